This design comes from an exercise in tuning for small area, a short achievable clock period and few clock cycles on the open sky130 flow, not from production work.
In this exercise RTL edits were held to simulation tests only and were not proved equivalent to the original.
Runs are listed by start time; runs that overlapped did not see each other's results, and the first one shown may already differ from the original design.
The series may have gaps, and a smaller design here may also do less where the tests do not look.
Power figures rest on the tool's default switching activity, not on a simulated workload.

<file path="design/flow/flow/run.sh">
#!/bin/bash
# Standard ORFS layout (standard.sh), with two changes to how the
# layout is made:
#  - port buffers use a small buffer cell instead of the delay cell that
#    buffer_ports picks by default (every port is still buffered);
#  - I/O pins may sit one routing track apart, so the die can be smaller.
cp standard.sh standard_sh.log
export BUFFER_PORTS_ARGS="-buffer_cell sky130_fd_sc_hd__buf_1"
export PLACE_PINS_ARGS="-min_distance 1 -min_distance_in_tracks"
bash standard.sh > standard.log 2>&1
</file>
<file path="design/flow/standard.sh">
#!/bin/bash
# synth_recipe.tcl (not shown) runs the flow's synth.tcl, then flattens the netlist and writes it again
# the make line also repeats each setting of config.mk as NAME=value (left out here)
make -C /OpenROAD-flow-scripts/flow DESIGN_CONFIG=/design/flow/config.mk WORK_HOME=/design/flow/orfs CLKGATE_MAP_FILE= SYNTH_SCRIPT=/design/flow/synth_recipe.tcl "${@:-finish}"
</file>
<file path="design/flow/config.mk">
export PLATFORM = sky130hd
export DESIGN_NAME = ohm64_sysex
export DESIGN_NICKNAME = ohm64_sysex
export VERILOG_FILES = /design/flow/design.v
export SDC_FILE = /design/flow/constraint.sdc
export NUM_CORES = 4
export LEC_CHECK = 0
export CAP_MARGIN = 20
export CORE_MARGIN = 2
export CORE_UTILIZATION = 55
export SETUP_SLACK_MARGIN = 1.2
export SLEW_MARGIN = 20
</file>
<file path="design/flow/constraint.sdc">
create_clock -name core_clock -period 3.6 [get_ports {clk}]
set_input_delay 0.7200 -clock core_clock [delete_from_list [all_inputs] [get_ports {clk}]]
set_output_delay 0.7200 -clock core_clock [all_outputs]
set_load 0.01 [all_outputs]
</file>
<file path="design/flow/design.v">
module ohm64_sysex (
    input  wire          clk,
    input  wire          rst,               
    input  wire          cmd_valid,
    output wire          cmd_ready,
    input  wire [74:0]   cmd,               
    output reg           rsp_valid,
    output reg  [2:0]    rsp_status,
    output reg  [2:0]    rsp_info,
    output reg           rsp_evt_valid,
    output wire [7:0]    rsp_evt_op,
    output reg  [1:0]    rsp_evt_mst,
    output wire [7:0]    rsp_evt_len,
    output wire [1023:0] rsp_evt_payload,   
    output reg           rsp_tx_valid,
    output reg  [4:0]    rsp_tx_len,
    output wire [151:0]  rsp_tx_frame,      
    output reg           rsp_lk_valid,
    output reg  [5:0]    rsp_lk_id
);
    localparam [7:0] SOX = 8'd240;
    localparam [7:0] EOX = 8'd247;
    reg        rx_mode;                  
    reg        rx_ovf;
    reg        rx_hdr_bad;               
    reg        rx_dev_bad;               
    reg [7:0]  rx_l6;
    reg [7:0]  rx_op;                    
    reg        rx_is_map;                
    reg [7:0]  pbuf [0:127];             
    reg        map_valid;
    reg [7:0]  map_note [0:63];
    wire [2:0]  in_op = cmd[2:0];
    wire [7:0]  in_b  = cmd[10:3];
    reg         rdy;
    wire        acc = cmd_valid & rdy;
    assign cmd_ready = rdy;
    wire in_may_commit = (in_op == 3'd1) & (in_b == EOX) & rx_mode & rx_is_map &
                         ~rx_ovf & ((rx_l6 == 8'h7F) | (rx_l6 == 8'h80));
    reg         c_valid;
    reg  [2:0]  op;
    reg  [7:0]  b;
    reg  [63:0] s;
    reg  [63:0] match;                   
    integer i;
    always @(posedge clk) begin
        if (rst) begin
            c_valid <= 1'b0;
            rdy     <= 1'b1;
        end else begin
            c_valid <= acc;
            rdy     <= ~(acc & in_may_commit);
        end
        op <= in_op;
        b  <= in_b;
        s  <= cmd[74:11];
        for (i = 0; i < 64; i = i + 1)
            match[i] <= (map_note[i] == in_b);
    end
    wire c_feed   = c_valid & (op == 3'd1);
    wire c_reset  = c_valid & (op == 3'd6);
    wire b_sox    = (b == SOX);
    wire b_eox    = (b == EOX);
    wire in_hdr = rx_l6[7] & rx_l6[6];   
    wire full   = rx_l6[7] & ~rx_l6[6];  
    wire f_start  = c_feed & b_sox;
    wire f_append = c_feed & rx_mode & ~b_sox & ~b_eox;
    wire f_close  = c_feed & rx_mode & b_eox;
    wire f_write  = f_append & ~full;
    wire frame_ok = ~rx_ovf & ~in_hdr & ~rx_hdr_bad & ~rx_dev_bad;
    wire commit   = f_close & frame_ok & rx_is_map & rx_l6[7];
    always @(posedge clk) begin
        if (rst) begin
            rx_mode   <= 1'b0;
            map_valid <= 1'b0;
        end else begin
            if (f_start)
                rx_mode <= 1'b1;
            else if (f_close | c_reset)
                rx_mode <= 1'b0;
            if (c_reset)
                map_valid <= 1'b0;
            else if (commit)
                map_valid <= 1'b1;
        end
    end
    always @(posedge clk) begin
        if (f_start) begin
            rx_l6      <= 8'hFB;
            rx_ovf     <= 1'b0;
            rx_hdr_bad <= 1'b0;
        end else if (f_append) begin
            if (full)
                rx_ovf <= 1'b1;
            else
                rx_l6 <= rx_l6 + 8'd1;
        end
        if (f_write & in_hdr) begin
            case (rx_l6[2:0])
                3'd3: if (b != 8'd0)  rx_hdr_bad <= 1'b1;
                3'd4: if (b != 8'd1)  rx_hdr_bad <= 1'b1;
                3'd5: if (b != 8'd97) rx_hdr_bad <= 1'b1;
                3'd6: rx_dev_bad <= (b != 8'd2);
                default: begin
                    rx_op     <= b;
                    rx_is_map <= (b == 8'd11);
                end
            endcase
        end
        for (i = 0; i < 128; i = i + 1)
            if (f_write & ~in_hdr & (rx_l6[6:0] == i))
                pbuf[i] <= b;
        if (commit)
            for (i = 0; i < 64; i = i + 1)
                map_note[i] <= pbuf[2*i];
    end
    genvar gp;
    generate
        for (gp = 0; gp < 128; gp = gp + 1) begin : g_payload
            assign rsp_evt_payload[8*gp +: 8] = pbuf[gp];
        end
    endgenerate
    assign rsp_evt_op  = rx_op;
    assign rsp_evt_len = rx_l6;
    wire [31:0] f1;  wire [31:0] x1;             
    wire [15:0] f2;  wire [31:0] x2;
    wire [7:0]  f3;  wire [23:0] x3;
    wire [3:0]  f4;  wire [15:0] x4;
    wire [1:0]  f5;  wire [9:0]  x5;
    genvar gt;
    generate
        for (gt = 0; gt < 32; gt = gt + 1) begin : g_t1
            assign f1[gt] = match[2*gt+1] | match[2*gt];
            assign x1[gt] = match[2*gt+1];
        end
        for (gt = 0; gt < 16; gt = gt + 1) begin : g_t2
            assign f2[gt] = f1[2*gt+1] | f1[2*gt];
            assign x2[2*gt +: 2] = f1[2*gt+1] ? {1'b1, x1[2*gt+1]} : {1'b0, x1[2*gt]};
        end
        for (gt = 0; gt < 8; gt = gt + 1) begin : g_t3
            assign f3[gt] = f2[2*gt+1] | f2[2*gt];
            assign x3[3*gt +: 3] = f2[2*gt+1] ? {1'b1, x2[2*(2*gt+1) +: 2]} : {1'b0, x2[2*(2*gt) +: 2]};
        end
        for (gt = 0; gt < 4; gt = gt + 1) begin : g_t4
            assign f4[gt] = f3[2*gt+1] | f3[2*gt];
            assign x4[4*gt +: 4] = f3[2*gt+1] ? {1'b1, x3[3*(2*gt+1) +: 3]} : {1'b0, x3[3*(2*gt) +: 3]};
        end
        for (gt = 0; gt < 2; gt = gt + 1) begin : g_t5
            assign f5[gt] = f4[2*gt+1] | f4[2*gt];
            assign x5[5*gt +: 5] = f4[2*gt+1] ? {1'b1, x4[4*(2*gt+1) +: 4]} : {1'b0, x4[4*(2*gt) +: 4]};
        end
    endgenerate
    wire       lk_found = f5[1] | f5[0];
    wire [5:0] lk_idx   = f5[1] ? {1'b1, x5[9:5]} : {1'b0, x5[4:0]};
    reg [2:0]  tx_b5;
    reg [7:0]  tx_b6, tx_b7;
    reg [49:0] tx_s;                     
    always @(posedge clk) begin
        if (rst)
            rsp_valid <= 1'b0;
        else
            rsp_valid <= c_valid;
    end
    always @(posedge clk) begin
        rsp_status    <= 3'd0;
        rsp_info      <= 3'd0;
        rsp_evt_valid <= 1'b0;
        rsp_evt_mst   <= 2'd0;
        rsp_tx_valid  <= 1'b0;
        rsp_lk_valid  <= 1'b0;
        rsp_lk_id     <= lk_idx;
        case (op)
            3'd1: begin
                if (~rx_mode & b_eox) begin
                    rsp_status <= 3'd1;
                    rsp_info   <= 3'd1;
                end else if (rx_mode & b_eox) begin
                    if (rx_ovf) begin
                        rsp_status <= 3'd1;
                        rsp_info   <= 3'd2;
                    end else if (in_hdr) begin
                        rsp_status <= 3'd1;
                        rsp_info   <= 3'd3;
                    end else if (rx_hdr_bad) begin
                        rsp_status <= 3'd1;
                        rsp_info   <= 3'd4;
                    end else if (rx_dev_bad) begin
                        rsp_status <= 3'd1;
                        rsp_info   <= 3'd5;
                    end else begin
                        rsp_evt_valid <= 1'b1;
                        if (rx_is_map) begin
                            if (rx_l6[7]) begin
                                rsp_evt_mst <= 2'd1;
                            end else begin
                                rsp_evt_mst <= 2'd2;
                                rsp_status  <= 3'd2;
                            end
                        end
                    end
                end
            end
            3'd2, 3'd3, 3'd4: rsp_tx_valid <= 1'b1;
            3'd5: begin
                if (~map_valid) begin
                    rsp_status <= 3'd3;
                    rsp_info   <= 3'd1;
                end else if (~lk_found) begin
                    rsp_status <= 3'd3;
                    rsp_info   <= 3'd2;
                end else begin
                    rsp_lk_valid <= 1'b1;
                end
            end
            3'd7: rsp_status <= 3'd4;
            default: ;
        endcase
        rsp_tx_len <= (op == 3'd2) ? 5'd19 : (op == 3'd3) ? 5'd7 : 5'd8;
        tx_b5   <= (op == 3'd2) ? 3'd4 : (op == 3'd3) ? 3'd6 : 3'd7;
        tx_b6   <= (op == 3'd2) ? {1'b0, ~s[6:0]}  : (op == 3'd3) ? EOX : 8'd11;
        tx_b7   <= (op == 3'd2) ? {1'b0, ~s[13:7]} : EOX;
        tx_s    <= ~s[63:14];
    end
    wire [79:0] sync_cols;
    genvar gc, gk;
    generate
        for (gc = 1; gc < 6; gc = gc + 1) begin : g_col
            for (gk = 0; gk < 14; gk = gk + 1) begin : g_slot
                if (14*gc + gk <= 63) begin : g_used
                    if (gk < 7) assign sync_cols[16*(gc-1) + gk]         = tx_s[14*gc + gk - 14];
                    else        assign sync_cols[16*(gc-1) + 8 + gk - 7] = tx_s[14*gc + gk - 14];
                end else begin : g_empty
                    if (gk < 7) assign sync_cols[16*(gc-1) + gk]         = 1'b0;
                    else        assign sync_cols[16*(gc-1) + 8 + gk - 7] = 1'b0;
                end
            end
            assign sync_cols[16*(gc-1) + 7]  = 1'b0;
            assign sync_cols[16*(gc-1) + 15] = 1'b0;
        end
    endgenerate
    assign rsp_tx_frame = {EOX, sync_cols, tx_b7, tx_b6,
                           5'd0, tx_b5,
                           8'd2, 8'd97, 8'd1, 8'd0, SOX};
endmodule
</file>
==> results of run 1 <==
worst min-delay path by stage:
stage               slack (ns)        to  startpoint  cells after the start
CTS                     0.0001     s[31]     cmd[42]                      1
global placement          0.34   tx_s[5]       s[19]                      1
detailed placement        0.34  tx_s[38]       s[52]                      1
floorplan                 0.34   tx_s[0]       s[14]                      1
logic make-up after synthesis:
| logic type | synth area share, % |
|---|---|
| AOI/OAI and AO/OA | 0.7701 |
| adders and majority gates | 0.1041 |
| buffers and inverters | 2.021 |
| other | 0.01249 |
| xor gates and xnor gates | 7.503 |
| DFF | 85.25 |
| muxes | 0.03330 |
| and+or+nand+nor | 4.306 |
layer usage:
metal / GRT usage, % / GRT overflow
met4: 18.34 / 0
met1: 38.38 / 0
met3: 11.49 / 0
met5: 0.08684 / 0
met2: 50.58 / 3
per-stage QoR:
stage / total power [W] / hold WS [ns]
after floorplan: 0.02359 / 0.3379
after detailed placement: 0.02404 / 0.3408
after global placement: 0.02403 / 0.3377
after CTS: 0.04148 / 0.0001256
power by group through the flow:
stage	registers [W]	clock network, W	logic [W]
floorplan	0.0230	0	0.000547
global placement	0.0230	0	0.00108
detailed placement	0.0230	0	0.00109
CTS	0.0225	0.0179	0.00111
what timing repair did:
item                                    in CTS
cloned                                       4
setup buffers                               15
pin swaps                                    8
hold buffers                                 9
resized for setup                          112
endpoints found under the setup margin    1464
hold endpoints to repair                     9
==> results.sh, run 1 <==
export IMPL_outcome="did not finish"
export IMPL_lastStage="global routing"
export IMPL_grt_ovfl_total=3
export IMPL_clock_path_buffers=3
export IMPL_cts_root_buf="clkbuf_16"
export IMPL_dp_cells=5746
export IMPL_start_util_pct=55.30
export IMPL_error="[ERROR GRT-0116] Global routing finished with congestion. Check the congestion regions in the DRC Viewer."
export IMPL_grt_pass1_wl_microns=246900
export IMPL_yosysWarnings=3
export IMPL_yosysMostFrequentCell="edfxtp_1"
export IMPL_grt_max_degree=133
export IMPL_dpl_cell_area_sq_mm=0.06696
export IMPL_numCtsBuffers=174
export IMPL_synth_cell_types=63
export IMPL_htree_levels=4
export IMPL_seq_area_frac_synth_pct=85.25
export IMPL_synth_top_cells_by_area="edfxtp_1, dfxtp_1, xnor2_1"
export IMPL_synth_seq_cells=1787
export IMPL_grt_pass1_vias=34582
export IMPL_gp_congestion=0.9328
export IMPL_yosys_area_top_type="edfxtp_1"
export IMPL_synth_commonest_cells="edfxtp_1, xnor2_1, dfxtp_1, nor2_1, nand4_1"
export IMPL_cts_sinks=1787
export IMPL_syn_area_sq_mm=0.06012
export IMPL_die_y_microns=334.6
export IMPL_synth_edff_count=1546
export IMPL_netlist_instances=3114
export IMPL_ys_async_sr_fraction_pct=0
export IMPL_post_dp_hpwl_microns=118200
export IMPL_synthFlopType="edfxtp_1"
export IMPL_grt_total_usage_pct=32.06
export IMPL_die_w_microns=334.6
export IMPL_pre_cts_ws_ns=0.7460
export IMPL_netlist_area_leader_share_pct=77.22
export IMPL_port_buffers=1209
export IMPL_boundaryPins=1294
export IMPL_core_rowCount=121
export IMPL_avgSynthCellArea_sq_um=19.31
Testbench counts, summed over its fixed seeds: cycles 35,152.
==> run 2, diff against run 1 <==
--- a/design/flow/config.mk
+++ b/design/flow/config.mk
@@ -9,4 +9,3 @@
 export CORE_MARGIN = 2
 export CORE_UTILIZATION = 55
-export SETUP_SLACK_MARGIN = 1.2
 export SLEW_MARGIN = 20
==> run 2 against run 1 <==
Now clean on timing, DRC and antenna. Synthesized area stayed put. Synthesized cell count stayed put.
==> results.sh, run 2 <==
export IMPL_top_register="pbuf"
export IMPL_netlist_area_leader_share_pct=77.22
export IMPL_final_cell_mix="edfxtp_1, buf_1, xnor2_1"
export IMPL_p_int_w=0.03261
export IMPL_synth_edff_count=1546
export IMPL_port_buffers=1209
export IMPL_switching_share_pct=20.38
export IMPL_final_antenna_net_count=0
export IMPL_largestRegisters="pbuf (1024), map_note (512)"
export IMPL_timing_final_crit_share_pct=88.15
export IMPL_avgViaCountPerCell=5.464
export IMPL_cts_sinks=1787
export IMPL_clockPowerShare_pct=42.4
export IMPL_clk_insertion_delay_late_ns=0.77
export IMPL_largest_reg_flops=1024
export IMPL_dp_cells=5737
export IMPL_synth_commonest_cells="edfxtp_1, xnor2_1, dfxtp_1, nor2_1, nand4_1"
export IMPL_critPathSlowestCell="nor2_1"
export IMPL_syn_area_sq_mm=0.06012
export IMPL_crit_top_cell="nand3_2"
export IMPL_seq_area_frac_synth_pct=85.25
export IMPL_cts_root_buf="clkbuf_16"
export IMPL_combPwrFrac_pct=2.7
export IMPL_period_minus_slack_ns=3.173
export IMPL_clk_pin_slew_ns=0.06
export IMPL_clock_path_buffers=3
export IMPL_p_leak_nw=22.91
export IMPL_yosysWarnings=3
export IMPL_avgSynthCellArea_sq_um=19.31
export IMPL_coreArea_sq_mm=0.1087
export IMPL_crit_arrival_ns=3.56
export IMPL_netlist_instances=3114
export IMPL_crit_path_start_kind="register"
export IMPL_yosys_area_top_type="edfxtp_1"
export IMPL_drive_gt1_share_pct=7.638
export IMPL_boundaryPins=1294
export IMPL_p_sw_w=0.008346
export IMPL_multiInputGateArea_sq_mm=0.007973
export IMPL_numCtsBuffers=174
export IMPL_outcome="no timing/DRC/antenna violations"
export IMPL_cts_resized=0
export IMPL_ys_async_sr_fraction_pct=0
export IMPL_grt_ovfl_total=0
export IMPL_synthFlopType="edfxtp_1"
export IMPL_core_rowCount=121
export IMPL_nNetsFinal=4584
export IMPL_path_class="register to register"
export IMPL_seqPwrFrac_pct=55.0
export IMPL_tightest_slew_ns=0.9261
export IMPL_grt_max_degree=134
export IMPL_endpoint_kind="register"
export IMPL_cts_setup_buffers=0
export IMPL_first_iter_violations=3050
export IMPL_power_density_mw_per_mm2=567.0
export IMPL_via_count=33151
export IMPL_cts_tree="done"
export IMPL_setup_viol=0
export IMPL_slew_viol_final=0
export IMPL_peakVddDrop_mv=0.4429
export IMPL_nFillCells=7581
export IMPL_post_dp_hpwl_microns=117200
export IMPL_htree_levels=4
export IMPL_synth_cell_types=63
export IMPL_wl_microns=178900
export IMPL_grt_pass1_vias=31740
export IMPL_synth_top_cells_by_area="edfxtp_1, dfxtp_1, xnor2_1"
export IMPL_fmax_mhz=315.1
export IMPL_ff_latch_area_sq_mm=0.05128
export IMPL_yosysMostFrequentCell="edfxtp_1"
export IMPL_synth_seq_cells=1787
export IMPL_cp_data_required_time_ns=3.98
export IMPL_routedWlPerCell_microns=29.48
export IMPL_grt_total_usage_pct=31.51
export IMPL_finalHoldViolCount=0
export IMPL_die_y_microns=334.6
export IMPL_stdcell_count=6067
export IMPL_die_w_microns=334.6
export IMPL_crit_fanout=8
export IMPL_grt_pass1_wl_microns=243400
export IMPL_first_pass_iters=7
export IMPL_hold_class="primary input to register"
export IMPL_rsz0062_at_grt="false"
export IMPL_start_util_pct=55.30
export IMPL_final_common_cell="edfxtp_1"
export IMPL_drv_cap=0
export IMPL_drc_errors=0
export IMPL_area_growth_syn_to_layout_pct=20.16
export IMPL_finClkSkew_ns=0.02609
export IMPL_slew_limit_headroom_pct=38.26
export IMPL_dieArea_sq_mm=0.1120
export IMPL_grt_antenna_before_repair=4
export IMPL_total_power_w=0.04096
export IMPL_slowest_delay_ns=0.53
export IMPL_cp_cell_sequence="nor3b_2 > nand3_2 > nor2_2 > nand3_2 > buf_4 > nor2_1"
export IMPL_gp_congestion=0.8981
## run 2: cell counts after synthesis
No cell type changed its count.
## run 2: timing repair
item | 4_1_cts | 5_1_grt
hold buffers | 2 | 0
endpoints found under the hold margin | 2 | 0
endpoints found under the setup margin | 0 | 0
## run 2: cells by family after synthesis
| family | after synthesis | synth area share [%] |
|---|---|---|
| compound gates | 66 | 0.7701 |
| simple gates | 506 | 4.306 |
| mux | 2 | 0.03330 |
| other cells | 2 | 0.01249 |
| flops | 1787 | 85.25 |
| xor+xnor | 515 | 7.503 |
| fa+ha+maj | 5 | 0.1041 |
| buf+inv | 231 | 2.021 |
## run 2: final cells by class
cell class | instances | share of cell area (%)
well taps | 1414 | 2.449
clock buffers | 229 | 6.470
clock inverters | 94 | 1.083
repair buffers | 1287 | 7.575
multi-input cells | 1178 | 11.04
diodes | 5 | 0.01732
flip-flops and latches | 1787 | 70.99
inverters | 73 | 0.3793
## run 2: power by group through the flow
| stage | Clock (W) | Sequential, W | Combinational [W] |
|---|---|---|---|
| CTS | 0.0176 | 0.0225 | 0.00111 |
| global route | 0.0184 | 0.0225 | 0.00117 |
| finish | 0.0174 | 0.0225 | 0.00109 |
| global placement | 0 | 0.0229 | 0.00110 |
| detailed placement | 0 | 0.0229 | 0.00110 |
| floorplan | 0 | 0.0230 | 0.000545 |
## run 2: final timing paths
kind                            slack (ns)  startpoint     endpoint  depth (start not counted)
worst max-delay path                  0.43       op[0]  pbuf[68][1]                          6
worst min-delay path                  0.06     cmd[38]        s[27]                          1
worst max register to register        0.43       op[0]  pbuf[68][1]                          6
worst min register to register        0.35       s[35]     tx_s[21]                          1
## run 2: per-stage QoR
stage	instance area (sq um)	util (%)	hold WS, ns	TNS [ns]	setup WS [ns]
floorplan	60460	-	0.3379	-3040.89	-5.928
global placement	66750	61.40	0.3379	0	0.5117
detailed placement	66750	61.40	0.3408	0	0.4104
CTS	72220	66.44	0.0008063	0	0.4133
global route	72230	66.45	0.007772	0	0.2389
finish	72230	66.45	0.05535	0	0.4266
## run 2: critical path: cells and delay by family, from the launching register on
family                 cells  cell delay, ns
buffers and inverters      1            0.39
and+or+nand+nor            5            1.97
DFF                        1            0.43
## run 2: routing by layer
metal	global-route usage, %	share of wire (%)	vias up
met2	47.74	45	1899
met4	20.15	7.5	0
met3	11.24	10	462
met1	38.72	37	16690
li1	-	-	14100
met5	0	0	-
==> run 3, diff against run 2 <==
--- a/design/flow/design.v
+++ b/design/flow/design.v
@@ -31,4 +31,12 @@
     reg        map_valid;
     reg [7:0]  map_note [0:63];
+    reg [7:0]  q_lo;                     
+    reg [15:0] q_hi;                     
+    reg        q_hdr;                    
+    reg        q_pay;                    
+    reg        q_full;                   
+    reg [2:0]  q_info;                   
+    reg        q_map_ok;                 
+    reg [1:0]  q_mst;                    
     wire [2:0]  in_op = cmd[2:0];
     wire [7:0]  in_b  = cmd[10:3];
@@ -43,4 +51,9 @@
     reg  [63:0] s;
     reg  [63:0] match;                   
+    reg         k_start;                 
+    reg         k_data;                  
+    reg         k_eox;                   
+    reg         k_reset;                 
+    reg         k_eq0, k_eq1, k_eq97, k_eq2, k_eq11;
     integer i;
     always @(posedge clk) begin
@@ -52,22 +65,64 @@
             rdy     <= ~(acc & in_may_commit);
         end
-        op <= in_op;
-        b  <= in_b;
-        s  <= cmd[74:11];
+        op      <= in_op;
+        b       <= in_b;
+        s       <= cmd[74:11];
+        k_start <= acc & (in_op == 3'd1) & (in_b == SOX);
+        k_data  <= acc & (in_op == 3'd1) & (in_b != SOX) & (in_b != EOX);
+        k_eox   <= (in_op == 3'd1) & (in_b == EOX);
+        k_reset <= acc & (in_op == 3'd6);
+        k_eq0   <= (in_b == 8'd0);
+        k_eq1   <= (in_b == 8'd1);
+        k_eq97  <= (in_b == 8'd97);
+        k_eq2   <= (in_b == 8'd2);
+        k_eq11  <= (in_b == 8'd11);
         for (i = 0; i < 64; i = i + 1)
             match[i] <= (map_note[i] == in_b);
     end
-    wire c_feed   = c_valid & (op == 3'd1);
-    wire c_reset  = c_valid & (op == 3'd6);
-    wire b_sox    = (b == SOX);
-    wire b_eox    = (b == EOX);
-    wire in_hdr = rx_l6[7] & rx_l6[6];   
-    wire full   = rx_l6[7] & ~rx_l6[6];  
-    wire f_start  = c_feed & b_sox;
-    wire f_append = c_feed & rx_mode & ~b_sox & ~b_eox;
-    wire f_close  = c_feed & rx_mode & b_eox;
-    wire f_write  = f_append & ~full;
-    wire frame_ok = ~rx_ovf & ~in_hdr & ~rx_hdr_bad & ~rx_dev_bad;
-    wire commit   = f_close & frame_ok & rx_is_map & rx_l6[7];
+    wire f_start  = k_start;
+    wire f_append = k_data & rx_mode;
+    wire f_close  = c_valid & k_eox & rx_mode;
+    wire f_write  = f_append & ~q_full;
+    wire hdr_w    = f_write & q_hdr;
+    wire pay_w    = f_write & q_pay;
+    wire commit   = f_close & q_map_ok;
+    reg [7:0] n_l6;
+    reg       n_ovf, n_hdr_bad, n_dev_bad, n_is_map;
+    reg [7:0] n_lo;
+    reg [15:0] n_hi;
+    always @(*) begin
+        n_l6      = rx_l6;
+        n_ovf     = rx_ovf;
+        n_hdr_bad = rx_hdr_bad;
+        n_dev_bad = rx_dev_bad;
+        n_is_map  = rx_is_map;
+        n_lo      = q_lo;
+        n_hi      = q_hi;
+        if (f_start) begin
+            n_l6      = 8'hFB;
+            n_ovf     = 1'b0;
+            n_hdr_bad = 1'b0;
+            n_lo      = 8'b0000_1000;
+            n_hi      = 16'h8000;
+        end else if (f_append) begin
+            if (q_full) begin
+                n_ovf = 1'b1;
+            end else begin
+                n_l6 = rx_l6 + 8'd1;
+                n_lo = {q_lo[6:0], q_lo[7]};
+                if (q_lo[7]) n_hi = {q_hi[14:0], q_hi[15]};
+            end
+        end
+        if (hdr_w) begin
+            if ((q_lo[3] & ~k_eq0) | (q_lo[4] & ~k_eq1) | (q_lo[5] & ~k_eq97))
+                n_hdr_bad = 1'b1;
+            if (q_lo[6])
+                n_dev_bad = ~k_eq2;
+            if (q_lo[7])
+                n_is_map = k_eq11;
+        end
+    end
+    wire n_hdr  = n_l6[7] & n_l6[6];
+    wire n_full = n_l6[7] & ~n_l6[6];
     always @(posedge clk) begin
         if (rst) begin
@@ -77,7 +132,7 @@
             if (f_start)
                 rx_mode <= 1'b1;
-            else if (f_close | c_reset)
+            else if (f_close | k_reset)
                 rx_mode <= 1'b0;
-            if (c_reset)
+            if (k_reset)
                 map_valid <= 1'b0;
             else if (commit)
@@ -86,28 +141,22 @@
     end
     always @(posedge clk) begin
-        if (f_start) begin
-            rx_l6      <= 8'hFB;
-            rx_ovf     <= 1'b0;
-            rx_hdr_bad <= 1'b0;
-        end else if (f_append) begin
-            if (full)
-                rx_ovf <= 1'b1;
-            else
-                rx_l6 <= rx_l6 + 8'd1;
-        end
-        if (f_write & in_hdr) begin
-            case (rx_l6[2:0])
-                3'd3: if (b != 8'd0)  rx_hdr_bad <= 1'b1;
-                3'd4: if (b != 8'd1)  rx_hdr_bad <= 1'b1;
-                3'd5: if (b != 8'd97) rx_hdr_bad <= 1'b1;
-                3'd6: rx_dev_bad <= (b != 8'd2);
-                default: begin
-                    rx_op     <= b;
-                    rx_is_map <= (b == 8'd11);
-                end
-            endcase
-        end
+        rx_l6      <= n_l6;
+        rx_ovf     <= n_ovf;
+        rx_hdr_bad <= n_hdr_bad;
+        rx_dev_bad <= n_dev_bad;
+        rx_is_map  <= n_is_map;
+        q_lo       <= n_lo;
+        q_hi       <= n_hi;
+        q_hdr      <= n_hdr;
+        q_pay      <= ~n_l6[7];
+        q_full     <= n_full;
+        q_info     <= n_ovf ? 3'd2 : n_hdr ? 3'd3 : n_hdr_bad ? 3'd4 :
+                      n_dev_bad ? 3'd5 : 3'd0;
+        q_map_ok   <= ~n_ovf & ~n_hdr_bad & ~n_dev_bad & n_is_map & n_full;
+        q_mst      <= ~n_is_map ? 2'd0 : n_full ? 2'd1 : 2'd2;
+        if (hdr_w & q_lo[7])
+            rx_op <= b;
         for (i = 0; i < 128; i = i + 1)
-            if (f_write & ~in_hdr & (rx_l6[6:0] == i))
+            if (pay_w & q_hi[i / 8] & q_lo[i % 8])
                 pbuf[i] <= b;
         if (commit)
@@ -172,30 +221,16 @@
         case (op)
             3'd1: begin
-                if (~rx_mode & b_eox) begin
-                    rsp_status <= 3'd1;
-                    rsp_info   <= 3'd1;
-                end else if (rx_mode & b_eox) begin
-                    if (rx_ovf) begin
+                if (k_eox) begin
+                    if (~rx_mode) begin
                         rsp_status <= 3'd1;
-                        rsp_info   <= 3'd2;
-                    end else if (in_hdr) begin
+                        rsp_info   <= 3'd1;
+                    end else if (q_info != 3'd0) begin
                         rsp_status <= 3'd1;
-                        rsp_info   <= 3'd3;
-                    end else if (rx_hdr_bad) begin
-                        rsp_status <= 3'd1;
-                        rsp_info   <= 3'd4;
-                    end else if (rx_dev_bad) begin
-                        rsp_status <= 3'd1;
-                        rsp_info   <= 3'd5;
+                        rsp_info   <= q_info;
                     end else begin
                         rsp_evt_valid <= 1'b1;
-                        if (rx_is_map) begin
-                            if (rx_l6[7]) begin
-                                rsp_evt_mst <= 2'd1;
-                            end else begin
-                                rsp_evt_mst <= 2'd2;
-                                rsp_status  <= 3'd2;
-                            end
-                        end
+                        rsp_evt_mst   <= q_mst;
+                        if (q_mst[1])
+                            rsp_status <= 3'd2;
                     end
                 end
--- a/design/flow/config.mk
+++ b/design/flow/config.mk
@@ -8,4 +8,5 @@
 export CAP_MARGIN = 20
 export CORE_MARGIN = 2
-export CORE_UTILIZATION = 55
+export CORE_UTILIZATION = 50
+export SETUP_SLACK_MARGIN = 1.5
 export SLEW_MARGIN = 20
==> run 3 against run 2 <==
Combinational power about the same. Worst setup slack better by 0.93 ns. Synthesized cell count rose by 4.0%. Final area up 11%. Hold slack improved by 0.044 ns. Cell count up 11%. Largest power group unchanged.
==> results.sh, run 3 <==
export IMPL_outcome="no timing/DRC/antenna violations"
export IMPL_clock_path_buffers=3
export IMPL_synth_seq_cells=1829
export IMPL_final_antenna_net_count=0
export IMPL_start_util_pct=50.43
export IMPL_routedWlPerCell_microns=28.25
export IMPL_finalHoldViolCount=0
export IMPL_area_growth_syn_to_layout_pct=30.31
export IMPL_top_register="pbuf"
export IMPL_crit_fanout=3
export IMPL_nNetsFinal=5053
export IMPL_wl_microns=190700
export IMPL_boundaryPins=1294
export IMPL_period_minus_slack_ns=2.247
export IMPL_largestRegisters="pbuf (1024), map_note (512)"
export IMPL_netlist_instances=3238
export IMPL_first_iter_violations=3327
export IMPL_via_count=36021
export IMPL_grt_pass1_vias=34906
export IMPL_final_cell_mix="edfxtp_1, xnor2_1, buf_1"
export IMPL_post_dp_hpwl_microns=123000
export IMPL_ys_async_sr_fraction_pct=0
export IMPL_grt_ovfl_total=0
export IMPL_die_w_microns=354.8
export IMPL_grt_max_degree=113
export IMPL_htree_levels=4
export IMPL_setup_viol=0
export IMPL_drc_errors=0
export IMPL_largest_reg_flops=1024
export IMPL_final_util_pct=65.71
export IMPL_rsz0062_at_grt="true"
export IMPL_grt_pass1_wl_microns=259100
export IMPL_port_buffers=1209
export IMPL_drive_gt1_share_pct=29.86
export IMPL_netlist_area_leader_share_pct=75.34
export IMPL_grt_total_usage_pct=29.45
export IMPL_endpoint_kind="register"
export IMPL_tightest_slew_ns=1.083
export IMPL_die_y_microns=354.8
export IMPL_drv_cap=0
export IMPL_slew_limit_headroom_pct=27.79
export IMPL_yosysWarnings=3
export IMPL_final_cell_area_sq_mm=0.08019
export IMPL_synth_top_cells_by_area="edfxtp_1, dfxtp_1, xnor2_1"
export IMPL_avgViaCountPerCell=5.336
export IMPL_cp_data_required_time_ns=4.27
export IMPL_gp_congestion=0.9022
export IMPL_syn_area_sq_mm=0.06154
export IMPL_peakVddDrop_mv=0.5044
export IMPL_seq_area_frac_synth_pct=84.61
export IMPL_cts_root_buf="clkbuf_16"
export IMPL_timing_final_crit_share_pct=62.43
export IMPL_dieArea_sq_mm=0.1259
export IMPL_first_pass_iters=5
export IMPL_core_rowCount=128
export IMPL_synth_edff_count=1544
export IMPL_path_class="register to register"
export IMPL_avgSynthCellArea_sq_um=19.00
export IMPL_crit_arrival_ns=2.92
export IMPL_fmax_mhz=445.0
export IMPL_nFillCells=8440
export IMPL_finClkSkew_ns=0.04367
export IMPL_dpl_cell_area_sq_mm=0.06830
export IMPL_hold_class="primary input to register"
export IMPL_cts_tree="done"
export IMPL_coreArea_sq_mm=0.1220
export IMPL_cts_sinks=1829
export IMPL_power_density_mw_per_mm2=531.3
export IMPL_slew_viol_final=0
export IMPL_grt_antenna_before_repair=9
export IMPL_yosysMostFrequentCell="edfxtp_1"
export IMPL_synth_commonest_cells="edfxtp_1, xnor2_1, dfxtp_1, and3_1, nand4_1"
export IMPL_finalSetupTns_ns=0
export IMPL_p_leak_nw=28.50
export IMPL_clk_pin_slew_ns=0.06
export IMPL_crit_path_start_kind="register"
export IMPL_synth_cell_types=63
export IMPL_yosys_area_top_type="edfxtp_1"
export IMPL_clk_insertion_delay_late_ns=0.82
export IMPL_synthFlopType="edfxtp_1"
export IMPL_numCtsBuffers=179
export IMPL_final_common_cell="edfxtp_1"
-- run 3: cell types whose count changed after synthesis, moves of 4 or more --
cell,change
nand3_2,-5
nand2_1,+39
o21ai_0,+4
buf_1,+12
o22ai_1,-4
clkbuf_1,+13
a21oi_1,+23
nand4_1,-6
dfxtp_1,+44
nor3_1,-4
and3_1,+129
nor2_1,-120
-- run 3: timing repair --
action / CTS / global route
resized for setup: 1034 / 412
hold buffers: 64 / 0
hold endpoints to repair: 64 / 0
setup endpoints to repair: 1592 / 1551
cloned: 2 / 0
pin swaps: 8 / 9
setup buffers: 195 / 116
-- run 3: worst paths after layout --
path	from	endpoint	slack, ns	cells after the start
hold / removal	cmd[0]	op[0]	0.1	1
hold reg to reg	s[20]	tx_s[6]	0.36	1
setup reg to reg	match[25]	rsp_lk_id[0]	1.35	6
setup / recovery	match[25]	rsp_lk_id[0]	1.35	6
-- run 3: through the flow --
stage / hold WS (ns) / setup WS, ns / std cells / power [W]
after floorplan: 0.3379 / -4.851 / 3320 / 0.02407
after global placement: 0.3379 / 0.9160 / 6040 / 0.02451
after detailed placement: 0.3414 / 0.9259 / 6040 / 0.02452
after CTS: 0.03792 / 1.299 / 6633 / 0.04286
after global routing: 0.07915 / 1.343 / 6751 / 0.04372
final: 0.09955 / 1.353 / 6751 / 0.04261
-- run 3: area by class of cell --
type / count / area, sq um / area share (%)
Antenna cell: 2 / 5.005 / 0.006241
Clock buffer: 238 / 5002 / 6.238
Clock inverter: 94 / 848.3 / 1.058
Inverter: 73 / 277.8 / 0.3464
Multi-Input combinational cell: 1236 / 8866 / 11.06
Sequential cell: 1829 / 52160 / 65.04
Tap cell: 1625 / 2033 / 2.535
Timing Repair Buffer: 1654 / 11000 / 13.72
-- run 3: critical path, stage by stage (launching register included) --
cell and delay (ns):
dfxtp_2 0.34, or4_4 0.57, nor4_4 0.37, buf_6 0.15
o211ai_1 0.10, o22a_2 0.27, o211ai_1 0.32
-- run 3: layer usage --
metal  routed length (microns)  track usage (%)
met1                     70320            36.25
met2                     89660            47.07
met3                     19620            9.267
met4                     10970            15.02
met5                       138           0.8302
-- run 3: cell families (layout without fill, tap and decap cells) --
kind of cell / after synthesis / count (layout) / synth area share [%]
flip-flops: 1829 / 1829 / 84.61
AND/OR/NAND/NOR: 540 / 541 / 4.874
XOR/XNOR: 518 / 518 / 7.372
buffers and inverters: 256 / 2059 / 2.137
AO/OA/AOI/OAI: 87 / 87 / 0.8845
multiplexers: 4 / 4 / 0.06507
adder cells (fa/ha/maj): 2 / 2 / 0.04066
other: 2 / 86 / 0.01220
-- run 3: power breakdown --
| group | switching (W) | leakage [nW] | internal (W) |
|---|---|---|---|
| sequential | 0.000105 | 16.2 | 0.0229 |
| combinational | 0.000722 | 9.39 | 0.000382 |
| clock | 0.00778 | 2.87 | 0.0107 |
Testbench counts for the RTL of run 3, summed over its fixed seeds: cycles 35,152.
==> run 4, diff against run 3 <==
--- a/design/flow/design.v
+++ b/design/flow/design.v
@@ -50,5 +50,6 @@
     reg  [7:0]  b;
     reg  [63:0] s;
-    reg  [63:0] match;                   
+    reg  [7:0]  g_any;                   
+    reg  [23:0] g_idx;                   
     reg         k_start;                 
     reg         k_data;                  
@@ -56,4 +57,21 @@
     reg         k_reset;                 
     reg         k_eq0, k_eq1, k_eq97, k_eq2, k_eq11;
+    wire [63:0] in_match;
+    wire [7:0]  in_g_any;
+    wire [23:0] in_g_idx;
+    genvar gm, gg;
+    generate
+        for (gm = 0; gm < 64; gm = gm + 1) begin : g_match
+            assign in_match[gm] = (map_note[gm] == in_b);
+        end
+        for (gg = 0; gg < 8; gg = gg + 1) begin : g_grp
+            wire [7:0] m = in_match[8*gg +: 8];
+            wire       a1 = m[7] | m[6] | m[5] | m[4];
+            wire [1:0] s1 = a1 ? {m[7] | m[6], m[7] | (~m[6] & m[5])}
+                               : {m[3] | m[2], m[3] | (~m[2] & m[1])};
+            assign in_g_any[gg]         = |m;
+            assign in_g_idx[3*gg +: 3]  = {a1, s1};
+        end
+    endgenerate
     integer i;
     always @(posedge clk) begin
@@ -77,6 +95,6 @@
         k_eq2   <= (in_b == 8'd2);
         k_eq11  <= (in_b == 8'd11);
-        for (i = 0; i < 64; i = i + 1)
-            match[i] <= (map_note[i] == in_b);
+        g_any <= in_g_any;
+        g_idx <= in_g_idx;
     end
     wire f_start  = k_start;
@@ -172,34 +190,9 @@
     assign rsp_evt_op  = rx_op;
     assign rsp_evt_len = rx_l6;
-    wire [31:0] f1;  wire [31:0] x1;             
-    wire [15:0] f2;  wire [31:0] x2;
-    wire [7:0]  f3;  wire [23:0] x3;
-    wire [3:0]  f4;  wire [15:0] x4;
-    wire [1:0]  f5;  wire [9:0]  x5;
-    genvar gt;
-    generate
-        for (gt = 0; gt < 32; gt = gt + 1) begin : g_t1
-            assign f1[gt] = match[2*gt+1] | match[2*gt];
-            assign x1[gt] = match[2*gt+1];
-        end
-        for (gt = 0; gt < 16; gt = gt + 1) begin : g_t2
-            assign f2[gt] = f1[2*gt+1] | f1[2*gt];
-            assign x2[2*gt +: 2] = f1[2*gt+1] ? {1'b1, x1[2*gt+1]} : {1'b0, x1[2*gt]};
-        end
-        for (gt = 0; gt < 8; gt = gt + 1) begin : g_t3
-            assign f3[gt] = f2[2*gt+1] | f2[2*gt];
-            assign x3[3*gt +: 3] = f2[2*gt+1] ? {1'b1, x2[2*(2*gt+1) +: 2]} : {1'b0, x2[2*(2*gt) +: 2]};
-        end
-        for (gt = 0; gt < 4; gt = gt + 1) begin : g_t4
-            assign f4[gt] = f3[2*gt+1] | f3[2*gt];
-            assign x4[4*gt +: 4] = f3[2*gt+1] ? {1'b1, x3[3*(2*gt+1) +: 3]} : {1'b0, x3[3*(2*gt) +: 3]};
-        end
-        for (gt = 0; gt < 2; gt = gt + 1) begin : g_t5
-            assign f5[gt] = f4[2*gt+1] | f4[2*gt];
-            assign x5[5*gt +: 5] = f4[2*gt+1] ? {1'b1, x4[4*(2*gt+1) +: 4]} : {1'b0, x4[4*(2*gt) +: 4]};
-        end
-    endgenerate
-    wire       lk_found = f5[1] | f5[0];
-    wire [5:0] lk_idx   = f5[1] ? {1'b1, x5[9:5]} : {1'b0, x5[4:0]};
+    wire       lk_found = |g_any;
+    wire       h2 = g_any[7] | g_any[6] | g_any[5] | g_any[4];
+    wire [2:0] lk_grp = {h2, h2 ? {g_any[7] | g_any[6], g_any[7] | (~g_any[6] & g_any[5])}
+                                : {g_any[3] | g_any[2], g_any[3] | (~g_any[2] & g_any[1])}};
+    wire [5:0] lk_idx = {lk_grp, g_idx[3*lk_grp +: 3]};
     reg [2:0]  tx_b5;
     reg [7:0]  tx_b6, tx_b7;
==> run 4 against run 3 <==
Still clean on timing, DRC and antenna. Hold slack got worse by 0.011 ns. Clock skew down 0.0086 ns. Final area shrank 0.71%. Clock power about the same. First-iteration DRC count is 1.3% higher. Synthesized cell count hardly changed. Die area fell by 0.36%. Worst setup slack got worse by 0.014 ns.
==> results.sh, run 4 <==
export IMPL_outcome="no timing/DRC/antenna violations"
export IMPL_grt_total_usage_pct=30.34
export IMPL_setup_viol=0
export IMPL_first_iter_violations=3369
export IMPL_port_buffers=1209
export IMPL_avgSynthCellArea_sq_um=18.92
export IMPL_first_pass_iters=7
export IMPL_grt_pass1_wl_microns=264600
export IMPL_netlist_instances=3241
export IMPL_cts_root_buf="clkbuf_16"
export IMPL_path_class="register to primary output"
export IMPL_drive_gt1_share_pct=30.15
export IMPL_largest_reg_flops=1024
export IMPL_top_register="pbuf"
export IMPL_dieArea_sq_mm=0.1254
export IMPL_area_growth_syn_to_layout_pct=29.86
export IMPL_timing_hold_ws_ns=0.08836
export IMPL_netlist_area_leader_share_pct=75.62
export IMPL_slowest_delay_ns=0.55
export IMPL_die_w_microns=354.2
export IMPL_final_cell_mix="edfxtp_1, buf_1, buf_4"
export IMPL_yosys_area_top_type="edfxtp_1"
export IMPL_final_common_cell="edfxtp_1"
export IMPL_synth_edff_count=1544
export IMPL_timing_final_crit_share_pct=62.81
export IMPL_start_util_pct=50.37
export IMPL_finalSetupTns_ns=0
export IMPL_dp_cells=6063
export IMPL_fmax_mhz=442.2
export IMPL_numCtsBuffers=181
export IMPL_grt_ovfl_total=0
export IMPL_critPathSlowestCell="edfxtp_1"
export IMPL_slew_viol_final=0
export IMPL_final_antenna_net_count=0
export IMPL_gp_congestion=0.8761
export IMPL_clk_insertion_delay_late_ns=0.82
export IMPL_routedWlPerCell_microns=28.84
export IMPL_coreArea_sq_mm=0.1217
export IMPL_path_buf_inv=1
export IMPL_core_rowCount=128
export IMPL_clk_pin_slew_ns=0.06
export IMPL_power_density_mw_per_mm2=532.7
export IMPL_slew_limit_headroom_pct=27.55
export IMPL_synthFlopType="edfxtp_1"
export IMPL_crit_fanout=2
export IMPL_yosysWarnings=3
export IMPL_htree_levels=4
export IMPL_grt_antenna_before_repair=9
export IMPL_grt_pass1_vias=35232
export IMPL_synth_top_cells_by_area="edfxtp_1, dfxtp_1, xor2_1"
export IMPL_crit_path_start_kind="register"
export IMPL_synth_commonest_cells="edfxtp_1, xor2_1, dfxtp_1, xnor2_1, and3_1"
export IMPL_p_leak_nw=29.46
export IMPL_peakVddDrop_mv=0.5438
export IMPL_seq_area_frac_synth_pct=83.88
export IMPL_finClkSkew_ns=0.03510
export IMPL_period_minus_slack_ns=2.261
export IMPL_synth_cell_types=53
export IMPL_cts_tree="done"
export IMPL_post_dp_hpwl_microns=128900
export IMPL_via_count=36517
export IMPL_wl_microns=196600
export IMPL_cts_sinks=1797
export IMPL_boundaryPins=1294
export IMPL_syn_area_sq_mm=0.06131
export IMPL_grt_max_degree=90
export IMPL_die_y_microns=354.2
export IMPL_ys_async_sr_fraction_pct=0
export IMPL_endpoint_kind="primary output"
export IMPL_drc_errors=0
export IMPL_synth_seq_cells=1797
export IMPL_cp_cell_sequence="buf_1"
export IMPL_final_util_pct=65.42
export IMPL_cp_data_required_time_ns=2.88
export IMPL_rsz0062_at_grt="true"
export IMPL_largestRegisters="pbuf (1024), map_note (512), s (64)"
export IMPL_nNetsFinal=5116
export IMPL_crit_arrival_ns=1.54
export IMPL_stdcell_count=6816
export IMPL_hold_class="primary input to register"
export IMPL_avgViaCountPerCell=5.358
export IMPL_drv_cap=0
export IMPL_tightest_slew_ns=1.085
export IMPL_finalHoldViolCount=0
export IMPL_crit_family="flip-flops"
export IMPL_clock_path_buffers=3
export IMPL_yosysMostFrequentCell="edfxtp_1"
[run 4: layer usage]
metal | wire length, microns | GRT usage [%] | vias to the layer above
li1 | - | - | 15413
met1 | 71490 | 37.13 | 18492
met2 | 90840 | 46.73 | 2157
met3 | 21680 | 10.88 | 451
met4 | 12460 | 17.64 | 4
met5 | 127 | 0.2264 | -
[run 4: layout make-up]
cell class                      instances  area, sq um
Tap cell                             1625         2033
Inverter                               66        247.7
Clock inverter                         93        934.6
Antenna cell                            1        2.502
Multi-Input combinational cell       1274         8761
Timing Repair Buffer                 1716        11160
Sequential cell                      1797        51490
Clock buffer                          244         4996
Fill cell                            8603        42090
[run 4: worst paths after layout]
kind	start	endpoint	slack, ns	depth (start not counted)
worst max-delay path	pbuf[20][4]	rsp_evt_payload[164]	1.34	1
worst min-delay path	cmd[2]	op[2]	0.09	1
worst max register to register	q_lo[4]	pbuf[116][7]	1.58	2
worst min register to register	s[35]	tx_s[21]	0.35	1
[run 4: repair_timing]
action,4_1_cts,5_1_grt
gates resized for setup,774,467
hold buffers,64,0
setup endpoints to repair,1905,1383
endpoints found under the hold margin,64,0
setup buffers,226,123
gates cloned,2,0
pin swaps,2,1
[run 4: cells by family after synthesis]
family,after synthesis,share of synthesized area (%)
compound gates,108,1.108
simple gates,558,4.957
flops,1797,83.88
mux,2,0.03265
other cells,2,0.01225
fa+ha+maj,2,0.04081
buf+inv,254,2.569
xor+xnor,518,7.400
[run 4: where the power goes]
part | total (W) | internal (W) | switching [W]
Clock | 0.0187 | 0.0107 | 0.00799
Combinational | 0.00107 | 0.000348 | 0.000718
Sequential | 0.0227 | 0.0226 | 0.000118
Total | 0.0424 | 0.0336 | 0.00882
[run 4: metrics by stage]
step,cell area (sq um),power [W],setup WS (ns)
floorplan,61650,0.02374,-4.852
global route,79620,0.04349,1.317
global placement,68030,0.02413,0.4393
detailed placement,68040,0.02414,0.4691
finish,79620,0.04242,1.339
CTS,77870,0.04261,1.310
Testbench counts for the RTL of run 4, summed over its fixed seeds: cycles 35,152.
==> run 5, diff against run 4 <==
--- a/design/flow/config.mk
+++ b/design/flow/config.mk
@@ -9,4 +9,6 @@
 export CORE_MARGIN = 2
 export CORE_UTILIZATION = 50
+export CTS_CLUSTER_DIAMETER = 100
+export CTS_CLUSTER_SIZE = 30
 export SETUP_SLACK_MARGIN = 1.5
 export SLEW_MARGIN = 20
==> run 5 against run 4 <==
Still clean on timing, DRC and antenna. Critical path depth did not move. Synthesized area did not move. Sequential power barely moved. Utilization fell by 7.2 points. Flip-flop and latch count did not move. Worst setup slack improved by 0.12 ns. Clock-buffer cell count fell by 121. Synthesized cell count did not move. Routed wire length fell by 3.7%. Die area did not move. First-iteration DRC count fell by 2.6%. Global-route usage fell by 1.1 points.
==> results.sh, run 5 <==
export IMPL_final_cell_area_sq_mm=0.07091
export IMPL_timing_final_crit_share_pct=59.50
export IMPL_slew_limit_headroom_pct=29.62
export IMPL_reg2reg_slack_ns=1.59
export IMPL_synthFlopType="edfxtp_1"
export IMPL_crit_fanout=2
export IMPL_reg2regPathDepth=4
export IMPL_final_util_pct=58.26
export IMPL_start_util_pct=50.37
export IMPL_grt_pass1_vias=32803
export IMPL_yosysWarnings=3
export IMPL_largest_reg_flops=1024
export IMPL_seq_area_frac_synth_pct=83.88
export IMPL_final_cell_mix="edfxtp_1, buf_1, xor2_1"
export IMPL_grt_antenna_before_repair=9
export IMPL_synth_cell_types=53
export IMPL_grt_max_degree=90
export IMPL_finalHoldViolCount=0
export IMPL_p_leak_nw=23.73
export IMPL_ys_async_sr_fraction_pct=0
export IMPL_rsz0062_at_grt="true"
export IMPL_endpoint_kind="primary output"
export IMPL_gp_congestion=0.8761
export IMPL_largestRegisters="pbuf (1024), map_note (512), s (64)"
export IMPL_drc_errors=0
export IMPL_clk_pin_slew_ns=0.11
export IMPL_final_antenna_net_count=0
export IMPL_path_buf_inv=1
export IMPL_port_buffers=1209
export IMPL_netlist_instances=3241
export IMPL_netlist_area_leader_share_pct=75.62
export IMPL_boundaryPins=1294
export IMPL_yosys_area_top_type="edfxtp_1"
export IMPL_total_power_w=0.03375
export IMPL_drive_gt1_share_pct=10.50
export IMPL_dpl_cell_area_sq_mm=0.06804
export IMPL_nFillCells=9567
export IMPL_hold_class="primary input to register"
export IMPL_grt_pass1_wl_microns=254300
export IMPL_period_minus_slack_ns=2.142
export IMPL_routedWlPerCell_microns=30.32
export IMPL_ff_latch_area_sq_mm=0.05147
export IMPL_synth_top_cells_by_area="edfxtp_1, dfxtp_1, xor2_1"
export IMPL_cts_root_buf="clkbuf_16"
export IMPL_core_rowCount=128
export IMPL_r2r_end="rsp_lk_id[0]"
export IMPL_numCtsBuffers=70
export IMPL_dieArea_sq_mm=0.1254
export IMPL_htree_levels=3
export IMPL_wl_microns=189300
export IMPL_timing_rr_start="g_any[7]"
export IMPL_drv_cap=0
export IMPL_cp_startpoint="pbuf[20][4]"
export IMPL_cts_tree="done"
export IMPL_synth_commonest_cells="edfxtp_1, xor2_1, dfxtp_1, xnor2_1, and3_1"
export IMPL_cp_cell_sequence="buf_1"
export IMPL_nNetsFinal=4641
export IMPL_finClkSkew_ns=0.03106
export IMPL_first_iter_violations=3281
export IMPL_die_w_microns=354.2
export IMPL_peakVddDrop_mv=0.4397
export IMPL_synth_seq_cells=1797
export IMPL_area_growth_syn_to_layout_pct=15.66
export IMPL_first_pass_iters=7
export IMPL_tightest_slew_ns=1.054
export IMPL_clk_insertion_delay_late_ns=0.69
export IMPL_syn_area_sq_mm=0.06131
export IMPL_power_density_mw_per_mm2=475.9
export IMPL_critPathSlowestCell="edfxtp_1"
export IMPL_multiInputGateArea_sq_mm=0.008806
export IMPL_hold_buffers=0
export IMPL_die_y_microns=354.2
export IMPL_avgViaCountPerCell=5.464
export IMPL_yosysMostFrequentCell="edfxtp_1"
export IMPL_cp_data_required_time_ns=2.88
export IMPL_crit_path_start_kind="register"
export IMPL_path_class="register to primary output"
export IMPL_hold_depth=1
export IMPL_outcome="no timing/DRC/antenna violations"
export IMPL_via_count=34116
export IMPL_fmax_mhz=466.9
export IMPL_cts_sinks=1797
export IMPL_cp_depth=1
export IMPL_crit_path_end="rsp_evt_payload[164]"
export IMPL_dp_cells=6063
export IMPL_slowest_delay_ns=0.55
export IMPL_finalSetupTns_ns=0
export IMPL_post_dp_hpwl_microns=128900
export IMPL_setup_viol=0
export IMPL_slew_viol_final=0
export IMPL_crit_arrival_ns=1.42
export IMPL_top_register="pbuf"
export IMPL_clock_path_buffers=3
export IMPL_coreArea_sq_mm=0.1217
export IMPL_final_common_cell="edfxtp_1"
export IMPL_crit_family="flip-flops"
export IMPL_avgSynthCellArea_sq_um=18.92
export IMPL_synth_edff_count=1544
export IMPL_grt_total_usage_pct=29.20
export IMPL_grt_ovfl_total=0
export IMPL_stdcell_count=6244
-- run 5: worst min path at each step --
stage	from	slack (ns)	to
2_1_floorplan	s[14]	0.34	tx_s[0]
3_3_place_gp	s[25]	0.34	tx_s[11]
3_5_place_dp	s[38]	0.34	tx_s[24]
4_1_cts	cmd[64]	0.06	s[53]
5_1_grt	cmd[40]	0.08	s[29]
6_report	cmd[12]	0.12	s[1]
-- run 5: routing by layer --
layer / share of wire [%] / vias up / GRT usage, %
li1: - / 14334 / -
met3: 11 / 360 / 9.285
met1: 37 / 17438 / 36.62
met5: 0 / - / 0
met4: 6.0 / 0 / 15.53
met2: 46 / 1984 / 45.58
-- run 5: logic make-up (layout without fill, tap and decap cells) --
family | after synthesis | after routing | share of synthesized area, %
compound gates | 108 | 108 | 1.108
simple gates | 558 | 560 | 4.957
flops | 1797 | 1797 | 83.88
buf+inv | 254 | 1547 | 2.569
mux | 2 | 2 | 0.03265
xor+xnor | 518 | 518 | 7.400
other cells | 2 | 85 | 0.01225
fa+ha+maj | 2 | 2 | 0.04081
-- run 5: repair_timing --
| item | CTS | global route |
|---|---|---|
| cloned | 2 | 0 |
| pin swaps | 2 | 1 |
| endpoints found under the hold margin | 0 | 0 |
| setup buffers | 33 | 16 |
| resized for setup | 187 | 56 |
| endpoints found under the setup margin | 1398 | 812 |
-- run 5: cell type report --
class	instances	share of cell area, %
Timing Repair Buffer	1352	8.824
Antenna cell	1	0.003529
Inverter	66	0.3493
Multi-Input combinational cell	1274	12.42
Sequential cell	1797	72.58
Clock buffer	123	2.855
Clock inverter	6	0.1059
Tap cell	1625	2.867
-- run 5: through the flow --
| step | setup WS, ns | hold slack, ns |
|---|---|---|
| 2_1_floorplan | -4.852 | 0.3379 |
| 3_3_place_gp | 0.4393 | 0.3376 |
| 3_5_place_dp | 0.4691 | 0.3408 |
| 4_1_cts | 1.417 | 0.06358 |
| 5_1_grt | 1.406 | 0.07862 |
| 6_report | 1.458 | 0.1185 |
-- run 5: power by group --
| group | internal (W) | switching (W) | leakage, nW |
|---|---|---|---|
| Clock | 0.00395 | 0.00614 | 0.999 |
| Combinational | 0.000301 | 0.000703 | 6.76 |
| Sequential | 0.0225 | 0.000115 | 16.0 |
| Total | 0.0268 | 0.00695 | 23.7 |
==> run 6, diff against run 5 <==
--- a/design/flow/config.mk
+++ b/design/flow/config.mk
@@ -8,5 +8,5 @@
 export CAP_MARGIN = 20
 export CORE_MARGIN = 2
-export CORE_UTILIZATION = 50
+export CORE_UTILIZATION = 60
 export CTS_CLUSTER_DIAMETER = 100
 export CTS_CLUSTER_SIZE = 30
==> run 6 against run 5 <==
Total power fell by 0.66%. Highest routed layer is now met5. Sequential share of layout area rose by 0.70 points. First-iteration DRC count rose by 18%. Clock power barely moved. Die area fell by 16%. Global-route usage rose by 4.8 points. Routed wire length fell by 3.6%. Clock skew barely moved. Sequential power barely moved. Critical path depth did not move.
==> results.sh, run 6 <==
export IMPL_r2r_end="pbuf[120][6]"
export IMPL_drive_gt1_share_pct=9.446
export IMPL_ys_async_sr_fraction_pct=0
export IMPL_seq_area_frac_synth_pct=83.88
export IMPL_cp_startpoint="pbuf[82][0]"
export IMPL_stdcell_count=5957
export IMPL_die_w_microns=323.7
export IMPL_outcome="no timing/DRC/antenna violations"
export IMPL_area_growth_syn_to_layout_pct=14.57
export IMPL_first_iter_violations=3857
export IMPL_dieArea_sq_mm=0.1048
export IMPL_synth_edff_count=1544
export IMPL_endpoint_kind="primary output"
export IMPL_nNetsFinal=4611
export IMPL_clock_path_buffers=3
export IMPL_syn_area_sq_mm=0.06131
export IMPL_period_minus_slack_ns=2.145
export IMPL_grt_ovfl_total=0
export IMPL_final_antenna_net_count=0
export IMPL_hold_class="primary input to register"
export IMPL_start_util_pct=60.35
export IMPL_timing_hold_ws_ns=0.1146
export IMPL_numCtsBuffers=69
export IMPL_synth_top_cells_by_area="edfxtp_1, dfxtp_1, xor2_1"
export IMPL_final_common_cell="edfxtp_1"
export IMPL_synth_simple_gate_area_share_pct=4.957
export IMPL_timing_rr_start="rx_mode"
export IMPL_slew_limit_headroom_pct=19.46
export IMPL_path_class="register to primary output"
export IMPL_grt_antenna_before_repair=11
export IMPL_cts_sinks=1797
export IMPL_grt_pass1_vias=32130
export IMPL_critPathSlowestCell="edfxtp_1"
export IMPL_crit_family="flip-flops"
export IMPL_yosysWarnings=3
export IMPL_dp_cells=5787
export IMPL_tightest_slew_ns=1.207
export IMPL_pre_cts_ws_ns=0.6670
export IMPL_crit_path_end="rsp_evt_payload[656]"
export IMPL_synth_adder_area_share_pct=0.04081
export IMPL_drc_errors=0
export IMPL_drv_cap=0
export IMPL_crit_path_start_kind="register"
export IMPL_synth_xor_area_share_pct=7.400
export IMPL_largest_reg_flops=1024
export IMPL_power_density_mw_per_mm2=477.3
export IMPL_die_y_microns=323.7
export IMPL_post_dp_hpwl_microns=123900
export IMPL_hold_buffers=0
export IMPL_crit_fanout=2
export IMPL_final_util_pct=69.14
export IMPL_synth_seq_cells=1797
export IMPL_netlist_area_leader_share_pct=75.62
export IMPL_final_cell_mix="edfxtp_1, buf_1, xor2_1"
export IMPL_clk_pin_slew_ns=0.12
export IMPL_p_leak_nw=23.53
export IMPL_netlist_instances=3241
export IMPL_slowest_delay_ns=0.55
export IMPL_muxShareOfSynthArea_pct=0.03265
export IMPL_wl_microns=182500
export IMPL_fin_ws_ns=1.455
export IMPL_fmax_mhz=466.3
export IMPL_boundaryPins=1294
export IMPL_synth_compound_area_share_pct=1.108
export IMPL_cts_root_buf="clkbuf_16"
export IMPL_coreArea_sq_mm=0.1016
export IMPL_setup_viol=0
export IMPL_crit_arrival_ns=1.42
export IMPL_yosysMostFrequentCell="edfxtp_1"
export IMPL_gp_congestion=1.026
export IMPL_peakVddDrop_mv=0.4244
export IMPL_cp_cell_sequence="buf_1"
export IMPL_reg2regPathDepth=4
export IMPL_synth_comb_area_leader="XOR/XNOR gates"
export IMPL_core_rowCount=117
export IMPL_top_register="pbuf"
export IMPL_nFillCells=6976
export IMPL_grt_total_usage_pct=34.02
export IMPL_synth_commonest_cells="edfxtp_1, xor2_1, dfxtp_1, xnor2_1, and3_1"
export IMPL_finalSetupTns_ns=0
export IMPL_path_buf_inv=1
export IMPL_yosys_area_top_type="edfxtp_1"
export IMPL_avgViaCountPerCell=5.755
export IMPL_grt_max_degree=130
export IMPL_synthFlopType="edfxtp_1"
export IMPL_port_buffers=1209
export IMPL_routedWlPerCell_microns=30.63
export IMPL_clk_insertion_delay_late_ns=0.70
export IMPL_avgSynthCellArea_sq_um=18.92
export IMPL_cp_depth=1
export IMPL_synth_cell_types=53
export IMPL_slew_viol_final=0
export IMPL_via_count=34284
export IMPL_first_pass_iters=6
export IMPL_largestRegisters="pbuf (1024), map_note (512), s (64)"
export IMPL_finalHoldViolCount=0
export IMPL_finClkSkew_ns=0.03080
export IMPL_rsz0062_at_grt="true"
export IMPL_grt_pass1_wl_microns=244700
export IMPL_timing_final_crit_share_pct=59.58
export IMPL_htree_levels=3
export IMPL_cts_tree="done"
export IMPL_cp_data_required_time_ns=2.88
export IMPL_reg2reg_slack_ns=1.57
[run 6: cell types whose count changed in the layout (fill, tap and decap cells not counted), moves of 3 or more]
| cell | change |
|---|---|
| diode_2 | +4 |
| buf_12 | -7 |
| clkbuf_2 | +30 |
| dfxtp_1 | -5 |
| and3_4 | +9 |
| dfxtp_2 | +4 |
| and3_1 | +19 |
| buf_2 | -30 |
| and2_4 | -3 |
| and3_2 | -28 |
| buf_4 | -24 |
| inv_6 | -3 |
[run 6: cell type report]
class,count,area [sq um],area share (%)
diodes,5,12.51,0.01781
clock buffers,123,2014,2.868
clock inverters,1,5.005,0.007125
inverters,66,247.7,0.3527
multi-input cells,1273,8803,12.53
flip-flops and latches,1797,51480,73.28
well taps,1368,1712,2.437
repair buffers,1324,5973,8.503
[run 6: worst min-delay path by stage]
| stage | startpoint | endpoint | slack [ns] | cells after the start |
|---|---|---|---|---|
| after floorplan | s[14] | tx_s[0] | 0.34 | 1 |
| after global placement | s[42] | tx_s[28] | 0.34 | 1 |
| after detailed placement | s[54] | tx_s[40] | 0.34 | 1 |
| after CTS | cmd[74] | s[63] | 0.08 | 1 |
| after global routing | cmd[47] | s[36] | 0.09 | 1 |
| final | cmd[74] | s[63] | 0.11 | 1 |
[run 6: logic make-up after synthesis]
| group | count (synthesis) |
|---|---|
| AO/OA/AOI/OAI | 108 |
| multiplexers | 2 |
| other | 2 |
| flip-flops | 1797 |
| XOR/XNOR | 518 |
| AND/OR/NAND/NOR | 558 |
| adder cells (fa/ha/maj) | 2 |
| buffers and inverters | 254 |
[run 6: stage by stage]
| step | power, W | instance area, sq um |
|---|---|---|
| floorplan | 0.02374 | 61650 |
| global placement | 0.02411 | 67480 |
| detailed placement | 0.02412 | 67490 |
| CTS | 0.03360 | 69950 |
| global route | 0.03434 | 70230 |
| finish | 0.03353 | 70240 |
[run 6: timing repair]
action | CTS | global route
cloned | 1 | 0
gates resized for setup | 152 | 85
setup buffers | 20 | 20
endpoints found under the setup margin | 920 | 1103
pin swaps | 1 | 1
[run 6: metal layers]
| layer | wire, microns | GRT usage, % | up-vias |
|---|---|---|---|
| met2 | 83700 | 51.93 | 2179 |
| met5 | 57 | 0 | - |
| met1 | 65310 | 43.87 | 17422 |
| met3 | 21660 | 11.21 | 413 |
| li1 | - | - | 14262 |
| met4 | 11740 | 17.96 | 8 |
[run 6: where the power goes]
part,total [W],switching [W],internal (W)
clock,0.00987,0.00599,0.00388
combinational,0.00100,0.000699,0.000301
sequential,0.0227,0.000110,0.0225
==> run 7, diff against run 6 <==
--- a/design/flow/config.mk
+++ b/design/flow/config.mk
@@ -11,4 +11,4 @@
 export CTS_CLUSTER_DIAMETER = 100
 export CTS_CLUSTER_SIZE = 30
-export SETUP_SLACK_MARGIN = 1.5
+export SETUP_SLACK_MARGIN = 1.7
 export SLEW_MARGIN = 20
==> run 7 against run 6 <==
Total power is 0.23% higher. Combinational power is 7% higher. Synthesized cell count stayed put. Clock skew is 0.0053 ns lower. Clock-buffer cell count stayed put. Cell count is 4.8% higher.
==> results.sh, run 7 <==
export IMPL_largestRegisters="pbuf (1024), map_note (512), s (64)"
export IMPL_synthFlopType="edfxtp_1"
export IMPL_avgViaCountPerCell=5.702
export IMPL_port_buffers=1209
export IMPL_ys_async_sr_fraction_pct=0
export IMPL_final_util_pct=74.81
export IMPL_via_count=35586
export IMPL_grt_pass1_wl_microns=248200
export IMPL_grt_ovfl_total=0
export IMPL_cp_cell_sequence="buf_1"
export IMPL_stdcell_count=6241
export IMPL_p_leak_nw=28.19
export IMPL_avgSynthCellArea_sq_um=18.92
export IMPL_setup_viol=0
export IMPL_finalHoldViolCount=0
export IMPL_crit_path_start_kind="register"
export IMPL_finClkSkew_ns=0.02548
export IMPL_outcome="no timing/DRC/antenna violations"
export IMPL_rsz0062_at_grt="true"
export IMPL_cp_data_required_time_ns=2.88
export IMPL_fmax_mhz=461.6
export IMPL_timing_final_crit_share_pct=60.18
export IMPL_seq_area_frac_synth_pct=83.88
export IMPL_reg2reg_slack_ns=1.71
export IMPL_syn_area_sq_mm=0.06131
export IMPL_final_antenna_net_count=0
export IMPL_htree_levels=3
export IMPL_clock_path_buffers=3
export IMPL_critPathSlowestCell="edfxtp_1"
export IMPL_crit_family="flip-flops"
export IMPL_clk_pin_slew_ns=0.12
export IMPL_dp_cells=5787
export IMPL_p_sw_w=0.006817
export IMPL_seqPwrFrac_pct=67.4
export IMPL_slowest_delay_ns=0.56
export IMPL_synth_commonest_cells="edfxtp_1, xor2_1, dfxtp_1, xnor2_1, and3_1"
export IMPL_clockPowerShare_pct=29.4
export IMPL_start_util_pct=60.35
export IMPL_die_w_microns=323.7
export IMPL_yosysMostFrequentCell="edfxtp_1"
export IMPL_p_int_w=0.02678
export IMPL_netlist_area_leader_share_pct=75.62
export IMPL_path_buf_inv=1
export IMPL_grt_total_usage_pct=34.45
export IMPL_first_pass_iters=5
export IMPL_final_common_cell="edfxtp_1"
export IMPL_top_register="pbuf"
export IMPL_boundaryPins=1294
export IMPL_peakVddDrop_mv=0.4457
export IMPL_fin_ws_ns=1.434
export IMPL_drc_errors=0
export IMPL_wl_microns=187200
export IMPL_crit_arrival_ns=1.45
export IMPL_cts_tree="done"
export IMPL_yosys_area_top_type="edfxtp_1"
export IMPL_synth_seq_cells=1797
export IMPL_gp_congestion=1.026
export IMPL_drive_gt1_share_pct=36.56
export IMPL_core_rowCount=117
export IMPL_slew_viol_final=0
export IMPL_hold_class="primary input to register"
export IMPL_final_cell_mix="edfxtp_1, clkbuf_2, buf_4"
export IMPL_synth_edff_count=1544
export IMPL_switching_share_pct=20.29
export IMPL_period_minus_slack_ns=2.166
export IMPL_dieArea_sq_mm=0.1048
export IMPL_tightest_slew_ns=1.133
export IMPL_pre_cts_ws_ns=0.6670
export IMPL_combPwrFrac_pct=3.2
export IMPL_hold_buffers=0
export IMPL_cts_root_buf="clkbuf_16"
export IMPL_grt_antenna_before_repair=6
export IMPL_numCtsBuffers=69
export IMPL_synth_top_cells_by_area="edfxtp_1, dfxtp_1, xor2_1"
export IMPL_grt_max_degree=130
export IMPL_power_density_mw_per_mm2=442.1
export IMPL_yosysWarnings=3
export IMPL_routedWlPerCell_microns=29.99
export IMPL_largest_reg_flops=1024
export IMPL_netlist_instances=3241
export IMPL_clk_insertion_delay_late_ns=0.70
export IMPL_synth_cell_types=53
export IMPL_path_class="register to primary output"
export IMPL_endpoint_kind="primary output"
export IMPL_first_iter_violations=3891
export IMPL_crit_fanout=2
export IMPL_slew_limit_headroom_pct=24.37
export IMPL_die_y_microns=323.7
export IMPL_drv_cap=0
export IMPL_post_dp_hpwl_microns=123900
export IMPL_cts_sinks=1797
export IMPL_nNetsFinal=4898
export IMPL_nFillCells=6295
export IMPL_coreArea_sq_mm=0.1016
export IMPL_area_growth_syn_to_layout_pct=23.96
export IMPL_grt_pass1_vias=33398
[run 7: kinds of logic after synthesis]
logic type / share of synthesized area [%]
other: 0.01225
buffers and inverters: 2.569
AOI/OAI and AO/OA: 1.108
xor gates and xnor gates: 7.400
and+or+nand+nor: 4.957
muxes: 0.03265
adders and majority gates: 0.04081
DFF: 83.88
[run 7: routing by layer]
| layer | up-vias | GRT usage (%) | routed length, microns |
|---|---|---|---|
| met2 | 2145 | 52.20 | 85930 |
| met4 | 6 | 20.00 | 12890 |
| met1 | 18129 | 43.92 | 67570 |
| met5 | - | 0.3704 | 80 |
| li1 | 14853 | - | - |
| met3 | 453 | 11.36 | 20700 |
[run 7: repair_timing]
| action | 4_1_cts | 5_1_grt |
|---|---|---|
| gates resized for setup | 1144 | 797 |
| gates cloned | 3 | 1 |
| endpoints found under the setup margin | 2611 | 1989 |
| setup buffers | 208 | 116 |
| pin swaps | 2 | 3 |
[run 7: power by group through the flow]
stage	logic [W]	clock network (W)	registers, W
4_1_cts	0.00104	0.00994	0.0227
3_3_place_gp	0.000983	0	0.0231
6_report	0.00107	0.00987	0.0227
3_5_place_dp	0.000989	0	0.0231
5_1_grt	0.00114	0.0106	0.0227
2_1_floorplan	0.000567	0	0.0232
[run 7: final timing paths]
check                                       endpoint         from  depth (start not counted)
worst min-delay path                           s[63]      cmd[74]                          1
worst max register to register           pbuf[43][6]      q_hi[5]                          1
worst min register to register              tx_s[23]        s[37]                          1
worst max-delay path            rsp_evt_payload[662]  pbuf[82][6]                          1
[run 7: cell type report]
| cell class | instances | area, sq um | share of cell area [%] |
|---|---|---|---|
| flip-flops and latches | 1797 | 51560 | 67.84 |
| well taps | 1368 | 1712 | 2.252 |
| clock buffers | 123 | 2014 | 2.650 |
| inverters | 66 | 251.5 | 0.3309 |
| diodes | 2 | 5.005 | 0.006585 |
| repair buffers | 1611 | 11270 | 14.82 |
| multi-input cells | 1273 | 9189 | 12.09 |
| clock inverters | 1 | 5.005 | 0.006585 |
[run 7: stage by stage]
step / power [W] / hold WS (ns) / TNS, ns / area, sq um
finish: 0.03360 / 0.1011 / 0 / 76000
global route: 0.03442 / 0.08089 / 0 / 76000
CTS: 0.03364 / 0.07965 / 0 / 73560
detailed placement: 0.02412 / 0.3408 / 0 / 67490
global placement: 0.02411 / 0.3376 / 0 / 67480
floorplan: 0.02374 / 0.3379 / -2489.04 / 61650
==> run 8, diff against run 7 <==
--- a/design/flow/config.mk
+++ b/design/flow/config.mk
@@ -11,4 +11,4 @@
 export CTS_CLUSTER_DIAMETER = 100
 export CTS_CLUSTER_SIZE = 30
-export SETUP_SLACK_MARGIN = 1.7
+export SETUP_SLACK_MARGIN = 1.3
 export SLEW_MARGIN = 20
==> run 8 against run 7 <==
Still clean. Total power down 0.26%. Largest power group unchanged. Critical path depth grew 6. Critical path type is now primary input to register. Non-clock buffer count is 324 lower. Clock power about the same. Highest routed layer unchanged. Worst setup slack got worse by 0.089 ns. Sequential power about the same.
==> results.sh, run 8 <==
export IMPL_power_density_mw_per_mm2=481.5
export IMPL_nNetsFinal=4574
export IMPL_grt_antenna_before_repair=12
export IMPL_timing_hold_ws_ns=0.1056
export IMPL_clock_path_buffers=3
export IMPL_timing_rr_start="q_lo[2]"
export IMPL_endpoint_kind="register"
export IMPL_finClkSkew_ns=0.02437
export IMPL_worstHoldEndpoint="s[63]"
export IMPL_grtUsageMet1_pct=43.89
export IMPL_largest_reg_flops=1024
export IMPL_dp_cells=5787
export IMPL_cp_data_required_time_ns=4.19
export IMPL_p_int_w=0.02672
export IMPL_synth_edff_count=1544
export IMPL_ys_async_sr_fraction_pct=0
export IMPL_seq_area_frac_synth_pct=83.88
export IMPL_netlist_area_leader_share_pct=75.62
export IMPL_p_leak_nw=22.95
export IMPL_setup_viol=0
export IMPL_dpl_cell_area_sq_mm=0.06749
export IMPL_boundaryPins=1294
export IMPL_crit_arrival_ns=2.85
export IMPL_top_register="pbuf"
export IMPL_port_buffers=1209
export IMPL_period_minus_slack_ns=2.255
export IMPL_final_util_pct=68.51
export IMPL_grt_pass1_vias=32018
export IMPL_gp_congestion=1.026
export IMPL_stdcell_count=5917
export IMPL_final_antenna_net_count=0
export IMPL_synth_commonest_cells="edfxtp_1, xor2_1, dfxtp_1, xnor2_1, and3_1"
export IMPL_yosysMostFrequentCell="edfxtp_1"
export IMPL_post_dp_hpwl_microns=123900
export IMPL_grt_total_usage_pct=33.90
export IMPL_clk_insertion_delay_late_ns=0.70
export IMPL_core_rowCount=117
export IMPL_routedWlPerCell_microns=30.74
export IMPL_clockPowerShare_pct=29.4
export IMPL_first_pass_iters=7
export IMPL_final_common_cell="edfxtp_1"
export IMPL_numCtsBuffers=69
export IMPL_avgSynthCellArea_sq_um=18.92
export IMPL_first_iter_violations=3768
export IMPL_cts_root_buf="clkbuf_16"
export IMPL_drv_cap=0
export IMPL_synth_cell_types=53
export IMPL_hold_depth=1
export IMPL_syn_area_sq_mm=0.06131
export IMPL_crit_path_start_kind="primary input"
export IMPL_netlist_instances=3241
export IMPL_synth_seq_cells=1797
export IMPL_cts_tree="done"
export IMPL_busiest_layer="met2"
export IMPL_finalSetupTns_ns=0
export IMPL_ff_latch_area_sq_mm=0.05146
export IMPL_crit_fanout=19
export IMPL_global_route_usage_met2_pct=51.43
export IMPL_reg2regPathDepth=2
export IMPL_reg2reg_slack_ns=1.41
export IMPL_slew_viol_final=0
export IMPL_drc_errors=0
export IMPL_grt_max_degree=130
export IMPL_min_from="cmd[74]"
export IMPL_die_y_microns=323.7
export IMPL_start_util_pct=60.35
export IMPL_coreArea_sq_mm=0.1016
export IMPL_slew_limit_headroom_pct=17.57
export IMPL_synthFlopType="edfxtp_1"
export IMPL_hold_class="primary input to register"
export IMPL_fmax_mhz=443.4
export IMPL_finalHoldViolCount=0
export IMPL_drive_gt1_share_pct=5.124
export IMPL_via_count=34120
export IMPL_clk_pin_slew_ns=0.12
export IMPL_grtUsageMet3_pct=11.33
export IMPL_largestRegisters="pbuf (1024), map_note (512), s (64)"
export IMPL_area_growth_syn_to_layout_pct=13.52
export IMPL_wl_microns=181900
export IMPL_timing_final_crit_share_pct=62.65
export IMPL_combPwrFrac_pct=3.0
export IMPL_rsz0062_at_grt="false"
export IMPL_die_w_microns=323.7
export IMPL_path_class="primary input to register"
export IMPL_outcome="no timing/DRC/antenna violations"
export IMPL_avgViaCountPerCell=5.766
export IMPL_grt_ovfl_total=0
export IMPL_synth_top_cells_by_area="edfxtp_1, dfxtp_1, xor2_1"
export IMPL_nFillCells=7019
export IMPL_htree_levels=3
export IMPL_seqPwrFrac_pct=67.6
export IMPL_tightest_slew_ns=1.235
export IMPL_dieArea_sq_mm=0.1048
export IMPL_r2r_end="pbuf[50][1]"
export IMPL_yosysWarnings=3
export IMPL_p_sw_w=0.006791
export IMPL_peakVddDrop_mv=0.4261
export IMPL_switching_share_pct=20.26
export IMPL_grt_pass1_wl_microns=243800
export IMPL_final_cell_area_sq_mm=0.06960
export IMPL_cts_sinks=1797
export IMPL_yosys_area_top_type="edfxtp_1"
export IMPL_final_cell_mix="edfxtp_1, buf_1, xor2_1"
export IMPL_multiInputGateArea_sq_mm=0.008696
==> run 8: cell count changes in the layout (fill, tap and decap cells not counted), sizes merged <==
cell	previous run	this run
buf	1136	1279
inv	64	65
bufbuf	1	0
clkbuf	597	131
clkinvlp	1	0
==> run 8: area by class of cell <==
class                           instances  area share, %
Inverter                               66         0.3559
Tap cell                             1368          2.459
Clock inverter                          1       0.007191
Sequential cell                      1797          73.94
Timing Repair Buffer                 1287          7.841
Clock buffer                          123          2.894
Multi-Input combinational cell       1273          12.49
Antenna cell                            2       0.007191
==> run 8: worst max path at each step <==
stage	start	to	cells past startpoint
6_report	cmd[3]	g_idx[6]	7
2_1_floorplan	rx_mode	map_note[0][0]	3
4_1_cts	rx_mode	pbuf[35][6]	4
3_5_place_dp	cmd[3]	g_idx[6]	7
3_3_place_gp	cmd[10]	g_idx[6]	6
5_1_grt	rx_mode	pbuf[103][2]	5
==> run 8: power by group through the flow <==
stage | registers [W] | logic [W] | clock network, W
floorplan | 0.0232 | 0.000567 | 0
global placement | 0.0231 | 0.000983 | 0
detailed placement | 0.0231 | 0.000989 | 0
CTS | 0.0227 | 0.000993 | 0.00994
global route | 0.0227 | 0.00106 | 0.0106
finish | 0.0227 | 0.000990 | 0.00987
==> run 8: cell families (layout without fill, tap and decap cells) <==
kind of cell | Yosys count | in the layout | synth area share (%)
AOI/OAI and AO/OA | 108 | 108 | 1.108
xor gates and xnor gates | 518 | 518 | 7.400
adders and majority gates | 2 | 2 | 0.04081
buffers and inverters | 254 | 1477 | 2.569
DFF | 1797 | 1797 | 83.88
muxes | 2 | 2 | 0.03265
other | 2 | 86 | 0.01225
and+or+nand+nor | 558 | 559 | 4.957
==> run 8: what timing repair did <==
action                                  in CTS  in global routing
pin swaps                                    1                  0
gates cloned                                 0                  1
hold buffers                                 0                  0
gates resized for setup                     12                 34
endpoints found under the setup margin     145                633
setup buffers                                0                  3
==> run 8: routing by layer <==
metal	up-vias	wire length, microns
met3	378	21850
met5	-	38
met2	2141	83270
met4	6	11550
met1	17402	65200
li1	14193	-
==> run 8: stage by stage <==
step	total power, W	setup slack [ns]
floorplan	0.02374	-4.852
global placement	0.02411	0.6851
detailed placement	0.02412	0.6670
CTS	0.03359	1.286
global route	0.03434	1.301
finish	0.03351	1.345
==> run 8: worst max-delay path, cell delays in order <==
cell      delay (ns)
clkbuf_4        0.41
buf_12          0.28
xor2_1          0.11
nor4_2          0.59
nand2_1         0.15
a21o_1          0.22
a311o_1         0.34
==> run 9, diff against run 8 <==
--- a/design/flow/design.v
+++ b/design/flow/design.v
@@ -79,15 +79,18 @@
             c_valid <= 1'b0;
             rdy     <= 1'b1;
+            k_start <= 1'b0;
+            k_data  <= 1'b0;
+            k_reset <= 1'b0;
         end else begin
             c_valid <= acc;
             rdy     <= ~(acc & in_may_commit);
+            k_start <= acc & (in_op == 3'd1) & (in_b == SOX);
+            k_data  <= acc & (in_op == 3'd1) & (in_b != SOX) & (in_b != EOX);
+            k_reset <= acc & (in_op == 3'd6);
         end
         op      <= in_op;
         b       <= in_b;
         s       <= cmd[74:11];
-        k_start <= acc & (in_op == 3'd1) & (in_b == SOX);
-        k_data  <= acc & (in_op == 3'd1) & (in_b != SOX) & (in_b != EOX);
         k_eox   <= (in_op == 3'd1) & (in_b == EOX);
-        k_reset <= acc & (in_op == 3'd6);
         k_eq0   <= (in_b == 8'd0);
         k_eq1   <= (in_b == 8'd1);
--- a/design/flow/config.mk
+++ b/design/flow/config.mk
@@ -11,4 +11,4 @@
 export CTS_CLUSTER_DIAMETER = 100
 export CTS_CLUSTER_SIZE = 30
-export SETUP_SLACK_MARGIN = 1.3
+export SETUP_SLACK_MARGIN = 1.5
 export SLEW_MARGIN = 20
==> run 9 against run 8 <==
Synthesized area about the same. Largest cell class unchanged. Largest power group unchanged. Clock power decreased by 0.6%. Total power decreased by 0.16%. Clock skew decreased by 0.0023 ns.
==> results.sh, run 9 <==
export IMPL_dieArea_sq_mm=0.1048
export IMPL_crit_fanout=2
export IMPL_netlist_instances=3237
export IMPL_yosysWarnings=3
export IMPL_synth_comb_area_leader="XOR/XNOR gates"
export IMPL_period_minus_slack_ns=2.159
export IMPL_grt_pass1_wl_microns=242900
export IMPL_synth_seq_cells=1797
export IMPL_tightest_slew_ns=1.199
export IMPL_finalHoldViolCount=0
export IMPL_cp_depth=1
export IMPL_clk_insertion_delay_late_ns=0.70
export IMPL_final_util_pct=69.36
export IMPL_seq_area_frac_synth_pct=83.89
export IMPL_largestRegisters="pbuf (1024), map_note (512), s (64)"
export IMPL_drive_gt1_share_pct=11.19
export IMPL_grt_max_degree=113
export IMPL_synth_cell_types=60
export IMPL_synth_simple_gate_area_share_pct=5.047
export IMPL_netlist_area_leader_share_pct=75.63
export IMPL_slowest_delay_ns=0.54
export IMPL_antenna_cells=0
export IMPL_drv_cap=0
export IMPL_via_count=34387
export IMPL_coreArea_sq_mm=0.1016
export IMPL_grt_pass1_vias=32005
export IMPL_largest_reg_flops=1024
export IMPL_boundaryPins=1294
export IMPL_nNetsFinal=4616
export IMPL_grt_total_usage_pct=33.74
export IMPL_cp_data_required_time_ns=2.88
export IMPL_routedWlPerCell_microns=30.57
export IMPL_post_dp_hpwl_microns=124300
export IMPL_gp_congestion=0.9611
export IMPL_hold_depth=1
export IMPL_crit_arrival_ns=1.44
export IMPL_hold_buffers=0
export IMPL_grt_ovfl_total=0
export IMPL_avgViaCountPerCell=5.775
export IMPL_drc_errors=0
export IMPL_rsz0062_at_grt="true"
export IMPL_outcome="no timing/DRC/antenna violations"
export IMPL_die_w_microns=323.7
export IMPL_ys_async_sr_fraction_pct=0
export IMPL_timing_hold_ws_ns=0.1104
export IMPL_wl_microns=182000
export IMPL_avgSynthCellArea_sq_um=18.94
export IMPL_port_buffers=1209
export IMPL_htree_levels=3
export IMPL_timing_final_crit_share_pct=59.97
export IMPL_cp_cell_sequence="buf_1"
export IMPL_synth_compound_area_share_pct=1.057
export IMPL_path_class="register to primary output"
export IMPL_peakVddDrop_mv=0.4435
export IMPL_reg2regPathDepth=4
export IMPL_hold_class="primary input to register"
export IMPL_final_antenna_net_count=0
export IMPL_fmax_mhz=463.2
export IMPL_crit_path_start_kind="register"
export IMPL_start_util_pct=60.35
export IMPL_synthFlopType="edfxtp_1"
export IMPL_slew_limit_headroom_pct=19.96
export IMPL_final_common_cell="edfxtp_1"
export IMPL_cts_root_buf="clkbuf_16"
export IMPL_clk_pin_slew_ns=0.11
export IMPL_finClkSkew_ns=0.02211
export IMPL_yosys_area_top_type="edfxtp_1"
export IMPL_synth_xor_area_share_pct=7.414
export IMPL_clock_path_buffers=3
export IMPL_muxShareOfSynthArea_pct=0.03265
export IMPL_critPathSlowestCell="edfxtp_1"
export IMPL_syn_area_sq_mm=0.06131
export IMPL_die_y_microns=323.7
export IMPL_core_rowCount=117
export IMPL_crit_family="flip-flops"
export IMPL_power_density_mw_per_mm2=474.9
export IMPL_cts_sinks=1797
export IMPL_p_leak_nw=23.50
export IMPL_synth_top_cells_by_area="edfxtp_1, dfxtp_1, xor2_1"
export IMPL_cts_tree="done"
export IMPL_reg2reg_slack_ns=1.56
export IMPL_synth_commonest_cells="edfxtp_1, xor2_1, dfxtp_1, xnor2_1, and3_1"
export IMPL_synth_adder_area_share_pct=0.04082
export IMPL_slew_viol_final=0
export IMPL_yosysMostFrequentCell="edfxtp_1"
export IMPL_area_growth_syn_to_layout_pct=14.94
export IMPL_top_register="pbuf"
export IMPL_first_iter_violations=3718
export IMPL_setup_viol=0
export IMPL_first_pass_iters=5
export IMPL_total_power_w=0.03346
export IMPL_numCtsBuffers=69
export IMPL_endpoint_kind="primary output"
export IMPL_synth_edff_count=1544
export IMPL_path_buf_inv=1
export IMPL_grt_antenna_before_repair=8
export IMPL_final_cell_mix="edfxtp_1, buf_1, xor2_1"
-- run 9: cell count changes after synthesis, sizes merged, moves of 2 or more --
cell and change:
nor2 -7, a21o -2, and4 -2, nand3 -4, nand4b +2, nand4 +2
or4 +2, or2 +4, o21ai -3
-- run 9: power by group --
group | internal [W] | total, W | switching (W)
logic | 0.000306 | 0.000983 | 0.000677
registers | 0.0225 | 0.0227 | 0.000128
clock network | 0.00379 | 0.00981 | 0.00602
-- run 9: final cells by class --
cell class | instances | area, sq um
clock inverters | 6 | 48.80
well taps | 1368 | 1712
multi-input cells | 1268 | 8935
clock buffers | 115 | 1942
inverters | 66 | 247.7
fillers | 6934 | 31130
flip-flops and latches | 1797 | 51480
repair buffers | 1334 | 6101
-- run 9: per-stage QoR --
stage	instances	setup slack [ns]	cell area [sq um]	setup TNS (ns)
final	5954	1.441	70470	0
after global routing	5954	1.370	70470	0
after detailed placement	5784	0.6778	67570	0
after CTS	5931	1.424	70040	0
after floorplan	3319	-0.9189	61630	-471.33
after global placement	5784	0.7026	67570	0
-- run 9: metal layers --
layer | vias to the layer above | wire [microns] | GRT usage [%]
met5 | - | 126 | 0.7407
met4 | 6 | 12400 | 19.17
met3 | 409 | 20640 | 11.14
met2 | 2231 | 81820 | 50.53
met1 | 17467 | 67030 | 43.72
li1 | 14274 | - | -
-- run 9: path summary, 6_finish.rpt --
check | startpoint | endpoint
worst max register to register | q_full | pbuf[122][6]
worst max-delay path | pbuf[58][7] | rsp_evt_payload[471]
worst min register to register | s[49] | tx_s[35]
worst min-delay path | cmd[14] | s[3]
-- run 9: timing repair --
action                      CTS  global route
gates resized for setup     190           134
cloned                        0             1
setup buffers                26            22
setup endpoints to repair  1145          1062
-- run 9: cell families after synthesis --
kind of cell             Yosys count
XOR/XNOR                         519
AND/OR/NAND/NOR                  557
other                              2
multiplexers                       2
buffers and inverters            255
AO/OA/AOI/OAI                    103
flip-flops                      1797
adder cells (fa/ha/maj)            2
Testbench counts for the RTL of run 9, summed over its fixed seeds: cycles 35,152.
==> run 10, diff against run 9 <==
--- a/design/flow/config.mk
+++ b/design/flow/config.mk
@@ -9,6 +9,6 @@
 export CORE_MARGIN = 2
 export CORE_UTILIZATION = 60
-export CTS_CLUSTER_DIAMETER = 100
-export CTS_CLUSTER_SIZE = 30
+export CTS_CLUSTER_DIAMETER = 80
+export CTS_CLUSTER_SIZE = 24
 export SETUP_SLACK_MARGIN = 1.5
 export SLEW_MARGIN = 20
==> run 10 against run 9 <==
Still clean on timing, DRC and antenna. Via count rose by 0.22%. Synthesized cell count did not move. Routed wire length rose by 0.49%. Clock power rose by 9%. Combinational power barely moved. Total power rose by 2.8%. Hold slack got worse by 0.0020 ns. Register-to-register slack barely moved. First-iteration DRC count fell by 0.43%. Utilization rose by 0.40 points. Clock skew rose by 0.0047 ns.
==> results.sh, run 10 <==
export IMPL_synthFlopType="edfxtp_1"
export IMPL_synth_simple_gate_area_share_pct=5.047
export IMPL_clk_pin_slew_ns=0.09
export IMPL_core_rowCount=117
export IMPL_drc_errors=0
export IMPL_hold_class="primary input to register"
export IMPL_critPathSlowestCell="edfxtp_1"
export IMPL_synth_adder_area_share_pct=0.04082
export IMPL_timing_rr_start="q_lo[5]"
export IMPL_htree_levels=3
export IMPL_p_sw_w=0.007004
export IMPL_syn_area_sq_mm=0.06131
export IMPL_synth_seq_cells=1797
export IMPL_dpl_cell_area_sq_mm=0.06757
export IMPL_final_antenna_net_count=0
export IMPL_path_buf_inv=1
export IMPL_avgSynthCellArea_sq_um=18.94
export IMPL_largestRegisters="pbuf (1024), map_note (512), s (64)"
export IMPL_boundaryPins=1294
export IMPL_cp_data_required_time_ns=2.88
export IMPL_synth_compound_area_share_pct=1.057
export IMPL_seq_area_frac_synth_pct=83.89
export IMPL_routedWlPerCell_microns=30.60
export IMPL_gp_congestion=0.9611
export IMPL_avgViaCountPerCell=5.765
export IMPL_slew_limit_headroom_pct=20.22
export IMPL_worstHoldEndpoint="s[7]"
export IMPL_yosysMostFrequentCell="edfxtp_1"
export IMPL_clk_insertion_delay_late_ns=0.71
export IMPL_cts_sinks=1797
export IMPL_timing_final_crit_share_pct=61.07
export IMPL_grt_antenna_before_repair=7
export IMPL_port_buffers=1209
export IMPL_cts_root_buf="clkbuf_16"
export IMPL_grt_total_usage_pct=33.85
export IMPL_p_leak_nw=23.69
export IMPL_grt_max_degree=113
export IMPL_grt_pass1_wl_microns=243500
export IMPL_post_dp_hpwl_microns=124300
export IMPL_slew_viol_final=0
export IMPL_coreArea_sq_mm=0.1016
export IMPL_reg2reg_slack_ns=1.57
export IMPL_fmax_mhz=454.9
export IMPL_crit_path_start_kind="register"
export IMPL_first_iter_violations=3702
export IMPL_final_common_cell="edfxtp_1"
export IMPL_clockPowerShare_pct=31.2
export IMPL_final_cell_mix="edfxtp_1, buf_1, xor2_1"
export IMPL_slowest_delay_ns=0.57
export IMPL_netlist_area_leader_share_pct=75.63
export IMPL_path_class="register to primary output"
export IMPL_largest_reg_flops=1024
export IMPL_grt_pass1_vias=32110
export IMPL_synth_cell_types=60
export IMPL_final_util_pct=69.76
export IMPL_die_y_microns=323.7
export IMPL_drive_gt1_share_pct=11.45
export IMPL_numCtsBuffers=84
export IMPL_top_register="pbuf"
export IMPL_peakVddDrop_mv=0.4417
export IMPL_power_density_mw_per_mm2=485.3
export IMPL_start_util_pct=60.35
export IMPL_ys_async_sr_fraction_pct=0
export IMPL_yosysWarnings=3
export IMPL_crit_fanout=2
export IMPL_grt_ovfl_total=0
export IMPL_finalHoldViolCount=0
export IMPL_via_count=34462
export IMPL_finalSetupTns_ns=0
export IMPL_crit_arrival_ns=1.48
export IMPL_clock_path_buffers=3
export IMPL_drv_cap=0
export IMPL_rsz0062_at_grt="true"
export IMPL_synth_xor_area_share_pct=7.414
export IMPL_synth_top_cells_by_area="edfxtp_1, dfxtp_1, xor2_1"
export IMPL_crit_family="flip-flops"
export IMPL_reg2regPathDepth=5
export IMPL_area_growth_syn_to_layout_pct=15.60
export IMPL_cp_cell_sequence="buf_2"
export IMPL_period_minus_slack_ns=2.198
export IMPL_die_w_microns=323.7
export IMPL_netlist_instances=3237
export IMPL_hold_depth=1
export IMPL_p_int_w=0.02739
export IMPL_final_cell_area_sq_mm=0.07087
export IMPL_seqPwrFrac_pct=65.9
export IMPL_switching_share_pct=20.36
export IMPL_min_from="cmd[18]"
export IMPL_nNetsFinal=4627
export IMPL_synth_comb_area_leader="XOR/XNOR gates"
export IMPL_yosys_area_top_type="edfxtp_1"
export IMPL_outcome="no timing/DRC/antenna violations"
export IMPL_cts_tree="done"
export IMPL_synth_commonest_cells="edfxtp_1, xor2_1, dfxtp_1, xnor2_1, and3_1"
export IMPL_wl_microns=182900
export IMPL_first_pass_iters=5
export IMPL_antenna_cells=0
export IMPL_tightest_slew_ns=1.195
export IMPL_r2r_end="q_info[0]"
export IMPL_synth_edff_count=1544
export IMPL_endpoint_kind="primary output"
export IMPL_muxShareOfSynthArea_pct=0.03265
export IMPL_combPwrFrac_pct=2.9
export IMPL_setup_viol=0
export IMPL_finClkSkew_ns=0.02682
export IMPL_dieArea_sq_mm=0.1048
==> run 10: layer usage <==
| layer | up-vias | routed length (microns) | GRT usage, % |
|---|---|---|---|
| li1 | 14312 | - | - |
| met1 | 17612 | 67900 | 44.07 |
| met2 | 2165 | 83030 | 50.84 |
| met3 | 371 | 20210 | 11.06 |
| met4 | 2 | 11700 | 18.73 |
| met5 | - | 61 | 0.4167 |
==> run 10: layout make-up <==
class	instances	area [sq um]
sequential	1797	51480
fill	6878	30720
multi-input combinational	1268	8937
timing repair buffer	1330	6077
clock buffer	143	2366
tap	1368	1712
inverter	66	247.7
clock inverter	6	56.30
==> run 10: metrics by stage <==
stage	std cells	hold WS [ns]	power, W	worst slack, ns
final	5978	0.1084	0.03440	1.402
after global routing	5978	0.06998	0.03520	1.335
after CTS	5960	0.06543	0.03449	1.422
after detailed placement	5784	0.3421	0.02412	0.6778
after global placement	5784	0.3377	0.02411	0.7026
after floorplan	3319	0.3379	0.02373	-0.9189
==> run 10: what timing repair did <==
item                       4_1_cts  5_1_grt
gates resized for setup        204      127
hold buffers                     0        0
setup buffers                   27       17
gates cloned                     0        1
setup endpoints to repair     1137     1032
==> run 10: how the worst max path moves through the flow <==
stage / from / to / cells past startpoint
3_5_place_dp: cmd[3] / g_idx[0] / 6
3_3_place_gp: cmd[3] / g_idx[0] / 6
4_1_cts: pbuf[58][2] / rsp_evt_payload[466] / 1
2_1_floorplan: rx_mode / map_note[0][0] / 1
6_report: pbuf[46][0] / rsp_evt_payload[368] / 1
5_1_grt: pbuf[46][0] / rsp_evt_payload[368] / 1
==> run 10: power groups by stage <==
stage	Combinational [W]	Sequential [W]	Clock, W
CTS	0.000982	0.0227	0.0108
global route	0.00105	0.0227	0.0115
detailed placement	0.000976	0.0231	0
floorplan	0.000565	0.0232	0
finish	0.000983	0.0227	0.0107
global placement	0.000967	0.0231	0
==> run 10: cell families after synthesis <==
family	Yosys count
flops	1797
simple gates	557
xor+xnor	519
buf+inv	255
compound gates	103
fa+ha+maj	2
other cells	2
mux	2
==> run 11, diff against run 10 <==
--- a/design/flow/config.mk
+++ b/design/flow/config.mk
@@ -8,7 +8,7 @@
 export CAP_MARGIN = 20
 export CORE_MARGIN = 2
-export CORE_UTILIZATION = 60
-export CTS_CLUSTER_DIAMETER = 80
-export CTS_CLUSTER_SIZE = 24
+export CORE_UTILIZATION = 70
+export CTS_CLUSTER_DIAMETER = 100
+export CTS_CLUSTER_SIZE = 30
 export SETUP_SLACK_MARGIN = 1.5
 export SLEW_MARGIN = 20
==> run 11 against run 10 <==
Flip-flop and latch count did not move. First-iteration DRC count rose by 16%. Non-clock buffer count fell by 41. Still clean. Register-to-register slack got worse by 0.02 ns. Clock power fell by 9.8%. Worst setup slack got worse by 0.0081 ns. Final area fell by 1.9%. Global-route usage rose by 4.4 points. Sequential power barely moved.
==> results.sh, run 11 <==
export IMPL_synth_comb_area_leader="XOR/XNOR gates"
export IMPL_timing_hold_ws_ns=0.1275
export IMPL_p_int_w=0.02664
export IMPL_stdcell_count=5703
export IMPL_netlist_instances=3237
export IMPL_grt_pass1_wl_microns=239500
export IMPL_synth_edff_count=1544
export IMPL_switching_share_pct=19.99
export IMPL_ff_latch_area_sq_mm=0.05147
export IMPL_htree_levels=3
export IMPL_muxShareOfSynthArea_pct=0.03265
export IMPL_slew_viol_final=0
export IMPL_dieArea_sq_mm=0.08996
export IMPL_cts_sinks=1797
export IMPL_synth_simple_gate_area_share_pct=5.047
export IMPL_period_minus_slack_ns=2.207
export IMPL_crit_arrival_ns=1.49
export IMPL_boundaryPins=1294
export IMPL_p_sw_w=0.006655
export IMPL_ys_async_sr_fraction_pct=0
export IMPL_grt_antenna_before_repair=11
export IMPL_yosysMostFrequentCell="edfxtp_1"
export IMPL_synth_seq_cells=1797
export IMPL_cp_depth=1
export IMPL_grt_total_usage_pct=38.30
export IMPL_synthFlopType="edfxtp_1"
export IMPL_combPwrFrac_pct=2.9
export IMPL_top_register="pbuf"
export IMPL_reg2regPathDepth=4
export IMPL_largestRegisters="pbuf (1024), map_note (512), s (64)"
export IMPL_synth_commonest_cells="edfxtp_1, xor2_1, dfxtp_1, xnor2_1, and3_1"
export IMPL_fin_ws_ns=1.393
export IMPL_fmax_mhz=453.2
export IMPL_drv_cap=0
export IMPL_cp_data_required_time_ns=2.88
export IMPL_start_util_pct=70.67
export IMPL_rsz0062_at_grt="true"
export IMPL_slowest_delay_ns=0.63
export IMPL_power_density_mw_per_mm2=479.0
export IMPL_cts_tree="done"
export IMPL_numCtsBuffers=69
export IMPL_final_cell_mix="edfxtp_1, buf_1, xor2_1"
export IMPL_final_common_cell="edfxtp_1"
export IMPL_hold_class="primary input to register"
export IMPL_coreArea_sq_mm=0.08675
export IMPL_yosysWarnings=3
export IMPL_nFillCells=4639
export IMPL_clk_insertion_delay_late_ns=0.68
export IMPL_drc_errors=0
export IMPL_core_rowCount=108
export IMPL_final_util_pct=80.11
export IMPL_via_count=34662
export IMPL_hold_buffers=0
export IMPL_p_leak_nw=22.95
export IMPL_die_w_microns=299.9
export IMPL_timing_final_crit_share_pct=61.29
export IMPL_seqPwrFrac_pct=68.1
export IMPL_area_growth_syn_to_layout_pct=13.37
export IMPL_pre_cts_ws_ns=0.6416
export IMPL_clk_pin_slew_ns=0.11
export IMPL_first_iter_violations=4282
export IMPL_routedWlPerCell_microns=30.74
export IMPL_crit_fanout=2
export IMPL_avgViaCountPerCell=6.078
export IMPL_die_y_microns=299.9
export IMPL_largest_reg_flops=1024
export IMPL_wl_microns=175300
export IMPL_nNetsFinal=4572
export IMPL_final_antenna_net_count=0
export IMPL_avgSynthCellArea_sq_um=18.94
export IMPL_slew_limit_headroom_pct=15.69
export IMPL_path_class="register to primary output"
export IMPL_syn_area_sq_mm=0.06131
export IMPL_outcome="no timing/DRC/antenna violations"
export IMPL_port_buffers=1209
export IMPL_drive_gt1_share_pct=6.628
export IMPL_peakVddDrop_mv=0.4476
export IMPL_gp_congestion=1.038
export IMPL_endpoint_kind="primary output"
export IMPL_finalHoldViolCount=0
export IMPL_synth_adder_area_share_pct=0.04082
export IMPL_netlist_area_leader_share_pct=75.63
export IMPL_finClkSkew_ns=0.03207
export IMPL_grt_max_degree=124
export IMPL_path_buf_inv=1
export IMPL_cp_cell_sequence="buf_1"
export IMPL_critPathSlowestCell="edfxtp_1"
export IMPL_synth_compound_area_share_pct=1.057
export IMPL_grt_ovfl_total=0
export IMPL_clockPowerShare_pct=29.0
export IMPL_tightest_slew_ns=1.263
export IMPL_first_pass_iters=6
export IMPL_dp_cells=5571
export IMPL_finalSetupTns_ns=0
export IMPL_post_dp_hpwl_microns=120000
export IMPL_crit_family="flip-flops"
export IMPL_cts_root_buf="clkbuf_16"
export IMPL_synth_top_cells_by_area="edfxtp_1, dfxtp_1, xor2_1"
export IMPL_clock_path_buffers=3
export IMPL_synth_xor_area_share_pct=7.414
export IMPL_synth_cell_types=60
export IMPL_multiInputGateArea_sq_mm=0.008803
export IMPL_crit_path_start_kind="register"
export IMPL_setup_viol=0
export IMPL_seq_area_frac_synth_pct=83.89
export IMPL_grt_pass1_vias=32813
export IMPL_hold_depth=1
export IMPL_yosys_area_top_type="edfxtp_1"
## run 11: per-stage QoR
step                      instance area (sq um)  power (W)
after global routing                      69490    0.03398
after CTS                                 69360    0.03326
after global placement                    67240    0.02407
after floorplan                           61630    0.02373
final                                     69500    0.03329
after detailed placement                  67240    0.02409
## run 11: worst register-to-register path, stage by stage (launching register included)
cell and delay (ns):
dfxtp_1 0.34, and3b_4 0.42, and2_4 0.28, buf_12 0.23
and3_1 0.44
## run 11: what timing repair did
item,4_1_cts,5_1_grt
cloned,2,0
pin swaps,1,0
gates resized for setup,32,86
setup endpoints to repair,1054,692
setup buffers,2,1
## run 11: power by group through the flow
stage	clock network (W)	logic, W	registers [W]
after detailed placement	0	0.000955	0.0231
after global routing	0.0103	0.00103	0.0227
after CTS	0.00964	0.000966	0.0227
after floorplan	0	0.000565	0.0232
final	0.00965	0.000974	0.0227
after global placement	0	0.000942	0.0231
## run 11: area by class of cell
type / instances / share of cell area, %
inverters: 66 / 0.3564
clock buffers: 115 / 2.794
well taps: 1155 / 2.079
clock inverters: 5 / 0.07921
flip-flops and latches: 1797 / 74.06
diodes: 7 / 0.02520
repair buffers: 1289 / 7.941
multi-input cells: 1269 / 12.67
## run 11: logic make-up (layout without fill, tap and decap cells)
group | Yosys count | in the layout
AO/OA/AOI/OAI | 103 | 103
XOR/XNOR | 519 | 519
adder cells (fa/ha/maj) | 2 | 2
buffers and inverters | 255 | 1475
flip-flops | 1797 | 1797
multiplexers | 2 | 2
other | 2 | 91
AND/OR/NAND/NOR | 557 | 559
## run 11: worst paths after layout
kind	start	endpoint	slack [ns]
setup / recovery	pbuf[58][5]	rsp_evt_payload[469]	1.39
hold / removal	cmd[21]	s[10]	0.13
setup reg to reg	q_full	pbuf[62][5]	1.55
hold reg to reg	s[15]	tx_s[1]	0.36
## run 11: metal layers
layer	wire length [microns]	vias to the layer above	global-route usage (%)	share of wire [%]
li1	-	14174	-	-
met1	59700	17209	50.22	34
met2	78020	2776	56.05	45
met3	26100	495	14.01	15
met4	11370	8	22.06	6.5
met5	108	-	0.8995	0.062
==> run 12, diff against run 11 <==
--- a/design/flow/config.mk
+++ b/design/flow/config.mk
@@ -8,7 +8,8 @@
 export CAP_MARGIN = 20
 export CORE_MARGIN = 2
-export CORE_UTILIZATION = 70
+export CORE_UTILIZATION = 60
 export CTS_CLUSTER_DIAMETER = 100
 export CTS_CLUSTER_SIZE = 30
+export PLACE_DENSITY = 0.72
 export SETUP_SLACK_MARGIN = 1.5
 export SLEW_MARGIN = 20
==> run 12 against run 11 <==
Flip-flop and latch count is the same. Utilization shrank 11 points. Non-clock buffer count increased by 36. Synthesized area unchanged. Sequential power about the same. Final area grew 1.2%. Critical path depth unchanged. Synthesized cell count stayed put. Clock-buffer cell count is 4 higher. Cell count up 4.6%. Die area rose by 16%. Clock power is 2.5% higher. Critical path type unchanged. Critical endpoint is now rsp_evt_payload[512]. Highest routed layer unchanged.
==> results.sh, run 12 <==
export IMPL_outcome="no timing/DRC/antenna violations"
export IMPL_grt_max_degree=99
export IMPL_synth_cell_types=60
export IMPL_endpoint_kind="primary output"
export IMPL_path_class="register to primary output"
export IMPL_yosysMostFrequentCell="edfxtp_1"
export IMPL_die_y_microns=323.7
export IMPL_htree_levels=3
export IMPL_gp_congestion=0.9492
export IMPL_top_register="pbuf"
export IMPL_drive_gt1_share_pct=10.37
export IMPL_hold_class="primary input to register"
export IMPL_period_minus_slack_ns=2.223
export IMPL_first_pass_iters=5
export IMPL_cts_root_buf="clkbuf_16"
export IMPL_synth_seq_cells=1797
export IMPL_clock_path_buffers=3
export IMPL_r2r_end="rsp_status[0]"
export IMPL_rsz0062_at_grt="true"
export IMPL_cp_cell_sequence="buf_1"
export IMPL_final_util_pct=69.24
export IMPL_nNetsFinal=4611
export IMPL_multiInputGateArea_sq_mm=0.008823
export IMPL_reg2reg_slack_ns=1.58
export IMPL_post_dp_hpwl_microns=121900
export IMPL_grt_antenna_before_repair=11
export IMPL_coreArea_sq_mm=0.1016
export IMPL_netlist_instances=3237
export IMPL_final_antenna_net_count=0
export IMPL_final_common_cell="edfxtp_1"
export IMPL_cp_startpoint="pbuf[64][0]"
export IMPL_finalHoldViolCount=0
export IMPL_grt_total_usage_pct=33.54
export IMPL_grt_ovfl_total=0
export IMPL_numCtsBuffers=70
export IMPL_dieArea_sq_mm=0.1048
export IMPL_crit_family="flip-flops"
export IMPL_hold_depth=1
export IMPL_slew_viol_final=0
export IMPL_path_buf_inv=1
export IMPL_slowest_delay_ns=0.60
export IMPL_clk_insertion_delay_late_ns=0.71
export IMPL_seq_area_frac_synth_pct=83.89
export IMPL_largestRegisters="pbuf (1024), map_note (512), s (64)"
export IMPL_ys_async_sr_fraction_pct=0
export IMPL_routedWlPerCell_microns=30.33
export IMPL_yosys_area_top_type="edfxtp_1"
export IMPL_wl_microns=180800
export IMPL_tightest_slew_ns=1.078
export IMPL_cts_sinks=1797
export IMPL_hold_buffers=0
export IMPL_avgViaCountPerCell=5.800
export IMPL_cp_depth=1
export IMPL_largest_reg_flops=1024
export IMPL_final_cell_mix="edfxtp_1, buf_1, xor2_1"
export IMPL_finalSetupTns_ns=0
export IMPL_nFillCells=6636
export IMPL_drc_errors=0
export IMPL_slew_limit_headroom_pct=28.01
export IMPL_yosysWarnings=3
export IMPL_grt_pass1_vias=32388
export IMPL_first_iter_violations=4069
export IMPL_boundaryPins=1294
export IMPL_timing_hold_ws_ns=0.09945
export IMPL_power_density_mw_per_mm2=476.8
export IMPL_p_leak_nw=23.54
export IMPL_ff_latch_area_sq_mm=0.05148
export IMPL_start_util_pct=60.35
export IMPL_crit_path_start_kind="register"
export IMPL_crit_fanout=2
export IMPL_crit_arrival_ns=1.50
export IMPL_setup_viol=0
export IMPL_synth_commonest_cells="edfxtp_1, xor2_1, dfxtp_1, xnor2_1, and3_1"
export IMPL_synthFlopType="edfxtp_1"
export IMPL_grt_pass1_wl_microns=242300
export IMPL_cp_data_required_time_ns=2.88
export IMPL_die_w_microns=323.7
export IMPL_fmax_mhz=449.9
export IMPL_area_growth_syn_to_layout_pct=14.75
export IMPL_peakVddDrop_mv=0.4745
export IMPL_avgSynthCellArea_sq_um=18.94
export IMPL_worstHoldEndpoint="s[10]"
export IMPL_cts_tree="done"
export IMPL_reg2regPathDepth=6
export IMPL_port_buffers=1209
export IMPL_core_rowCount=117
export IMPL_via_count=34588
export IMPL_min_from="cmd[21]"
export IMPL_synth_edff_count=1544
export IMPL_syn_area_sq_mm=0.06131
export IMPL_clk_pin_slew_ns=0.11
export IMPL_timing_final_crit_share_pct=61.74
export IMPL_timing_rr_start="g_any[6]"
export IMPL_synth_top_cells_by_area="edfxtp_1, dfxtp_1, xor2_1"
export IMPL_critPathSlowestCell="edfxtp_1"
export IMPL_drv_cap=0
export IMPL_finClkSkew_ns=0.02760
export IMPL_netlist_area_leader_share_pct=75.63
==> run 12: cell counts after synthesis <==
No cell type changed its count.
==> run 12: timing repair <==
item,4_1_cts,5_1_grt
endpoints found under the setup margin,1230,775
resized for setup,185,59
setup buffers,22,14
pin swaps,2,0
gates cloned,4,0
==> run 12: worst max-delay path by stage <==
stage	end	slack (ns)
detailed placement	g_any[1]	0.61
finish	rsp_evt_payload[512]	1.38
floorplan	map_note[0][0]	-0.92
global route	rsp_evt_payload[512]	1.32
global placement	g_idx[12]	0.69
CTS	rsp_evt_payload[4]	1.41
==> run 12: final cells by class <==
cell class,instances,share of cell area [%]
Sequential cell,1797,73.17
Multi-Input combinational cell,1271,12.54
Timing Repair Buffer,1325,8.530
Clock buffer,119,2.751
Tap cell,1368,2.433
Inverter,66,0.3522
Clock inverter,11,0.1974
Antenna cell,6,0.02134
==> run 12: power breakdown <==
group / leakage, nW / switching [W] / internal, W
Clock: 0.980 / 0.00607 / 0.00382
Sequential: 16.0 / 0.000136 / 0.0225
Combinational: 6.59 / 0.000667 / 0.000305
Total: 23.5 / 0.00688 / 0.0267
==> run 12: metrics by stage <==
step           cells  cell area (sq um)  worst slack (ns)  power, W
2_1_floorplan   3319              61630           -0.9189   0.02373
3_3_place_gp    5787              67590            0.6922   0.02410
3_5_place_dp    5787              67600            0.6074   0.02412
4_1_cts         5943              70130             1.408   0.03362
5_1_grt         5957              70330             1.324   0.03432
6_report        5963              70350             1.377   0.03354
==> run 12: cells by family after synthesis <==
kind of cell / Yosys count / synth area share [%]
flip-flops: 1797 / 83.89
AND/OR/NAND/NOR: 557 / 5.047
XOR/XNOR: 519 / 7.414
buffers and inverters: 255 / 2.508
AO/OA/AOI/OAI: 103 / 1.057
adder cells (fa/ha/maj): 2 / 0.04081
other: 2 / 0.01225
multiplexers: 2 / 0.03266
==> run 12: metal layers <==
metal  share of wire (%)  global-route usage (%)  routed length, microns
met1                  35                   42.56                   64150
met2                  45                   51.30                   82040
met3                  11                   9.771                   20460
met4                 7.8                   20.96                   14090
met5               0.056                  0.7407                     101
==> run 13, diff against run 12 <==
--- a/design/flow/config.mk
+++ b/design/flow/config.mk
@@ -9,7 +9,6 @@
 export CORE_MARGIN = 2
 export CORE_UTILIZATION = 60
-export CTS_CLUSTER_DIAMETER = 100
+export CTS_CLUSTER_DIAMETER = 120
 export CTS_CLUSTER_SIZE = 30
-export PLACE_DENSITY = 0.72
 export SETUP_SLACK_MARGIN = 1.5
 export SLEW_MARGIN = 20
==> run 13 against run 12 <==
Synthesized cell count did not move. Total power shrank 0.28%. Global-route usage increased by 0.17 points. Critical endpoint is now rsp_evt_payload[246]. Largest power group unchanged.
==> results.sh, run 13 <==
export IMPL_crit_fanout=2
export IMPL_die_w_microns=323.7
export IMPL_yosys_area_top_type="edfxtp_1"
export IMPL_muxShareOfSynthArea_pct=0.03265
export IMPL_tightest_slew_ns=1.208
export IMPL_area_growth_syn_to_layout_pct=14.85
export IMPL_first_iter_violations=3825
export IMPL_syn_area_sq_mm=0.06131
export IMPL_seq_area_frac_synth_pct=83.89
export IMPL_first_pass_iters=5
export IMPL_cp_cell_sequence="clkbuf_2"
export IMPL_setup_viol=0
export IMPL_pre_cts_ws_ns=0.6778
export IMPL_synth_commonest_cells="edfxtp_1, xor2_1, dfxtp_1, xnor2_1, and3_1"
export IMPL_hold_depth=1
export IMPL_netlist_area_leader_share_pct=75.63
export IMPL_p_int_w=0.02664
export IMPL_synth_simple_gate_area_share_pct=5.047
export IMPL_endpoint_kind="primary output"
export IMPL_start_util_pct=60.35
export IMPL_synth_seq_cells=1797
export IMPL_yosysWarnings=3
export IMPL_finClkSkew_ns=0.02417
export IMPL_cts_sinks=1797
export IMPL_grt_pass1_vias=31986
export IMPL_peakVddDrop_mv=0.4563
export IMPL_numCtsBuffers=69
export IMPL_cp_data_required_time_ns=2.88
export IMPL_routedWlPerCell_microns=30.60
export IMPL_period_minus_slack_ns=2.164
export IMPL_total_power_w=0.03345
export IMPL_grt_pass1_wl_microns=242700
export IMPL_synth_top_cells_by_area="edfxtp_1, dfxtp_1, xor2_1"
export IMPL_top_register="pbuf"
export IMPL_post_dp_hpwl_microns=124300
export IMPL_synth_cell_types=60
export IMPL_grt_ovfl_total=0
export IMPL_power_density_mw_per_mm2=475.0
export IMPL_outcome="no timing/DRC/antenna violations"
export IMPL_synth_xor_area_share_pct=7.414
export IMPL_synth_compound_area_share_pct=1.057
export IMPL_grt_total_usage_pct=33.71
export IMPL_final_antenna_net_count=0
export IMPL_gp_congestion=0.9611
export IMPL_p_sw_w=0.006808
export IMPL_combPwrFrac_pct=2.9
export IMPL_final_cell_mix="edfxtp_1, buf_1, xor2_1"
export IMPL_htree_levels=3
export IMPL_avgSynthCellArea_sq_um=18.94
export IMPL_cts_root_buf="clkbuf_16"
export IMPL_r2r_end="q_info[0]"
export IMPL_dieArea_sq_mm=0.1048
export IMPL_crit_path_start_kind="register"
export IMPL_min_from="cmd[59]"
export IMPL_boundaryPins=1294
export IMPL_hold_buffers=0
export IMPL_port_buffers=1209
export IMPL_rsz0062_at_grt="true"
export IMPL_grt_antenna_before_repair=10
export IMPL_timing_final_crit_share_pct=60.12
export IMPL_finalHoldViolCount=0
export IMPL_avgViaCountPerCell=5.754
export IMPL_crit_family="flip-flops"
export IMPL_stdcell_count=5950
export IMPL_seqPwrFrac_pct=67.8
export IMPL_reg2regPathDepth=5
export IMPL_synthFlopType="edfxtp_1"
export IMPL_crit_arrival_ns=1.44
export IMPL_critPathSlowestCell="edfxtp_1"
export IMPL_coreArea_sq_mm=0.1016
export IMPL_reg2reg_slack_ns=1.57
export IMPL_grt_max_degree=113
export IMPL_drive_gt1_share_pct=11.00
export IMPL_drc_errors=0
export IMPL_worstHoldEndpoint="s[48]"
export IMPL_ys_async_sr_fraction_pct=0
export IMPL_hold_class="primary input to register"
export IMPL_core_rowCount=117
export IMPL_p_leak_nw=23.47
export IMPL_netlist_instances=3237
export IMPL_nNetsFinal=4610
export IMPL_final_common_cell="edfxtp_1"
export IMPL_clk_pin_slew_ns=0.12
export IMPL_fin_ws_ns=1.436
export IMPL_timing_hold_ws_ns=0.1132
export IMPL_path_class="register to primary output"
export IMPL_die_y_microns=323.7
export IMPL_clockPowerShare_pct=29.3
export IMPL_synth_comb_area_leader="XOR/XNOR gates"
export IMPL_wl_microns=182000
export IMPL_synth_edff_count=1544
export IMPL_dp_cells=5784
export IMPL_largest_reg_flops=1024
export IMPL_slew_viol_final=0
export IMPL_slowest_delay_ns=0.54
export IMPL_yosysMostFrequentCell="edfxtp_1"
export IMPL_cts_tree="done"
export IMPL_drv_cap=0
export IMPL_path_buf_inv=1
export IMPL_slew_limit_headroom_pct=19.35
export IMPL_clk_insertion_delay_late_ns=0.70
export IMPL_switching_share_pct=20.35
export IMPL_synth_adder_area_share_pct=0.04082
export IMPL_largestRegisters="pbuf (1024), map_note (512), s (64)"
export IMPL_fmax_mhz=462.0
export IMPL_via_count=34239
export IMPL_timing_rr_start="q_lo[5]"
export IMPL_clock_path_buffers=3
run 13: layout make-up:
class,count,area [sq um]
inverters,66,247.7
clock buffers,115,1942
clock inverters,6,48.80
fillers,6929,31180
repair buffers,1328,6050
well taps,1368,1712
flip-flops and latches,1797,51480
multi-input cells,1268,8925
diodes,2,5.005
run 13: layer usage:
layer  GRT usage, %  wire length, microns  up-vias
met2          50.71                 83040     2157
met1          43.72                 66700    17440
met3          10.92                 20460      376
met5         0.6944                   119        -
li1               -                     -    14260
met4          18.98                 11720        6
run 13: per-stage QoR:
stage	util (%)	cell area (sq um)	setup TNS [ns]
floorplan	-	61630	-471.33
global placement	66.51	67570	0
detailed placement	66.51	67570	0
CTS	68.95	70050	0
global route	69.30	70410	0
finish	69.30	70410	0
run 13: how the worst max path moves through the flow:
stage          slack, ns                   end   startpoint  cells after the start
2_1_floorplan      -0.92        map_note[0][0]      rx_mode                      1
3_3_place_gp        0.70              g_idx[0]       cmd[3]                      6
3_5_place_dp        0.68              g_idx[0]       cmd[3]                      6
4_1_cts             1.43  rsp_evt_payload[515]  pbuf[64][3]                      1
5_1_grt             1.40  rsp_evt_payload[246]  pbuf[30][6]                      1
6_report            1.44  rsp_evt_payload[246]  pbuf[30][6]                      1
run 13: cell families (layout without fill, tap and decap cells):
kind of cell / count (synthesis) / count (layout)
muxes: 2 / 2
DFF: 1797 / 1797
AOI/OAI and AO/OA: 103 / 103
adders and majority gates: 2 / 2
xor gates and xnor gates: 519 / 519
other: 2 / 86
buffers and inverters: 255 / 1515
and+or+nand+nor: 557 / 558
run 13: power by group through the flow:
stage	Sequential (W)	Combinational (W)	Clock, W
finish	0.0227	0.000984	0.00980
global placement	0.0231	0.000967	0
CTS	0.0227	0.000983	0.00987
global route	0.0227	0.00105	0.0105
floorplan	0.0232	0.000565	0
detailed placement	0.0231	0.000976	0
run 13: repair_timing:
item,4_1_cts,5_1_grt
setup endpoints to repair,1135,934
setup buffers,24,18
resized for setup,198,121
gates cloned,0,1
==> run 14, diff against run 13 <==
--- a/design/flow/config.mk
+++ b/design/flow/config.mk
@@ -9,6 +9,6 @@
 export CORE_MARGIN = 2
 export CORE_UTILIZATION = 60
-export CTS_CLUSTER_DIAMETER = 120
+export CTS_CLUSTER_DIAMETER = 100
 export CTS_CLUSTER_SIZE = 30
-export SETUP_SLACK_MARGIN = 1.5
+export SETUP_SLACK_MARGIN = 1.45
 export SLEW_MARGIN = 20
==> run 14 against run 13 <==
Critical path depth did not move. Utilization down 0.41 points. Cell count is 0.57% lower. Global-route usage barely moved. Combinational power decreased by 0.4%. Via count shrank 0.16%. Total power is essentially flat. Routed wire length hardly changed. Sequential share of layout area increased by 0.42 points. Worst setup slack barely moved. Hold slack gained 0.0011 ns. Critical path type unchanged. Largest power group unchanged. Highest routed layer unchanged.
==> results.sh, run 14 <==
export IMPL_outcome="no timing/DRC/antenna violations"
export IMPL_htree_levels=3
export IMPL_synth_seq_cells=1797
export IMPL_yosys_area_top_type="edfxtp_1"
export IMPL_crit_fanout=2
export IMPL_period_minus_slack_ns=2.164
export IMPL_antenna_cells=0
export IMPL_finalHoldViolCount=0
export IMPL_synth_commonest_cells="edfxtp_1, xor2_1, dfxtp_1, xnor2_1, and3_1"
export IMPL_synthFlopType="edfxtp_1"
export IMPL_first_pass_iters=8
export IMPL_cp_data_required_time_ns=2.88
export IMPL_stdcell_count=5916
export IMPL_timing_rr_start="q_full"
export IMPL_synth_edff_count=1544
export IMPL_cts_tree="done"
export IMPL_path_buf_inv=1
export IMPL_cp_startpoint="pbuf[64][3]"
export IMPL_gp_congestion=0.9611
export IMPL_top_register="pbuf"
export IMPL_hold_buffers=0
export IMPL_rsz0062_at_grt="true"
export IMPL_avgSynthCellArea_sq_um=18.94
export IMPL_die_w_microns=323.7
export IMPL_endpoint_kind="primary output"
export IMPL_yosysMostFrequentCell="edfxtp_1"
export IMPL_min_from="cmd[14]"
export IMPL_start_util_pct=60.35
export IMPL_crit_arrival_ns=1.44
export IMPL_post_dp_hpwl_microns=124300
export IMPL_cts_sinks=1797
export IMPL_syn_area_sq_mm=0.06131
export IMPL_core_rowCount=117
export IMPL_grt_total_usage_pct=33.69
export IMPL_wl_microns=182000
export IMPL_tightest_slew_ns=1.191
export IMPL_grt_pass1_wl_microns=242600
export IMPL_critPathSlowestCell="edfxtp_1"
export IMPL_via_count=34184
export IMPL_nFillCells=6942
export IMPL_first_iter_violations=3687
export IMPL_slew_limit_headroom_pct=20.52
export IMPL_netlist_area_leader_share_pct=75.63
export IMPL_timing_final_crit_share_pct=60.12
export IMPL_slowest_delay_ns=0.56
export IMPL_clk_insertion_delay_late_ns=0.70
export IMPL_hold_class="primary input to register"
export IMPL_seq_area_frac_synth_pct=83.89
export IMPL_grt_max_degree=113
export IMPL_netlist_instances=3237
export IMPL_crit_path_start_kind="register"
export IMPL_clock_path_buffers=3
export IMPL_finClkSkew_ns=0.02278
export IMPL_p_leak_nw=23.04
export IMPL_cts_root_buf="clkbuf_16"
export IMPL_slew_viol_final=0
export IMPL_avgViaCountPerCell=5.778
export IMPL_drive_gt1_share_pct=8.311
export IMPL_yosysWarnings=3
export IMPL_crit_family="flip-flops"
export IMPL_dp_cells=5784
export IMPL_synth_top_cells_by_area="edfxtp_1, dfxtp_1, xor2_1"
export IMPL_ys_async_sr_fraction_pct=0
export IMPL_setup_viol=0
export IMPL_routedWlPerCell_microns=30.76
export IMPL_grt_antenna_before_repair=8
export IMPL_boundaryPins=1294
export IMPL_drv_cap=0
export IMPL_largest_reg_flops=1024
export IMPL_finalSetupTns_ns=0
export IMPL_die_y_microns=323.7
export IMPL_drc_errors=0
export IMPL_numCtsBuffers=69
export IMPL_peakVddDrop_mv=0.4443
export IMPL_nNetsFinal=4578
export IMPL_clk_pin_slew_ns=0.11
export IMPL_final_antenna_net_count=0
export IMPL_fmax_mhz=462.1
export IMPL_final_cell_mix="edfxtp_1, buf_1, xor2_1"
export IMPL_synth_cell_types=60
export IMPL_path_class="register to primary output"
export IMPL_dieArea_sq_mm=0.1048
export IMPL_final_common_cell="edfxtp_1"
export IMPL_largestRegisters="pbuf (1024), map_note (512), s (64)"
export IMPL_power_density_mw_per_mm2=477.9
export IMPL_coreArea_sq_mm=0.1016
export IMPL_grt_pass1_vias=31954
export IMPL_cp_cell_sequence="clkbuf_2"
export IMPL_grt_ovfl_total=0
export IMPL_area_growth_syn_to_layout_pct=14.17
export IMPL_port_buffers=1209
## run 14: cell families after synthesis
| logic type | count (synthesis) | synth area share [%] |
|---|---|---|
| xor+xnor | 519 | 7.414 |
| fa+ha+maj | 2 | 0.04081 |
| other cells | 2 | 0.01225 |
| flops | 1797 | 83.89 |
| buf+inv | 255 | 2.508 |
| compound gates | 103 | 1.057 |
| simple gates | 557 | 5.047 |
| mux | 2 | 0.03266 |
## run 14: cell type report
type | instances | area, sq um | share of cell area [%]
Clock buffer | 115 | 1942 | 2.774
Clock inverter | 6 | 48.80 | 0.06972
Inverter | 66 | 247.7 | 0.3540
Multi-Input combinational cell | 1268 | 8900 | 12.72
Sequential cell | 1797 | 51470 | 73.54
Tap cell | 1368 | 1712 | 2.445
Timing Repair Buffer | 1296 | 5670 | 8.102
## run 14: what timing repair did
item                                    in CTS  in global routing
endpoints found under the hold margin        0                  0
setup buffers                                4                  6
endpoints found under the setup margin    1000                944
resized for setup                          119                 90
cloned                                       0                  1
## run 14: through the flow
| stage | util [%] | cell area, sq um | hold WS (ns) | power (W) | setup slack (ns) |
|---|---|---|---|---|---|
| after CTS | 68.66 | 69760 | 0.07233 | 0.03354 | 1.431 |
| after floorplan | - | 61630 | 0.3379 | 0.02373 | -0.9189 |
| after global placement | 66.51 | 67570 | 0.3377 | 0.02411 | 0.7026 |
| after detailed placement | 66.51 | 67570 | 0.3421 | 0.02412 | 0.6778 |
| after global routing | 68.89 | 69990 | 0.07912 | 0.03424 | 1.401 |
| final | 68.89 | 69990 | 0.1143 | 0.03345 | 1.436 |
## run 14: report_power, final
group / switching [W] / internal [W] / leakage, nW
combinational: 0.000677 / 0.000303 / 6.11
clock: 0.00601 / 0.00379 / 0.953
sequential: 0.000128 / 0.0225 / 16.0
## run 14: routing by layer
| metal | routed length [microns] | vias up | track usage [%] | share of wire (%) |
|---|---|---|---|---|
| met4 | 12190 | 4 | 19.27 | 6.7 |
| met1 | 67280 | 17455 | 43.81 | 37 |
| li1 | - | 14200 | - | - |
| met3 | 20230 | 405 | 11.03 | 11 |
| met5 | 72 | - | 0.4167 | 0.040 |
| met2 | 82200 | 2120 | 50.35 | 45 |
## run 14: worst paths after layout
kind,end,slack (ns),cells after the start
min,s[3],0.11,1
min reg2reg,tx_s[35],0.36,1
max reg2reg,pbuf[114][4],1.50,4
max,rsp_evt_payload[515],1.44,1
==> run 15, diff against run 14 <==
--- a/design/flow/config.mk
+++ b/design/flow/config.mk
@@ -11,4 +11,4 @@
 export CTS_CLUSTER_DIAMETER = 100
 export CTS_CLUSTER_SIZE = 30
-export SETUP_SLACK_MARGIN = 1.45
+export SETUP_SLACK_MARGIN = 1.55
 export SLEW_MARGIN = 20
==> run 15 against run 14 <==
Register-to-register slack better by 0.08 ns. Fmax down 1.6%. Total power about the same. Global-route usage up 0.17 points. Non-clock buffer count up 183. Cell count up 3.1%. Die area unchanged. Clock-buffer cell count unchanged. Critical endpoint is now rsp_evt_payload[240].
==> results.sh, run 15 <==
export IMPL_critPathSlowestCell="edfxtp_1"
export IMPL_start_util_pct=60.35
export IMPL_synth_seq_cells=1797
export IMPL_dieArea_sq_mm=0.1048
export IMPL_crit_path_start_kind="register"
export IMPL_boundaryPins=1294
export IMPL_final_antenna_net_count=0
export IMPL_power_density_mw_per_mm2=463.5
export IMPL_r2r_end="pbuf[20][7]"
export IMPL_grt_max_degree=113
export IMPL_finalHoldViolCount=0
export IMPL_synth_commonest_cells="edfxtp_1, xor2_1, dfxtp_1, xnor2_1, and3_1"
export IMPL_dpl_cell_area_sq_mm=0.06757
export IMPL_ys_async_sr_fraction_pct=0
export IMPL_timing_rr_start="q_full"
export IMPL_drc_errors=0
export IMPL_peakVddDrop_mv=0.4442
export IMPL_routedWlPerCell_microns=30.12
export IMPL_pre_cts_ws_ns=0.6778
export IMPL_setup_viol=0
export IMPL_port_buffers=1209
export IMPL_dp_cells=5784
export IMPL_worstHoldEndpoint="s[3]"
export IMPL_hold_class="primary input to register"
export IMPL_min_from="cmd[14]"
export IMPL_synth_top_cells_by_area="edfxtp_1, dfxtp_1, xor2_1"
export IMPL_coreArea_sq_mm=0.1016
export IMPL_p_leak_nw=24.83
export IMPL_cts_sinks=1797
export IMPL_synth_edff_count=1544
export IMPL_final_cell_area_sq_mm=0.07217
export IMPL_multiInputGateArea_sq_mm=0.009000
export IMPL_timing_final_crit_share_pct=61.07
export IMPL_top_register="pbuf"
export IMPL_die_y_microns=323.7
export IMPL_tightest_slew_ns=1.163
export IMPL_syn_area_sq_mm=0.06131
export IMPL_finClkSkew_ns=0.02578
export IMPL_drv_cap=0
export IMPL_grt_pass1_vias=32316
export IMPL_wl_microns=183800
export IMPL_cts_root_buf="clkbuf_16"
export IMPL_cts_tree="done"
export IMPL_reg2reg_slack_ns=1.58
export IMPL_slew_viol_final=0
export IMPL_finalSetupTns_ns=0
export IMPL_grt_pass1_wl_microns=244000
export IMPL_stdcell_count=6101
export IMPL_grt_ovfl_total=0
export IMPL_crit_fanout=2
export IMPL_first_pass_iters=5
export IMPL_synth_cell_types=60
export IMPL_area_growth_syn_to_layout_pct=17.72
export IMPL_outcome="no timing/DRC/antenna violations"
export IMPL_yosys_area_top_type="edfxtp_1"
export IMPL_largestRegisters="pbuf (1024), map_note (512), s (64)"
export IMPL_rsz0062_at_grt="true"
export IMPL_hold_depth=1
export IMPL_yosysMostFrequentCell="edfxtp_1"
export IMPL_crit_family="flip-flops"
export IMPL_first_iter_violations=3817
export IMPL_endpoint_kind="primary output"
export IMPL_drive_gt1_share_pct=17.81
export IMPL_slew_limit_headroom_pct=22.39
export IMPL_die_w_microns=323.7
export IMPL_gp_congestion=0.9611
export IMPL_nFillCells=6769
export IMPL_clock_path_buffers=3
export IMPL_clk_insertion_delay_late_ns=0.69
export IMPL_final_cell_mix="edfxtp_1, buf_1, xor2_1"
export IMPL_crit_arrival_ns=1.48
export IMPL_period_minus_slack_ns=2.198
export IMPL_netlist_instances=3237
export IMPL_synthFlopType="edfxtp_1"
export IMPL_netlist_area_leader_share_pct=75.63
export IMPL_final_common_cell="edfxtp_1"
export IMPL_reg2regPathDepth=4
export IMPL_yosysWarnings=3
export IMPL_htree_levels=3
export IMPL_post_dp_hpwl_microns=124300
export IMPL_grt_total_usage_pct=33.87
export IMPL_nNetsFinal=4762
export IMPL_fmax_mhz=454.9
export IMPL_largest_reg_flops=1024
export IMPL_slowest_delay_ns=0.58
export IMPL_cp_cell_sequence="clkbuf_2"
export IMPL_avgSynthCellArea_sq_um=18.94
export IMPL_core_rowCount=117
export IMPL_path_buf_inv=1
export IMPL_seq_area_frac_synth_pct=83.89
export IMPL_path_class="register to primary output"
export IMPL_cp_data_required_time_ns=2.88
export IMPL_numCtsBuffers=69
export IMPL_grt_antenna_before_repair=8
export IMPL_clk_pin_slew_ns=0.11
export IMPL_ff_latch_area_sq_mm=0.05149
export IMPL_via_count=35020
export IMPL_avgViaCountPerCell=5.740
export IMPL_fin_ws_ns=1.402
[run 15: worst max-delay path by stage]
stage                     slack (ns)  depth (start not counted)              endpoint         from
after floorplan                -0.92                          1        map_note[0][0]      rx_mode
after global placement          0.70                          6              g_idx[0]       cmd[3]
after detailed placement        0.68                          6              g_idx[0]       cmd[3]
after CTS                       1.43                          4           pbuf[24][0]       q_full
after global routing            1.38                          1  rsp_evt_payload[240]  pbuf[30][0]
final                           1.40                          1  rsp_evt_payload[240]  pbuf[30][0]
[run 15: timing repair]
action | CTS | global route
hold buffers | 0 | 0
pin swaps | 0 | 1
endpoints found under the setup margin | 1344 | 1432
resized for setup | 299 | 338
endpoints found under the hold margin | 0 | 0
cloned | 0 | 2
setup buffers | 99 | 94
[run 15: power by group]
part           internal (W)  switching, W  leakage, nW
logic              0.000310      0.000679         7.90
clock network       0.00379       0.00600        0.953
registers            0.0225      0.000129         16.0
[run 15: kinds of logic after synthesis]
family	after synthesis	share of synthesized area, %
muxes	2	0.03266
and+or+nand+nor	557	5.047
adders and majority gates	2	0.04081
buffers and inverters	255	2.508
DFF	1797	83.89
xor gates and xnor gates	519	7.414
other	2	0.01225
AOI/OAI and AO/OA	103	1.057
[run 15: metal layers]
metal	GRT usage (%)	vias up	part of all wire [%]
li1	-	14581	-
met1	43.91	17767	37
met2	51.12	2281	46
met3	11.01	385	11
met4	18.60	6	6.3
met5	0.7407	-	0.096
[run 15: area by class of cell]
cell class	instances	area share, %
multi-input cells	1269	12.47
clock buffers	115	2.691
diodes	1	0.003467
inverters	66	0.3433
clock inverters	6	0.06761
well taps	1368	2.372
repair buffers	1479	10.72
flip-flops and latches	1797	71.34
[run 15: stage by stage]
stage / total power [W] / util [%] / hold WS, ns
after floorplan: 0.02373 / - / 0.3379
after global placement: 0.02411 / 66.51 / 0.3377
after detailed placement: 0.02412 / 66.51 / 0.3421
after CTS: 0.03355 / 69.69 / 0.07233
after global routing: 0.03425 / 71.04 / 0.08087
final: 0.03346 / 71.04 / 0.1148

## port drivers added, routing unchanged
No port has a modelled driver above. Below, the same layouts with a new extraction and two added sets of constraints. Step 1: set_driving_cell puts a clkbuf_16 on clk and a buf_2 on each other input, an assumption about the parent block. Step 2 times the ports against the registers' clock, not the clock port: input delays grow and output delays shrink by t, the midpoint of the rising clock arrivals with the driver on. a / b / c = no drivers / after step 1 / after step 2; a / b = the first two.
run	t, ns	setup slack, ns	clock arrival spread, ns
run 2	0.827	0.427 / 0.427 / 0.427	0.031 / 0.030
run 3	0.872	1.353 / 1.339 / 0.939	0.046 / 0.046
run 4	0.885	1.339 / 1.260 / 0.729	0.039 / 0.039
run 5	0.748	1.458 / 1.383 / 0.823	0.036 / 0.037
run 6	0.760	1.455 / 1.378 / 0.794	0.034 / 0.033
run 7	0.764	1.434 / 1.358 / 0.983	0.031 / 0.031
run 8	0.764	1.345 / 1.317 / 0.626	0.029 / 0.029
run 9	0.767	1.441 / 1.361 / 0.843	0.026 / 0.026
run 10	0.768	1.402 / 1.326 / 0.777	0.033 / 0.033
run 11	0.734	1.393 / 1.319 / 0.888	0.035 / 0.035
run 12	0.770	1.377 / 1.304 / 0.769	0.032 / 0.032
run 13	0.764	1.436 / 1.357 / 0.846	0.033 / 0.033
run 14	0.759	1.436 / 1.360 / 0.759	0.027 / 0.028
run 15	0.762	1.402 / 1.321 / 0.879	0.028 / 0.028
After both steps setup and hold are still met in every run listed. The setup slack of run 8, which loses most, moves by -0.028 ns with the drivers and by -0.719 ns with both steps.
